This design comes from an exercise in tuning for small area on the open sky130 flow, not from production work. The RTL was checked by simulation tests, not by an equivalence proof against the original design. Runs are listed by start time; runs that overlapped did not see each other's results, and the first one shown may already differ from the original design. Not every run is shown, and edits may drop behaviour that the tests do not exercise. Power and IR drop assume default switching activity.

==> design.v <==
module ninepin_core (
    input  wire        clk,
    input  wire        rst,
    input  wire        step,
    input  wire        trig,
    input  wire        iec_clk,
    input  wire        iec_data,
    input  wire        iec_atn,
    input  wire [31:0] now_us,
    input  wire        rd_req,
    input  wire [31:0] rd_count,
    output reg         data_pull,
    output wire        busy,
    output reg         ev_valid,
    output reg  [21:0] ev,
    output wire        rd_busy,
    output wire        rd_valid,
    output wire [15:0] rd_frame,
    output wire        rd_done
);
    localparam N            = 64;
    localparam AW           = 6;         
    localparam EOI_US       = 200;
    localparam EOI_PULSE_US = 80;
    localparam TIMEOUT_US   = 10000;
    localparam ST_IDLE        = 3'd0;
    localparam ST_WAIT_START  = 3'd1;
    localparam ST_EOI_ACK     = 3'd2;
    localparam ST_BIT_READY   = 3'd3;
    localparam ST_BIT_SAMPLE  = 3'd4;
    localparam ST_BIT_RELEASE = 3'd5;
    localparam EV_NONE          = 2'd0;
    localparam EV_FRAME         = 2'd1;
    localparam EV_START_TIMEOUT = 2'd2;
    localparam EV_BIT_TIMEOUT   = 2'd3;
    reg [2:0]  st;
    reg [2:0]  idx;
    reg [7:0]  acc;
    reg        eoi;
    reg        abort_flag;
    reg [31:0] t_anchor;
    reg [31:0] t_pulse;
    assign busy = (st != ST_IDLE);
    wire [31:0] elapsed_anchor = now_us - t_anchor;
    wire [31:0] elapsed_pulse  = now_us - t_pulse;
    wire        timed_out      = (elapsed_anchor > TIMEOUT_US);
    wire [15:0] new_frame = {6'b000000, ~iec_atn, eoi, acc};
    wire complete = step && (st == ST_BIT_RELEASE) && (idx == 3'd7) &&
                    (!iec_clk || timed_out);
    reg [15:0]   fs [0:N-1];
    reg [AW-1:0] head;
    reg [AW-1:0] tail;
    always @(posedge clk) begin
        if (complete)
            fs[head] <= new_frame;
    end
    always @(posedge clk) begin
        if (rst) begin
            st         <= ST_IDLE;
            idx        <= 3'd0;
            acc        <= 8'd0;
            eoi        <= 1'b0;
            abort_flag <= 1'b0;
            t_anchor   <= 32'd0;
            t_pulse    <= 32'd0;
            data_pull  <= 1'b0;
            head       <= {AW{1'b0}};
            ev_valid   <= 1'b0;
            ev         <= 22'd0;
        end else begin
            ev_valid <= step;
            ev       <= 22'd0;
            if (step) begin
                case (st)
                    ST_IDLE: begin
                        if (trig) begin
                            data_pull  <= 1'b0;
                            t_anchor   <= now_us;
                            eoi        <= 1'b0;
                            abort_flag <= 1'b0;
                            idx        <= 3'd0;
                            acc        <= 8'd0;
                            st         <= ST_WAIT_START;
                        end
                    end
                    ST_WAIT_START: begin
                        if (!iec_clk) begin
                            idx      <= 3'd0;
                            t_anchor <= now_us;
                            st       <= ST_BIT_READY;
                        end else if (!eoi && elapsed_anchor >= EOI_US) begin
                            eoi        <= 1'b1;
                            abort_flag <= timed_out;
                            data_pull  <= 1'b1;
                            t_pulse    <= now_us;
                            st         <= ST_EOI_ACK;
                        end else if (timed_out) begin
                            st <= ST_IDLE;
                            ev <= {16'd0, 1'b0, 3'd0, EV_START_TIMEOUT};
                        end
                    end
                    ST_EOI_ACK: begin
                        if (elapsed_pulse >= EOI_PULSE_US) begin
                            data_pull <= 1'b0;
                            if (abort_flag) begin
                                st <= ST_IDLE;
                                ev <= {16'd0, 1'b0, 3'd0, EV_START_TIMEOUT};
                            end else begin
                                st <= ST_WAIT_START;
                            end
                        end
                    end
                    ST_BIT_READY: begin
                        if (iec_clk) begin
                            st <= ST_BIT_SAMPLE;
                        end else if (timed_out) begin
                            st <= ST_IDLE;
                            ev <= {16'd0, 1'b0, idx, EV_BIT_TIMEOUT};
                        end
                    end
                    ST_BIT_SAMPLE: begin
                        if (iec_data)
                            acc[idx] <= 1'b1;
                        t_anchor <= now_us;
                        st       <= ST_BIT_RELEASE;
                    end
                    ST_BIT_RELEASE: begin
                        if (!iec_clk || timed_out) begin
                            if (idx != 3'd7 && !iec_clk) begin
                                idx      <= idx + 3'd1;
                                t_anchor <= now_us;
                                st       <= ST_BIT_READY;
                            end else if (idx != 3'd7) begin
                                st <= ST_IDLE;
                                ev <= {16'd0, 1'b1, idx, EV_BIT_TIMEOUT};
                            end else begin
                                data_pull <= 1'b1;
                                head      <= head + 1'b1;
                                st        <= ST_IDLE;
                                ev        <= {new_frame, 1'b0, 3'd0, EV_FRAME};
                            end
                        end
                    end
                    default: st <= ST_IDLE;
                endcase
            end
        end
    end
    reg          rd_active;
    reg [AW-1:0] rd_ptr;
    reg [AW-1:0] rd_left;
    wire [AW-1:0] available  = head - tail;
    wire [31:0]   req_frames = {1'b0, rd_count[31:1]};
    wire [AW-1:0] drain_cnt  = (req_frames < {{(32-AW){1'b0}}, available}) ?
                               req_frames[AW-1:0] : available;
    always @(posedge clk) begin
        if (rst) begin
            rd_active <= 1'b0;
            rd_ptr    <= {AW{1'b0}};
            rd_left   <= {AW{1'b0}};
            tail      <= {AW{1'b0}};
        end else if (!rd_active) begin
            if (rd_req) begin
                rd_active <= 1'b1;
                rd_ptr    <= tail;
                rd_left   <= drain_cnt;
                tail      <= tail + drain_cnt;
            end
        end else begin
            if (rd_left == {AW{1'b0}}) begin
                rd_active <= 1'b0;
            end else begin
                rd_ptr  <= rd_ptr + 1'b1;
                rd_left <= rd_left - 1'b1;
            end
        end
    end
    assign rd_busy  = rd_active;
    assign rd_valid = rd_active && (rd_left != {AW{1'b0}});
    assign rd_done  = rd_active && (rd_left == {AW{1'b0}});
    assign rd_frame = fs[rd_ptr];
endmodule
==> run.sh <==
#!/bin/bash
# synth_recipe.tcl (not shown) runs the flow's synth.tcl, then flattens the netlist and writes it again
# the make line also repeats each setting of config.mk as NAME=value (left out here)
make -C /OpenROAD-flow-scripts/flow DESIGN_CONFIG=/design/flow/config.mk WORK_HOME=/design/flow/orfs CLKGATE_MAP_FILE= SYNTH_SCRIPT=/design/flow/synth_recipe.tcl finish
==> config.mk <==
export PLATFORM = sky130hd
export DESIGN_NAME = ninepin_core
export DESIGN_NICKNAME = ninepin_core
export VERILOG_FILES = /design/flow/design.v
export SDC_FILE = /design/flow/constraint.sdc
export NUM_CORES = 4
export LEC_CHECK = 0
export CAP_MARGIN = 20
export CORE_MARGIN = 2
export CORE_UTILIZATION = 40
export SLEW_MARGIN = 20
==> constraint.sdc <==
create_clock -name core_clock -period 10.0 [get_ports {clk}]
set_input_delay 2.0000 -clock core_clock [delete_from_list [all_inputs] [get_ports {clk}]]
set_output_delay 2.0000 -clock core_clock [all_outputs]
set_load 0.01 [all_outputs]
==> implementation parameters, run 1 <==
Parameter                              Value

STA
  Worst Clk Skew ... 0.0359 ns
  Final hold violation count ... 0
  Maximum clock frequency ... 125 MHz
  Final setup violation count ... 0
  Worst relative slew slack ... 0.286
  Count of final max-slew check failures ... 0
  Final worst-path setup slack ... 2.02 ns
  Share of the clock period used by the worst path after layout ... 0.798
  RSZ-0062 raised after global routing ... false
  Setup TNS Final ... 0 ns
  Minimum clock period after layout ... 7.98 ns
  Measured slew at the worst slew-check pin ... 1.07 ns

Layout
  Share of cells above drive strength 1 ... 0.157
  Leading cell types in the layout, fill and taps excluded ... 640 x sky130_fd_sc_hd__edfxtp_1, 210 x sky130_fd_sc_hd__mux4_2, 209 x sky130_fd_sc_hd__nor2_1
  Most common cell after layout, fill and taps aside ... sky130_fd_sc_hd__edfxtp_1
  Fill cell count ... 7532
  NumNets Final ... 2629
  Multi-input logic area ... 12000 µm²
  Post-layout instance area ... 39500 µm²
  Sequential Area ... 21800 µm²
  Fin cells ... 3687
  Synth-to-layout area growth ... 13.8%

Yosys
  Count of warnings emitted by yosys ... 1
  FFs w/ async S/R, synth ... 0
  Register bit count reported by yosys ... 769
  Post-Syn Area per Cell ... 14.6 µm²
  Post-Synthesis Cell Area ... 34700 µm²
  Number of synthesized flops with an enable pin ... 640
  Largest cells by area after synthesis ... sky130_fd_sc_hd__edfxtp_1 55%, sky130_fd_sc_hd__mux4_2 14%, sky130_fd_sc_hd__dfxtp_1 7.4%
  Fraction of post-synthesis cell area in the top cell type by area ... 0.554
  Most instantiated flip-flop cell in the synthesis netlist ... sky130_fd_sc_hd__edfxtp_1
  Part of the Yosys area used for sequential elements ... 0.628
  Synthesized netlist cell count ... 2377
  Distinct cell type count of the synthesized netlist ... 81
  Largest area contributor in the synthesized netlist ... sky130_fd_sc_hd__edfxtp_1

Die
  Floorplan row count ... 108
  Y dimension of the die ... 299 µm
  Area of the die ... 89200 µm²
  I/O Pins ... 116
  Effective utilization at floorplan ... 0.402
  Area of the core ... 86300 µm²
  Chip Width ... 299 µm

Clocking
  Buffers from clock root to sink, at most ... 3
  Setup bufs post-CTS ... 0
  Clock latency reported for the late side of the worst-skew pair ... 0.64 ns
  # hold bufs at CTS ... 0
  Clk root buf ... sky130_fd_sc_hd__clkbuf_16
  Clock-pin slew on the worst setup and hold paths ... 0.06 ns
  Number of buffers created by CTS ... 78
  Clock sink count ... 769
  Total of cells resized after clock tree synthesis ... 0
  H-tree lvl count ... 3
  TritonCTS clock tree ... done

Power and ir drop
  VDD IR-drop max ... 0.148 mV
  Sequential share of power ... 0.476
  Sw Pwr ... 1860 µW
  Part of the total power dissipated in the clock network ... 0.394
  Leak pwr ... 0.0137 µW
  Power density cells ... 188 nW/µm²
  Switching Fraction ... 0.250
  Total internal power ... 5580 µW
  Combinational power share ... 0.130
  Overall power consumption ... 7430 µW

Route
  Drt initial violations ... 1724
  1st-pass router iterations ... 5
  Wirelength, routed ... 85.9 mm
  Vias ... 20.5k
  DRC violation count after routing ... 0
  Final routed wire length divided by cell count ... 23.3 µm
  Average vias per placed instance ... 5.55
  Residual antenna-violating net count after detailed routing ... 0

Global routing
  Total Routing Usage GR ... 0.192
  Pin count of the biggest net entering global routing ... 139
  Number of global-route vias before repair ... 20.8k
  Wire length of the first global-routing pass ... 130 mm
  Initial antenna violation count ... 3
  Overall overflow remaining after global route ... 0

Placed design
  Placer congestion estimate ... 0.893
  Total cell area at the placement stage ... 36900 µm²
  I/O Buffers ... 102
  Placed wire-length estimate after detailed placement ... 56.5 mm
  Number of cells in the design after placement ... 3540
  Worst slack at placement ... 1.44 ns

Hold path
  Instance count along the most critical hold path ... 2
  Min-delay worst type ... reg2reg
  Min-Delay Endpoint ... t_anchor[19]
  Hold_sp ... t_anchor[19]

Critical path
  Critical Path End Type ... register
  Signal arrival time at the worst endpoint ... 8.23 ns
  Number of cells on the worst reg-to-reg path ... 16
  Critical register-to-register path endpoint ... fs[53][9]
  Critical path class ... in2reg
  Peak fanout along the critical path ... 14
  Data required time of the critical path ... 10.25 ns
  R2R Setup Slk ... 3.65 ns
  Source of the worst register-to-register timing path ... t_anchor[0]
  Worst Setup Start Kind ... input port

Status
  Status ... no timing/DRC/antenna violations

Job
  Max-capacitance violation count ... 0
==> stage by stage <==
| stage | util | hold WS, ns |
|---|---|---|
| floorplan | - | 0.436 |
| global placement | 0.427 | 0.436 |
| detailed placement | 0.427 | 0.446 |
| CTS | 0.457 | 0.455 |
| global route | 0.457 | 0.476 |
| finish | 0.457 | 0.451 |
==> kinds of logic after synthesis <==
logic type               share of synthesized area
other                                     0.000108
buffers and inverters                       0.0274
adder cells (fa/ha/maj)                     0.0340
AO/OA/AOI/OAI                               0.0709
flip-flops                                   0.628
XOR/XNOR                                    0.0114
multiplexers                                 0.150
AND/OR/NAND/NOR                             0.0785
==> how the worst max path moves through the flow <==
stage          cells after the start         to  startpoint  slack, ns
2_1_floorplan                     16  fs[27][0]   now_us[0]       4.19
5_1_grt                           18   fs[9][6]   now_us[0]       1.65
6_report                          18  fs[53][9]   now_us[0]       2.02
3_3_place_gp                      18  fs[53][5]   now_us[0]       1.42
3_5_place_dp                      18   fs[5][1]   now_us[0]       1.44
4_1_cts                           18  fs[53][7]   now_us[0]       2.10
==> cell type report <==
type                       count  area share
timing repair buffer         124      0.0306
multi-input combinational   1389       0.304
clock inverter                41      0.0117
antenna                        1   0.0000633
clock buffer                 105      0.0544
sequential                   769       0.552
inverter                     103     0.00982
tap                         1155      0.0366
==> flip-flops by register name, indices dropped and copies added (netlist names), named ones only <==
| register | flops |
|---|---|
| acc | 8 |
| st | 3 |
| ev | 16 |
| rd_left | 6 |
| t_anchor | 32 |
| head | 6 |
| tail | 6 |
| eoi | 1 |
| ev_valid | 1 |
| rd_active | 1 |
| idx | 3 |
| data_pull | 1 |
| abort_flag | 1 |
| fs | 640 |
| t_pulse | 32 |
| rd_ptr | 6 |
==> metal layers <==
metal / vias to the layer above / GRT usage / share of wire / wire length [µm]
met3: 122 / 0.0304 / 0.054 / 4640
met2: 594 / 0.329 / 0.50 / 43100
li1: 9368 / - / - / -
met1: 10379 / 0.255 / 0.42 / 35800
met5: - / 0 / 0.00030 / 26
met4: 4 / 0.0542 / 0.027 / 2320
==> synthesized netlist by cell type, types with 4 or more instances <==
cell type and number:
sky130_fd_sc_hd__mux4_2 210, sky130_fd_sc_hd__a2111oi_0 5, sky130_fd_sc_hd__fa_1 4, sky130_fd_sc_hd__mux2i_1 37, sky130_fd_sc_hd__xnor2_1 36, sky130_fd_sc_hd__nor2_1 210, sky130_fd_sc_hd__buf_4 15, sky130_fd_sc_hd__ha_1 88
sky130_fd_sc_hd__nor2b_1 12, sky130_fd_sc_hd__nor4_1 18, sky130_fd_sc_hd__o21bai_1 7, sky130_fd_sc_hd__a21o_1 32, sky130_fd_sc_hd__and2_1 9, sky130_fd_sc_hd__edfxtp_1 640, sky130_fd_sc_hd__a221oi_1 8, sky130_fd_sc_hd__a211o_1 4
sky130_fd_sc_hd__o211ai_1 12, sky130_fd_sc_hd__buf_1 14, sky130_fd_sc_hd__nor3_1 26, sky130_fd_sc_hd__dfxtp_1 129, sky130_fd_sc_hd__buf_2 12, sky130_fd_sc_hd__o21ai_0 62, sky130_fd_sc_hd__a211oi_1 18, sky130_fd_sc_hd__nand2_1 184
sky130_fd_sc_hd__xor2_1 9, sky130_fd_sc_hd__inv_1 103, sky130_fd_sc_hd__o22ai_1 10, sky130_fd_sc_hd__nand2b_1 12, sky130_fd_sc_hd__o31a_1 4, sky130_fd_sc_hd__mux2_2 9, sky130_fd_sc_hd__nand4_1 22, sky130_fd_sc_hd__a21oi_1 160
sky130_fd_sc_hd__o2111ai_1 4, sky130_fd_sc_hd__o31ai_1 6, sky130_fd_sc_hd__o21a_1 11, sky130_fd_sc_hd__nand3_1 37, sky130_fd_sc_hd__clkbuf_1 84, sky130_fd_sc_hd__a22oi_1 5, sky130_fd_sc_hd__or3_1 12, sky130_fd_sc_hd__a31oi_1 11
sky130_fd_sc_hd__and3_1 21
==> power groups by stage <==
stage / combinational [µW] / sequential, µW / clock, µW
finish: 966 / 3540 / 2930
detailed placement: 970 / 3610 / 0
global placement: 957 / 3610 / 0
CTS: 974 / 3540 / 2980
floorplan: 725 / 3560 / 0
global route: 1060 / 3550 / 3110
==> critical path, cell delays in order <==
cell,delay [ns]
sky130_fd_sc_hd__clkdlybuf4s50_1,0.44
sky130_fd_sc_hd__inv_1,0.11
sky130_fd_sc_hd__ha_1,0.19
sky130_fd_sc_hd__inv_1,0.06
sky130_fd_sc_hd__fa_1,0.42
sky130_fd_sc_hd__a211oi_1,0.34
sky130_fd_sc_hd__o211ai_1,0.15
sky130_fd_sc_hd__a21oi_1,0.50
sky130_fd_sc_hd__a21oi_1,0.21
sky130_fd_sc_hd__nor2_1,0.19
sky130_fd_sc_hd__o31a_1,0.17
sky130_fd_sc_hd__xnor2_1,0.31
sky130_fd_sc_hd__nor4_4,0.10
sky130_fd_sc_hd__buf_4,0.22
sky130_fd_sc_hd__a21oi_2,0.53
sky130_fd_sc_hd__buf_4,0.32
sky130_fd_sc_hd__nand4_1,0.83
sky130_fd_sc_hd__nor2_1,1.11
==> inputs of run 2 (changes only) <==
==> design.v (replaced) <==
module ninepin_core (
    input  wire        clk,
    input  wire        rst,
    input  wire        step,
    input  wire        trig,
    input  wire        iec_clk,
    input  wire        iec_data,
    input  wire        iec_atn,
    input  wire [31:0] now_us,
    input  wire        rd_req,
    input  wire [31:0] rd_count,
    output reg         data_pull,
    output wire        busy,
    output reg         ev_valid,
    output wire [21:0] ev,
    output wire        rd_busy,
    output wire        rd_valid,
    output wire [15:0] rd_frame,
    output wire        rd_done
);
    localparam EOI_US       = 200;
    localparam EOI_PULSE_US = 80;
    localparam TIMEOUT_US   = 10000;
    localparam ST_IDLE        = 4'b0000;    
    localparam ST_IDLE_FRAME  = 4'b0001;
    localparam ST_IDLE_STO    = 4'b0010;
    localparam ST_IDLE_BTO0   = 4'b0011;
    localparam ST_IDLE_BTO1   = 4'b0111;
    localparam ST_WAIT_START  = 4'b1000;
    localparam ST_EOI_ACK     = 4'b1001;
    localparam ST_BIT_READY   = 4'b1010;
    localparam ST_BIT_SAMPLE  = 4'b1011;
    localparam ST_BIT_RELEASE = 4'b1100;
    reg [3:0]  st;
    reg [2:0]  idx;
    reg [7:0]  acc;         
    reg        eoi;
    reg [31:0] t_anchor;
    reg [13:0] k_pulse;
    wire       abort_flag = (k_pulse[13:8] == 6'd0);
    assign busy = st[3];
    wire [31:0] elapsed   = now_us - t_anchor;
    wire        el_big    = |elapsed[31:14];
    wire        timed_out = el_big || (elapsed[13:0] > TIMEOUT_US);
    wire        ge_eoi    = el_big || (elapsed[13:0] >= EOI_US);
    wire        ge_pulse  = el_big || (elapsed[13:0] >= k_pulse);
    wire [9:0]  new_frame = {~iec_atn, eoi, acc};
    reg  [9:0]  wbuf;       
    reg [5:0]   head;
    wire        complete = step && (st == ST_BIT_RELEASE) && (idx == 3'd7) &&
                           (!iec_clk || timed_out);
    always @(posedge clk) begin
        if (rst) begin
            st        <= ST_IDLE;
            data_pull <= 1'b0;
            ev_valid  <= 1'b0;
            head      <= 6'd0;
        end else begin
            ev_valid <= step;
            if (step) begin
                case (st)
                    ST_WAIT_START: begin
                        if (!iec_clk) begin
                            idx      <= 3'd0;
                            t_anchor <= now_us;
                            st       <= ST_BIT_READY;
                        end else if (!eoi && ge_eoi) begin
                            eoi       <= 1'b1;
                            data_pull <= 1'b1;
                            if (timed_out) begin
                                t_anchor <= now_us;
                                k_pulse  <= EOI_PULSE_US;
                            end else begin
                                k_pulse  <= elapsed[13:0] + EOI_PULSE_US;
                            end
                            st <= ST_EOI_ACK;
                        end else if (timed_out) begin
                            st <= ST_IDLE_STO;
                        end
                    end
                    ST_EOI_ACK: begin
                        if (ge_pulse) begin
                            data_pull <= 1'b0;
                            st <= abort_flag ? ST_IDLE_STO : ST_WAIT_START;
                        end
                    end
                    ST_BIT_READY: begin
                        if (iec_clk)
                            st <= ST_BIT_SAMPLE;
                        else if (timed_out)
                            st <= ST_IDLE_BTO0;
                    end
                    ST_BIT_SAMPLE: begin
                        acc      <= {iec_data, acc[7:1]};
                        t_anchor <= now_us;
                        st       <= ST_BIT_RELEASE;
                    end
                    ST_BIT_RELEASE: begin
                        if (!iec_clk || timed_out) begin
                            if (idx != 3'd7 && !iec_clk) begin
                                idx      <= idx + 3'd1;
                                t_anchor <= now_us;
                                st       <= ST_BIT_READY;
                            end else if (idx != 3'd7) begin
                                st <= ST_IDLE_BTO1;
                            end else begin
                                data_pull <= 1'b1;
                                head      <= head + 6'd1;
                                wbuf      <= new_frame;
                                st        <= ST_IDLE_FRAME;
                            end
                        end
                    end
                    default: begin
                        if (!st[3] && trig) begin
                            data_pull <= 1'b0;
                            t_anchor  <= now_us;
                            eoi       <= 1'b0;
                            idx       <= 3'd0;
                            st        <= ST_WAIT_START;
                        end else begin
                            st <= ST_IDLE;
                        end
                    end
                endcase
            end
        end
    end
    wire ev_frame = (st == ST_IDLE_FRAME);
    wire ev_bto   = !st[3] && st[1] && st[0];
    assign ev = {6'd0, wbuf & {10{ev_frame}}, !st[3] && st[2],
                 idx & {3{ev_bto}}, st[1:0] & {2{!st[3]}}};
    reg [3:0]   rot;
    always @(posedge clk) begin
        if (rst) rot <= 4'd0;
        else     rot <= rot + 4'd1;
    end
    wire [5:0]  wslot = head - 6'd1;         
    wire        wr_here = (wslot[3:0] == rot);
    reg [159:0] ring0, ring1, ring2, ring3;
    always @(posedge clk) begin
        ring0 <= {(wr_here && wslot[5:4] == 2'd0) ? wbuf : ring0[9:0], ring0[159:10]};
        ring1 <= {(wr_here && wslot[5:4] == 2'd1) ? wbuf : ring1[9:0], ring1[159:10]};
        ring2 <= {(wr_here && wslot[5:4] == 2'd2) ? wbuf : ring2[9:0], ring2[159:10]};
        ring3 <= {(wr_here && wslot[5:4] == 2'd3) ? wbuf : ring3[9:0], ring3[159:10]};
    end
    reg       rd_active;
    reg [5:0] rd_left;
    reg [5:0] tail;
    wire [5:0] available = head - tail;
    wire       req_big   = |rd_count[31:7];
    wire [5:0] drain_cnt = (!req_big && rd_count[6:1] < available) ?
                           rd_count[6:1] : available;
    always @(posedge clk) begin
        if (rst) begin
            rd_active <= 1'b0;
            rd_left   <= 6'd0;
            tail      <= 6'd0;
        end else if (!rd_active) begin
            if (rd_req) begin
                rd_active <= 1'b1;
                rd_left   <= drain_cnt;
                tail      <= tail + drain_cnt;
            end
        end else begin
            if (rd_left == 6'd0)
                rd_active <= 1'b0;
            else
                rd_left <= rd_left - 6'd1;
        end
    end
    wire [5:0] rslot = tail - rd_left;
    wire [3:0] rpos  = rslot[3:0] - rot;
    reg  [9:0] rword;
    always @(*) begin
        case (rslot[5:4])
            2'd0: rword = ring0[rpos*10 +: 10];
            2'd1: rword = ring1[rpos*10 +: 10];
            2'd2: rword = ring2[rpos*10 +: 10];
            default: rword = ring3[rpos*10 +: 10];
        endcase
    end
    assign rd_busy  = rd_active;
    assign rd_valid = rd_active && (rd_left != 6'd0);
    assign rd_done  = rd_active && (rd_left == 6'd0);
    assign rd_frame = {6'd0, (rslot == wslot) ? wbuf : rword};
endmodule
==> run 2 against run 1 <==
Still clean on timing, DRC and antenna. Sequential power decreased by 15%. Via count down 12%. Maximum frequency is 2.1% higher. Register-to-register slack better by 1.8 ns. Clock-buffer cell count is 7 lower. Critical endpoint is now rd_frame[0]. Largest cell class unchanged.
==> implementation parameters, run 2 <==
Parameter                              Value

Yosys
  Most numerous cell in the Yosys netlist ... sky130_fd_sc_hd__dfxtp_1
  Register bit count reported by yosys ... 737 (-4.2%)
  FFs w/ async S/R, synth ... 0 (unchanged)
  Post-Syn Area per Cell ... 11.7 µm² (-20%)
  Part of the Yosys area used for sequential elements ... 0.573 (-0.0554)
  Post-Synthesis Cell Area ... 27000 µm² (-22%)
  Fraction of post-synthesis cell area in the top cell type by area ... 0.497 (-0.0567)
  Largest area contributor in the synthesized netlist ... sky130_fd_sc_hd__dfxtp_1
  Synthesized netlist cell count ... 2305 (-3.0%)
  Count of warnings emitted by yosys ... 1 (unchanged)
  Most numerous cell types in the synthesized netlist ... 669 x sky130_fd_sc_hd__dfxtp_1, 191 x sky130_fd_sc_hd__nand2_1, 126 x sky130_fd_sc_hd__nor2_1
  Most instantiated flip-flop cell in the synthesis netlist ... sky130_fd_sc_hd__dfxtp_1
  Largest cells by area after synthesis ... sky130_fd_sc_hd__dfxtp_1 50%, sky130_fd_sc_hd__mux4_2 8.1%, sky130_fd_sc_hd__edfxtp_1 7.6%
  Distinct cell type count of the synthesized netlist ... 93 (+15%)
  Number of synthesized flops with an enable pin ... 68 (-89%)

Clocking
  Clk root buf ... sky130_fd_sc_hd__clkbuf_16
  TritonCTS clock tree ... done
  Buffers from clock root to sink, at most ... 3 (unchanged)
  # hold bufs at CTS ... 0 (unchanged)
  Setup bufs post-CTS ... 0 (unchanged)
  Clock sink count ... 737 (-4.2%)
  Clock latency reported for the late side of the worst-skew pair ... 0.63 ns (about the same)
  Number of buffers created by CTS ... 77 (-1.3%)
  Total of cells resized after clock tree synthesis ... 0 (unchanged)
  H-tree lvl count ... 3 (unchanged)
  Clock-pin slew on the worst setup and hold paths ... 0.06 ns (about the same)

Route
  Drt initial violations ... 1108 (-36%)
  Vias ... 18.0k (-12%)
  DRC violation count after routing ... 0 (unchanged)
  Final routed wire length divided by cell count ... 19.2 µm (-18%)
  Wirelength, routed ... 64.0 mm (-25%)
  1st-pass router iterations ... 5 (unchanged)
  Average vias per placed instance ... 5.40 (-2.8%)
  Residual antenna-violating net count after detailed routing ... 0 (unchanged)

Critical path
  Critical path class ... reg2out
  Worst path slowest cell ... sky130_fd_sc_hd__buf_4
  Cell breakdown of the critical path ... ha_1 > inv_1 > fa_1 > a21o_1 > a21oi_1 > xor2_4 > buf_4 > buf_4 > nor2_4 > buf_4 > a221oi_1 > o21ai_0 > a41oi_1 > a21oi_1 > a221o_1 > clkdlybuf4s50_1
  R2R Setup Slk ... 5.45 ns (+1.80 ns)
  Critical Path End Type ... output pin
  Worst Setup Start Kind ... register
  Signal arrival time at the worst endpoint ... 5.82 ns (-2.41 ns)
  Gate family responsible for the most delay along the worst path ... buffers and inverters
  Peak fanout along the critical path ... 55 (+41)
  Data required time of the critical path ... 8.00 ns (-2.25 ns)
  Number of cells on the worst reg-to-reg path ... 21 (+5)
  Source of the worst register-to-register timing path ... head[0]
  Critical Path Max Stage Delay ... 0.65 ns (-0.46 ns)
  Worst path buffer plus inverter count ... 5 (unchanged)
  Critical register-to-register path endpoint ... tail[5]
  Most frequent CP cell ... sky130_fd_sc_hd__buf_4

STA
  Minimum clock period after layout ... 7.82 ns (-0.163 ns)
  Worst hold margin ... 0.331 ns (-0.120 ns)
  Maximum clock frequency ... 128 MHz (+2.1%)
  Setup TNS Final ... 0 ns (unchanged)
  Final hold violation count ... 0 (unchanged)
  Final setup violation count ... 0 (unchanged)
  Count of final max-slew check failures ... 0 (unchanged)
  Share of the clock period used by the worst path after layout ... 0.782 (-0.0163)
  RSZ-0062 raised after global routing ... false
  Worst Clk Skew ... 0.0438 ns (+0.00788 ns)
  Worst relative slew slack ... 0.228 (-0.0576)
  Measured slew at the worst slew-check pin ... 1.16 ns (+0.0892 ns)

Die
  Chip Width ... 264 µm (-12%)
  Floorplan row count ... 95 (-12%)
  Y dimension of the die ... 264 µm (-12%)
  Effective utilization at floorplan ... 0.403 (+0.000759)
  Area of the core ... 66900 µm² (-22%)
  Area of the die ... 69500 µm² (-22%)
  I/O Pins ... 116 (unchanged)

Layout
  Most common cell after layout, fill and taps aside ... sky130_fd_sc_hd__dfxtp_1
  Post-layout instance area ... 31500 µm² (-20%)
  Leading cell types in the layout, fill and taps excluded ... 669 x sky130_fd_sc_hd__dfxtp_1, 191 x sky130_fd_sc_hd__nand2_1, 121 x sky130_fd_sc_hd__nor2_1
  Multi-input logic area ... 10700 µm² (-11%)
  Fill cell count ... 5981 (-21%)
  Share of cells above drive strength 1 ... 0.145 (-0.0122)
  Diode insertion count for antenna repair ... 0 (-1)
  Sequential Area ... 15400 µm² (-29%)
  Synth-to-layout area growth ... 16.8%
  NumNets Final ... 2552 (-2.9%)

Placed design
  I/O Buffers ... 102 (unchanged)
  Placed wire-length estimate after detailed placement ... 42.3 mm (-25%)
  Placer congestion estimate ... 0.857 (-4.0%)
  Total cell area at the placement stage ... 28800 µm² (-22%)

Global routing
  Overall overflow remaining after global route ... 0 (unchanged)
  Number of global-route vias before repair ... 18.6k (-11%)
  Pin count of the biggest net entering global routing ... 124 (-11%)
  Wire length of the first global-routing pass ... 102 mm (-21%)
  Initial antenna violation count ... 0 (-3)
  Total Routing Usage GR ... 0.185 (-0.00780)

Power and ir drop
  VDD IR-drop max ... 0.205 mV (+39%)
  Overall power consumption ... 7470 µW (+0.44%)
  Leak pwr ... 0.0121 µW (-11%)
  Power density cells ... 237 nW/µm² (+26%)

Hold path
  Instance count along the most critical hold path ... 0 (-2)
  Min-Delay Endpoint ... ring0[120]
  Min-delay worst type ... reg2reg
  Hold_sp ... ring0[130]

Status
  Status ... no timing/DRC/antenna violations

Job
  Max-capacitance violation count ... 0 (unchanged)
[run 2: cell types whose count changed in the layout (fill, tap and decap cells not counted), sizes merged, moves of 13 or more]
cell / previous run / this run
mux2: 9 / 75
edfxtp: 640 / 68
nor3: 26 / 39
and2: 9 / 24
dfxtp: 129 / 669
a21oi: 161 / 117
a31oi: 11 / 38
nand3: 40 / 64
a21o: 32 / 16
a221oi: 8 / 32
mux4: 210 / 97
nor2: 210 / 126
xor2: 9 / 29
[run 2: where the power goes]
part	total (µW)	switching [µW]	internal, µW
clock network	2960	1220	1740
registers	3010	13.0	2990
logic	1500	969	528
[run 2: through the flow]
| step | setup WS [ns] | std cells | util |
|---|---|---|---|
| 2_1_floorplan | 3.53 | 2316 | - |
| 3_3_place_gp | 2.89 | 3192 | 0.430 |
| 3_5_place_dp | 2.85 | 3192 | 0.430 |
| 4_1_cts | 2.14 | 3333 | 0.470 |
| 5_1_grt | 1.80 | 3334 | 0.471 |
| 6_report | 2.18 | 3334 | 0.471 |
[run 2: cell families (layout without fill, tap and decap cells)]
kind of cell / Yosys count / after routing / share of synthesized area
xor+xnor: 53 / 53 / 0.0172
buf+inv: 222 / 367 / 0.0377
other cells: 1 / 12 / 0.000139
simple gates: 578 / 578 / 0.103
fa+ha+maj: 81 / 81 / 0.0390
flops: 737 / 737 / 0.573
compound gates: 434 / 434 / 0.108
mux: 199 / 199 / 0.123
[run 2: worst max path at each step]
stage	from	end	slack, ns	cells past startpoint
final	rd_left[0]	rd_frame[0]	2.18	16
after global routing	rd_left[0]	rd_frame[8]	1.80	15
after CTS	rd_left[0]	rd_frame[9]	2.14	14
after detailed placement	rd_left[0]	rd_frame[9]	2.85	14
after global placement	rd_left[0]	rd_frame[9]	2.89	14
after floorplan	now_us[2]	t_anchor[0]	3.53	12
[run 2: worst reg2reg max path, stage by stage (launching register included)]
cell	delay, ns
sky130_fd_sc_hd__dfxtp_1	0.50
sky130_fd_sc_hd__inv_1	0.15
sky130_fd_sc_hd__ha_1	0.24
sky130_fd_sc_hd__inv_1	0.07
sky130_fd_sc_hd__fa_1	0.43
sky130_fd_sc_hd__inv_1	0.08
sky130_fd_sc_hd__ha_1	0.23
sky130_fd_sc_hd__o21a_1	0.11
sky130_fd_sc_hd__o21a_1	0.16
sky130_fd_sc_hd__o21a_1	0.16
sky130_fd_sc_hd__o21a_1	0.16
sky130_fd_sc_hd__o21ai_0	0.13
sky130_fd_sc_hd__nand2_1	0.20
sky130_fd_sc_hd__mux2_2	0.37
sky130_fd_sc_hd__ha_1	0.28
sky130_fd_sc_hd__a21o_1	0.17
sky130_fd_sc_hd__a21oi_1	0.23
sky130_fd_sc_hd__o21bai_1	0.09
sky130_fd_sc_hd__a21oi_1	0.17
sky130_fd_sc_hd__xor2_1	0.09
sky130_fd_sc_hd__or3_1	0.32
sky130_fd_sc_hd__a21oi_1	0.14
[run 2: area by class of cell]
| class | count | share of cell area |
|---|---|---|
| Inverter | 98 | 0.0117 |
| Timing Repair Buffer | 128 | 0.0396 |
| Clock inverter | 43 | 0.0166 |
| Multi-Input combinational cell | 1357 | 0.339 |
| Sequential cell | 737 | 0.490 |
| Tap cell | 873 | 0.0347 |
| Clock buffer | 98 | 0.0685 |
[run 2: metal layers]
metal	wire length [µm]	track usage	vias up
met1	29600	0.252	8838
met4	1650	0.0638	0
li1	-	-	8559
met3	3930	0.0411	111
met5	0	0	-
met2	28800	0.290	483
==> inputs of run 3 (changes only) <==
==> design.v (replaced) <==
module ninepin_core (
    input  wire        clk,
    input  wire        rst,
    input  wire        step,
    input  wire        trig,
    input  wire        iec_clk,
    input  wire        iec_data,
    input  wire        iec_atn,
    input  wire [31:0] now_us,
    input  wire        rd_req,
    input  wire [31:0] rd_count,
    output wire        data_pull,
    output wire        busy,
    output reg         ev_valid,
    output wire [21:0] ev,
    output wire        rd_busy,
    output wire        rd_valid,
    output wire [15:0] rd_frame,
    output wire        rd_done
);
    localparam EOI_PULSE_US = 80;
    localparam ST_IDLE0       = 4'b0000;    
    localparam ST_IDLE1       = 4'b0100;    
    localparam ST_IDLE_FRAME  = 4'b0101;    
    localparam ST_IDLE_STO    = 4'b0010;
    localparam ST_IDLE_BTO0   = 4'b0011;
    localparam ST_IDLE_BTO1   = 4'b0111;
    localparam ST_WAIT_START  = 4'b1000;
    localparam ST_BIT_READY   = 4'b1001;
    localparam ST_BIT_SAMPLE  = 4'b1010;
    localparam ST_BIT_RELEASE = 4'b1011;
    genvar i;
    reg [3:0]  st;
    reg [2:0]  idx;
    reg [7:0]  acc;         
    reg        eoi;
    reg [31:0] t_anchor;
    wire in_eoi = st[3] & st[2];
    assign busy      = st[3];
    assign data_pull = in_eoi | (~st[3] & st[2] & ~st[1]);
    wire [13:0] k_pulse    = {st[1:0], eoi, idx, acc};
    wire        abort_flag = (k_pulse[13:8] == 6'd0);
    wire [14:0] bw;                     
    wire [13:0] el;
    assign bw[0] = 1'b0;
    generate for (i = 0; i < 14; i = i + 1) begin : g_el
        assign el[i]   = now_us[i] ^ t_anchor[i] ^ bw[i];
        assign bw[i+1] = (~now_us[i] & t_anchor[i]) |
                         (~(now_us[i] ^ t_anchor[i]) & bw[i]);
    end endgenerate
    wire [18:0] hc;
    wire [17:0] hd;
    assign hc[0] = bw[14];
    generate for (i = 0; i < 18; i = i + 1) begin : g_eh
        assign hd[i]   = now_us[14+i] ^ t_anchor[14+i] ^ hc[i];
        assign hc[i+1] = hc[i] & t_anchor[14+i];
    end endgenerate
    wire el_big = |hd;
    localparam [13:0] C_TO = 14'd10001, C_EOI = 14'd200;
    wire [14:0] b_to, b_eoi, b_k;
    assign b_to[0] = 1'b0; assign b_eoi[0] = 1'b0; assign b_k[0] = 1'b0;
    generate for (i = 0; i < 14; i = i + 1) begin : g_cmp
        if (C_TO[i])  assign b_to[i+1]  = ~el[i] | b_to[i];
        else          assign b_to[i+1]  = ~el[i] & b_to[i];
        if (C_EOI[i]) assign b_eoi[i+1] = ~el[i] | b_eoi[i];
        else          assign b_eoi[i+1] = ~el[i] & b_eoi[i];
        assign b_k[i+1] = (~el[i] & k_pulse[i]) | (~(el[i] ^ k_pulse[i]) & b_k[i]);
    end endgenerate
    wire timed_out = el_big | ~b_to[14];
    wire ge_eoi    = el_big | ~b_eoi[14];
    wire ge_pulse  = el_big | ~b_k[14];
    localparam [13:0] C_PL = EOI_PULSE_US;
    wire [13:0] el_a = el & {14{~timed_out}};
    wire [14:0] pc;
    wire [13:0] kl;
    assign pc[0] = 1'b0;
    generate for (i = 0; i < 14; i = i + 1) begin : g_pl
        if (C_PL[i]) begin
            assign kl[i]    = ~(el_a[i] ^ pc[i]);
            assign pc[i+1]  = el_a[i] | pc[i];
        end else begin
            assign kl[i]    = el_a[i] ^ pc[i];
            assign pc[i+1]  = el_a[i] & pc[i];
        end
    end endgenerate
    wire [9:0]  new_frame = {~iec_atn, eoi, acc};
    reg  [9:0]  wbuf;       
    reg  [5:0]  head;
    always @(posedge clk) begin
        if (rst) begin
            st       <= ST_IDLE0;
            ev_valid <= 1'b0;
            head     <= 6'd0;
        end else begin
            ev_valid <= step;
            if (step) begin
                if (in_eoi) begin
                    if (ge_pulse) begin
                        eoi <= 1'b1;
                        st  <= abort_flag ? ST_IDLE_STO : ST_WAIT_START;
                    end
                end else begin
                    case (st)
                        ST_WAIT_START: begin
                            if (!iec_clk) begin
                                idx      <= 3'd0;
                                t_anchor <= now_us;
                                st       <= ST_BIT_READY;
                            end else if (!eoi && ge_eoi) begin
                                if (timed_out)
                                    t_anchor <= now_us;
                                {st[1:0], eoi, idx, acc} <= kl;
                                st[3:2] <= 2'b11;
                            end else if (timed_out) begin
                                st <= ST_IDLE_STO;
                            end
                        end
                        ST_BIT_READY: begin
                            if (iec_clk)
                                st <= ST_BIT_SAMPLE;
                            else if (timed_out)
                                st <= ST_IDLE_BTO0;
                        end
                        ST_BIT_SAMPLE: begin
                            acc      <= {iec_data, acc[7:1]};
                            t_anchor <= now_us;
                            st       <= ST_BIT_RELEASE;
                        end
                        ST_BIT_RELEASE: begin
                            if (!iec_clk || timed_out) begin
                                if (idx != 3'd7 && !iec_clk) begin
                                    idx      <= idx + 3'd1;
                                    t_anchor <= now_us;
                                    st       <= ST_BIT_READY;
                                end else if (idx != 3'd7) begin
                                    st <= ST_IDLE_BTO1;
                                end else begin
                                    head <= head + 6'd1;
                                    wbuf <= new_frame;
                                    st   <= ST_IDLE_FRAME;
                                end
                            end
                        end
                        default: begin
                            if (!st[3] && trig) begin
                                t_anchor <= now_us;
                                eoi      <= 1'b0;
                                idx      <= 3'd0;
                                st       <= ST_WAIT_START;
                            end else begin
                                st <= {1'b0, data_pull & ~st[3], 2'b00};
                            end
                        end
                    endcase
                end
            end
        end
    end
    wire ev_frame = ~st[3] & ~st[1] & st[0];
    wire ev_bto   = ~st[3] & st[1] & st[0];
    assign ev = {6'd0, wbuf & {10{ev_frame}}, ev_bto & st[2],
                 idx & {3{ev_bto}}, st[1:0] & {2{~st[3]}}};
    reg [3:0]   rot;
    always @(posedge clk) begin
        if (rst) rot <= 4'd0;
        else     rot <= rot + 4'd1;
    end
    wire        wr_here = (head[3:0] == rot);
    wire [1:0]  wring   = head[5:4] - {1'b0, head[3:0] == 4'd0};
    reg [159:0] ring0, ring1, ring2, ring3;
    always @(posedge clk) begin
        ring0 <= {ring0[9:0], (wr_here && wring == 2'd0) ? wbuf : ring0[159:150], ring0[149:10]};
        ring1 <= {ring1[9:0], (wr_here && wring == 2'd1) ? wbuf : ring1[159:150], ring1[149:10]};
        ring2 <= {ring2[9:0], (wr_here && wring == 2'd2) ? wbuf : ring2[159:150], ring2[149:10]};
        ring3 <= {ring3[9:0], (wr_here && wring == 2'd3) ? wbuf : ring3[159:150], ring3[149:10]};
    end
    reg       rd_active;
    reg [5:0] rd_ptr;       
    reg [5:0] tail;
    wire [5:0] available = head - tail;
    wire       req_big   = |rd_count[31:7];
    wire       take_all  = req_big || !(rd_count[6:1] < available);
    wire [5:0] rd_next   = rd_ptr + 6'd1;
    always @(posedge clk) begin
        if (rst) begin
            rd_active <= 1'b0;
            tail      <= 6'd0;
        end else if (!rd_active) begin
            if (rd_req) begin
                rd_active <= 1'b1;
                rd_ptr    <= tail;
                tail      <= take_all ? head : tail + rd_count[6:1];
            end
        end else begin
            if (rd_ptr == tail)
                rd_active <= 1'b0;
            else
                rd_ptr <= rd_next;
        end
    end
    wire [3:0] rpos = rd_ptr[3:0] - rot;
    wire [15:0] pos_oh = 16'd1 << rpos;
    reg  [9:0] r0, r1, r2, r3;
    integer q;
    always @(*) begin
        r0 = 10'd0; r1 = 10'd0; r2 = 10'd0; r3 = 10'd0;
        for (q = 0; q < 16; q = q + 1) begin
            r0 = r0 | (ring0[q*10 +: 10] & {10{pos_oh[q]}});
            r1 = r1 | (ring1[q*10 +: 10] & {10{pos_oh[q]}});
            r2 = r2 | (ring2[q*10 +: 10] & {10{pos_oh[q]}});
            r3 = r3 | (ring3[q*10 +: 10] & {10{pos_oh[q]}});
        end
    end
    wire [9:0] rword = rd_ptr[5] ? (rd_ptr[4] ? r3 : r2) : (rd_ptr[4] ? r1 : r0);
    assign rd_busy  = rd_active;
    assign rd_valid = rd_active && (rd_ptr != tail);
    assign rd_done  = rd_active && (rd_ptr == tail);
    wire rd_newest = (rd_next == head);
    assign rd_frame = {6'd0, rd_newest ? wbuf : rword};
endmodule
==> flow/run.sh (new file) <==
#!/bin/bash
# Own layout flow: the standard ORFS flow (standard.sh) with
#  - the standard synthesis script, but an area-oriented ABC mapping script,
#  - port buffers of the smallest buffer cell (every port is still buffered),
#  - clock tree synthesis with small clock buffers and no dummy loads.
# Each tool's full output is in orfs/logs/ (ORFS's per-step logs) and in
# flow_make.log here.
set -euo pipefail
W=$(pwd)
export FLOW_WORK=$W
export MY_ABC_SCRIPT=$W/flow/abc.script
export BUFFER_PORTS_ARGS="-buffer_cell sky130_fd_sc_hd__buf_1"
export CTS_ARGS="-sink_clustering_enable -repair_clock_nets -dont_use_dummy_load -buf_list sky130_fd_sc_hd__clkbuf_8 -sink_clustering_size 18 -sink_clustering_max_diameter 45"
sed "s|SYNTH_SCRIPT=[^ ]*synth_recipe.tcl|SYNTH_SCRIPT=$W/flow/my_synth.tcl|" standard.sh > my_standard.sh
grep -q "SYNTH_SCRIPT=$W/flow/my_synth.tcl" my_standard.sh
bash my_standard.sh finish > flow_make.log 2>&1
test -s out/final.def
==> flow/abc.script (new file) <==
strash
&get -n
&fraig -x
&put
scorr
dc2
dretime
strash
&get -n
&dch -f
&nf
&put
==> flow/my_synth.tcl (new file) <==
# The standard flow's synthesis script (synth_recipe.tcl, unchanged), with the ABC
# technology-mapping script replaced by an area-oriented one.  ABC maps only
# the combinational logic: the registers are mapped by dfflibmap before it,
# so they are exactly those of the standard synthesis.
proc abc {args} {
  set i [lsearch $args -script]
  if {$i >= 0} {
    set args [lreplace $args [expr {$i + 1}] [expr {$i + 1}] $::env(MY_ABC_SCRIPT)]
  }
  yosys abc {*}$args
}
source $::env(FLOW_WORK)/synth_recipe.tcl
==> standard.sh (new file) <==
#!/bin/bash
# synth_recipe.tcl (not shown) runs the flow's synth.tcl, then flattens the netlist and writes it again
# the make line also repeats each setting of config.mk as NAME=value (left out here)
make -C /OpenROAD-flow-scripts/flow DESIGN_CONFIG=/design/flow/config.mk WORK_HOME=/design/flow/orfs CLKGATE_MAP_FILE= SYNTH_SCRIPT=/design/flow/synth_recipe.tcl "${@:-finish}"
removed: run.sh
==> run 3 against run 2 <==
The layout now fails its checks (negative setup slack). Setup slack worse by 2.8 ns. Flip-flop and latch count down 15. Final cell count fell by 19%. Global-route usage rose by 2.1 points. Register-to-register slack lost 4.9 ns. Clock-buffer cell count fell by 31. Sequential share of layout area is 11 points higher. Utilization is 1.1 points lower. Sequential power grew 2%. Highest routed layer unchanged.
==> implementation parameters, run 3 <==
Parameter                              Value

Status
  Status ... complete, but fails checks
  Violated layout checks ..... negative setup slack

Clocking
  TritonCTS clock tree ... done
  Clock-pin slew on the worst setup and hold paths ... 0.10 ns (+0.04 ns)
  Clock latency reported for the late side of the worst-skew pair ... 0.70 ns (+0.07 ns)
  Number of buffers created by CTS ... 67 (-13%)
  Clk root buf ... sky130_fd_sc_hd__clkbuf_8
  # hold bufs at CTS ... 0 (unchanged)
  H-tree lvl count ... 3 (unchanged)
  Buffers from clock root to sink, at most ... 3 (unchanged)
  Clock sink count ... 722 (-2.0%)

Route
  DRC violation count after routing ... 0 (unchanged)
  Residual antenna-violating net count after detailed routing ... 0 (unchanged)
  Wirelength, routed ... 58.9 mm (-8.1%)
  Vias ... 15.2k (-16%)
  Average vias per placed instance ... 5.64 (+4.5%)
  1st-pass router iterations ... 6 (+1)
  Drt initial violations ... 1571 (+42%)
  Final routed wire length divided by cell count ... 21.9 µm (+14%)

Die
  Area of the core ... 55000 µm² (-18%)
  Effective utilization at floorplan ... 0.403 (+0.000440)
  Floorplan row count ... 86 (-9.5%)
  Area of the die ... 57300 µm² (-17%)
  Y dimension of the die ... 239 µm (-9.2%)
  I/O Pins ... 116 (unchanged)
  Chip Width ... 239 µm (-9.2%)

Critical path
  Critical Path Max Stage Delay ... 0.49 ns (-0.16 ns)
  Peak fanout along the critical path ... 4 (-93%)
  Signal arrival time at the worst endpoint ... 11.10 ns (+5.28 ns)
  Endpoint of the worst setup timing path ... st[1]
  Worst path buffer plus inverter count ... 5 (unchanged)
  Most frequent CP cell ... sky130_fd_sc_hd__fa_2
  Worst Setup Start Kind ... input port
  Worst path slowest cell ... sky130_fd_sc_hd__or4_1
  Number of cells on the critical path ... 44 (+28)
  Source of the worst register-to-register timing path ... t_anchor[0]
  Critical Path End Type ... register
  Number of cells on the worst reg-to-reg path ... 42 (+100%)
  Gate family responsible for the most delay along the worst path ... adder cells
  Data required time of the critical path ... 10.53 ns (+2.53 ns)
  Critical path class ... in2reg
  Launch point of the worst path ... now_us[0]
  R2R Setup Slk ... 0.57 ns (-4.88 ns)
  Critical register-to-register path endpoint ... st[1]

Yosys
  Most numerous cell types in the synthesized netlist ... 662 x sky130_fd_sc_hd__dfxtp_1, 138 x sky130_fd_sc_hd__a222oi_1, 97 x sky130_fd_sc_hd__nand2_1
  Post-Syn Area per Cell ... 13.0 µm² (+11%)
  Most instantiated flip-flop cell in the synthesis netlist ... sky130_fd_sc_hd__dfxtp_1
  FFs w/ async S/R, synth ... 0 (unchanged)
  Distinct cell type count of the synthesized netlist ... 53 (-43%)
  Largest area contributor in the synthesized netlist ... sky130_fd_sc_hd__dfxtp_1
  Count of warnings emitted by yosys ... 1 (unchanged)
  Synthesized netlist cell count ... 1710 (-26%)
  Fraction of post-synthesis cell area in the top cell type by area ... 0.598 (+0.101)
  Post-Synthesis Cell Area ... 22200 µm² (-18%)
  Most numerous cell in the Yosys netlist ... sky130_fd_sc_hd__dfxtp_1
  Number of synthesized flops with an enable pin ... 60 (-12%)
  Largest cells by area after synthesis ... sky130_fd_sc_hd__dfxtp_1 60%, sky130_fd_sc_hd__edfxtp_1 8.1%, sky130_fd_sc_hd__a222oi_1 6.2%
  Register bit count reported by yosys ... 722 (-2.0%)
  Part of the Yosys area used for sequential elements ... 0.679 (+0.106)

Global routing
  Number of global-route vias before repair ... 15.4k (-17%)
  Total Routing Usage GR ... 0.205 (+0.0206)
  Initial antenna violation count ... 0 (unchanged)
  Wire length of the first global-routing pass ... 90.1 mm (-12%)
  Pin count of the biggest net entering global routing ... 44 (-65%)
  Overall overflow remaining after global route ... 0 (unchanged)

STA
  Minimum clock period after layout ... 10.57 ns (+2.75 ns)
  Worst Clk Skew ... 0.113 ns (+0.0688 ns)
  Worst relative slew slack ... 0.295 (+0.0670)
  Final hold violation count ... 0 (unchanged)
  Count of final max-slew check failures ... 0 (unchanged)
  Measured slew at the worst slew-check pin ... 1.06 ns (-0.102 ns)
  Final setup violation count ... 2 (+2)
  RSZ-0062 raised after global routing ... true
  Final worst-path setup slack ... -0.569 ns (-2.75 ns)
  Share of the clock period used by the worst path after layout ... 1.06 (+0.275)
  Maximum clock frequency ... 94.6 MHz (-26%)

Power and ir drop
  VDD IR-drop max ... 0.0905 mV (-56%)
  Leak pwr ... 0.00937 µW (-23%)
  Power density cells ... 199 nW/µm² (-16%)

Placed design
  Placed wire-length estimate after detailed placement ... 34.5 mm (-19%)
  Worst slack at placement ... -1.40 ns (-4.25 ns)
  I/O Buffers ... 102 (unchanged)
  Placer congestion estimate ... 0.888 (+3.6%)
  Number of cells in the design after placement ... 2615 (-18%)

Layout
  Fin cells ... 2689 (-19%)
  Synth-to-layout area growth ... 14.0%
  Share of cells above drive strength 1 ... 0.102 (-0.0431)
  Leading cell types in the layout, fill and taps excluded ... 662 x sky130_fd_sc_hd__dfxtp_1, 138 x sky130_fd_sc_hd__a222oi_1, 101 x sky130_fd_sc_hd__buf_1
  Most common cell after layout, fill and taps aside ... sky130_fd_sc_hd__dfxtp_1
  NumNets Final ... 2078 (-19%)

Job
  Max-capacitance violation count ... 0 (unchanged)

Hold path
  Min-delay worst type ... reg2reg
  Hold_sp ... ring0[135]
[run 3: cell types whose count changed after synthesis, sizes merged, moves of 35 or more]
cell,previous run,this run
mux2,75,40
a21oi,117,49
a222oi,0,138
clkinv,2,62
o21ai,72,31
a22oi,4,51
mux4,97,0
nor2,126,80
buf,52,12
clkbuf,72,0
nand2,191,97
inv,96,0
[run 3: repair_timing]
item / in CTS / in global routing
gates resized for setup: 6 / 6
endpoints found under the hold margin: 0 / 0
setup buffers: 3 / 3
endpoints found under the setup margin: 3 / 4
gates cloned: 0 / 0
pin swaps: 4 / 2
[run 3: metal layers]
metal	vias to the layer above	track usage	wire, µm
met5	-	0	0
met4	0	0.0663	1480
met3	110	0.0444	4210
met2	551	0.330	27200
met1	7540	0.275	26000
li1	6967	-	-
[run 3: how the worst min path moves through the flow]
stage	to	depth (start not counted)
detailed placement	ring1[105]	0
floorplan	ring0[39]	0
global placement	ring2[20]	0
finish	ring0[125]	0
global route	ring2[124]	0
CTS	ring0[155]	0
[run 3: metrics by stage]
stage               power [µW]  instance area (µm²)   util  setup TNS, ns  hold WS (ns)
finish                    5030                25300  0.460         -0.688         0.286
global route              5220                25300  0.460          -1.32         0.291
CTS                       5060                25200  0.459         -0.542         0.282
detailed placement        3590                24300  0.441         -16.63         0.335
global placement          3590                24300  0.441          -9.62         0.333
floorplan                 3360                22500      -          -5.04         0.327
[run 3: final cells by class]
cell class	instances	area (µm²)
Antenna cell	1	2.50
Clock buffer	67	922
Fill cell	4969	29700
Inverter	62	258
Multi-Input combinational cell	925	7230
Sequential cell	722	15100
Tap cell	748	936
Timing Repair Buffer	164	872
[run 3: logic make-up (layout without fill, tap and decap cells)]
family | after synthesis | in the layout | synth area share
AOI/OAI and AO/OA | 402 | 402 | 0.146
xor gates and xnor gates | 46 | 46 | 0.0182
adders and majority gates | 64 | 64 | 0.0415
buffers and inverters | 74 | 293 | 0.0146
DFF | 722 | 722 | 0.679
muxes | 42 | 42 | 0.0212
other | 1 | 13 | 0.000169
and+or+nand+nor | 359 | 359 | 0.0798
[run 3: power breakdown]
part / internal, µW / switching, µW / leakage [µW]
sequential: 3020 / 59.0 / 0.00594
combinational: 140 / 323 / 0.00295
clock: 598 / 893 / 0.000482
total: 3750 / 1270 / 0.00937
==> inputs of run 4 (changes only) <==
--- a/design.v
+++ b/design.v
@@ -72,5 +72,4 @@
     localparam [13:0] C_PL = EOI_PULSE_US;
-    wire [13:0] el_a = el & {14{~timed_out}};
     wire [14:0] pc;
-    wire [13:0] kl;
+    wire [13:0] el_p;
     assign pc[0] = 1'b0;
@@ -78,9 +77,10 @@
         if (C_PL[i]) begin
-            assign kl[i]    = ~(el_a[i] ^ pc[i]);
-            assign pc[i+1]  = el_a[i] | pc[i];
+            assign el_p[i]  = ~(el[i] ^ pc[i]);
+            assign pc[i+1]  = el[i] | pc[i];
         end else begin
-            assign kl[i]    = el_a[i] ^ pc[i];
-            assign pc[i+1]  = el_a[i] & pc[i];
-        end
-    end endgenerate
+            assign el_p[i]  = el[i] ^ pc[i];
+            assign pc[i+1]  = el[i] & pc[i];
+        end
+    end endgenerate
+    wire [13:0] kl = timed_out ? C_PL : el_p;
     wire [9:0]  new_frame = {~iec_atn, eoi, acc};
@@ -179,5 +179,7 @@
     reg [5:0] tail;
-    wire [5:0] available = head - tail;
+    wire [5:0] rc        = rd_count[6:1];
     wire       req_big   = |rd_count[31:7];
-    wire       take_all  = req_big || !(rd_count[6:1] < available);
+    wire [6:0] t_rc      = {1'b0, tail} + {1'b0, rc};
+    wire       h_wrap    = head < tail;
+    wire       take_all  = req_big || !(t_rc < {h_wrap, head});
     wire [5:0] rd_next   = rd_ptr + 6'd1;
@@ -190,4 +192,3 @@
                 rd_active <= 1'b1;
-                rd_ptr    <= tail;
-                tail      <= take_all ? head : tail + rd_count[6:1];
+                tail      <= take_all ? head : t_rc[5:0];
             end
@@ -196,8 +197,10 @@
                 rd_active <= 1'b0;
-            else
-                rd_ptr <= rd_next;
-        end
-    end
+        end
+    end
+    always @(posedge clk)
+        rd_ptr <= rd_active ? rd_next : tail;
+    wire rd_newest = (rd_next == head);
     wire [3:0] rpos = rd_ptr[3:0] - rot;
     wire [15:0] pos_oh = 16'd1 << rpos;
+    wire [3:0]  ring_oh = (4'd1 << rd_ptr[5:4]) & {4{~rd_newest}};
     reg  [9:0] r0, r1, r2, r3;
@@ -213,3 +216,5 @@
     end
-    wire [9:0] rword = rd_ptr[5] ? (rd_ptr[4] ? r3 : r2) : (rd_ptr[4] ? r1 : r0);
+    wire [9:0] rword = (r0 & {10{ring_oh[0]}}) | (r1 & {10{ring_oh[1]}}) |
+                       (r2 & {10{ring_oh[2]}}) | (r3 & {10{ring_oh[3]}}) |
+                       (wbuf & {10{rd_newest}});
     assign rd_busy  = rd_active;
@@ -217,4 +222,3 @@
     assign rd_done  = rd_active && (rd_ptr == tail);
-    wire rd_newest = (rd_next == head);
-    assign rd_frame = {6'd0, rd_newest ? wbuf : rword};
+    assign rd_frame = {6'd0, rword};
 endmodule
==> flow/run.sh (replaced) <==
#!/bin/bash
# Own layout flow: the standard ORFS flow (standard.sh) with
#  - the standard synthesis script, but adders left to ABC (no full-adder
#    cell extraction) and an area-oriented ABC mapping script,
#  - port buffers of the smallest buffer cell (every port is still buffered),
#  - clock tree synthesis with clkbuf_8 buffers, small sink clusters and no
#    dummy loads.
# Each tool's full output is in orfs/logs/ (ORFS's per-step logs) and in
# flow_make.log here.
set -euo pipefail
W=$(pwd)
export FLOW_WORK=$W
export MY_ABC_SCRIPT=$W/flow/abc.script
export BUFFER_PORTS_ARGS="-buffer_cell sky130_fd_sc_hd__buf_1"
export CTS_ARGS="-sink_clustering_enable -repair_clock_nets -dont_use_dummy_load -buf_list sky130_fd_sc_hd__clkbuf_8 -sink_clustering_size 18 -sink_clustering_max_diameter 45"
sed "s|SYNTH_SCRIPT=[^ ]*synth_recipe.tcl|SYNTH_SCRIPT=$W/flow/my_synth.tcl ADDER_MAP_FILE=|" standard.sh > my_standard.sh
grep -q "SYNTH_SCRIPT=$W/flow/my_synth.tcl ADDER_MAP_FILE=" my_standard.sh
bash my_standard.sh finish > flow_make.log 2>&1
test -s out/final.def
==> run 4 against run 3 <==
Now clean on timing, DRC and antenna. Area after synthesis down 2.5%. Combinational power up 4.8%. Routed wire length down 4.3%. Critical path depth down 16. Final cell count down 4.8%. Power down 1.5%. Global-route usage down 0.71 points. Critical endpoint is now acc[2]. Largest cell class unchanged. Highest routed layer unchanged.
==> implementation parameters, run 4 <==
Parameter                              Value

Status
  Status ... no timing/DRC/antenna violations

Power and ir drop
  VDD IR-drop max ... 0.105 mV (+16%)
  Leak pwr ... 0.00891 µW (-5.0%)
  Power density cells ... 205 nW/µm² (+2.9%)

Global routing
  Initial antenna violation count ... 2 (+2)
  Total Routing Usage GR ... 0.198 (-0.00714)
  Wire length of the first global-routing pass ... 86.2 mm (-4.3%)
  Number of global-route vias before repair ... 14.9k (-3.6%)
  Pin count of the biggest net entering global routing ... 41 (-6.8%)
  Overall overflow remaining after global route ... 0 (unchanged)

Clocking
  Clock sink count ... 722 (unchanged)
  TritonCTS clock tree ... done
  Buffers from clock root to sink, at most ... 3 (unchanged)
  Clk root buf ... sky130_fd_sc_hd__clkbuf_8
  # hold bufs at CTS ... 0 (unchanged)
  H-tree lvl count ... 2 (-1)
  Clock latency reported for the late side of the worst-skew pair ... 0.70 ns (about the same)
  Total of cells resized after clock tree synthesis ... 0 (-6)
  Number of buffers created by CTS ... 61 (-9.0%)
  Clock-pin slew on the worst setup and hold paths ... 0.10 ns (about the same)

STA
  Worst Clk Skew ... 0.0853 ns (-0.0273 ns)
  RSZ-0062 raised after global routing ... false
  Setup TNS Final ... 0 ns (+0.688 ns)
  Final setup violation count ... 0 (-2)
  Worst relative slew slack ... 0.347 (+0.0516)
  Count of final max-slew check failures ... 0 (unchanged)
  Worst hold margin ... 0.298 ns (+0.0113 ns)
  Final worst-path setup slack ... 0.658 ns (+1.23 ns)
  Maximum clock frequency ... 107 MHz (+13%)
  Measured slew at the worst slew-check pin ... 0.971 ns (-0.0838 ns)
  Minimum clock period after layout ... 9.34 ns (-1.23 ns)
  Share of the clock period used by the worst path after layout ... 0.934 (-0.123)
  Final hold violation count ... 0 (unchanged)

Critical path
  Data required time of the critical path ... 10.26 ns (-0.27 ns)
  Critical path class ... in2reg
  Critical register-to-register path endpoint ... acc[2]
  Source of the worst register-to-register timing path ... t_anchor[0]
  Critical Path End Type ... register
  Worst Setup Start Kind ... input port
  Signal arrival time at the worst endpoint ... 9.60 ns (-1.50 ns)
  R2R Setup Slk ... 1.63 ns (+1.06 ns)
  Number of cells on the worst reg-to-reg path ... 27 (-36%)
  Peak fanout along the critical path ... 8 (+4)

Yosys
  Register bit count reported by yosys ... 722 (unchanged)
  Post-Synthesis Cell Area ... 21600 µm² (-2.5%)
  Most numerous cell types in the synthesized netlist ... 668 x sky130_fd_sc_hd__dfxtp_1, 141 x sky130_fd_sc_hd__a222oi_1, 80 x sky130_fd_sc_hd__nand2_1
  Synthesized netlist cell count ... 1649 (-3.6%)
  Count of warnings emitted by yosys ... 1 (unchanged)
  Most numerous cell in the Yosys netlist ... sky130_fd_sc_hd__dfxtp_1
  Distinct cell type count of the synthesized netlist ... 55 (+3.8%)
  Part of the Yosys area used for sequential elements ... 0.694 (+0.0150)
  Largest cells by area after synthesis ... sky130_fd_sc_hd__dfxtp_1 62%, sky130_fd_sc_hd__edfxtp_1 7.5%, sky130_fd_sc_hd__a222oi_1 6.5%
  Largest area contributor in the synthesized netlist ... sky130_fd_sc_hd__dfxtp_1
  Most instantiated flip-flop cell in the synthesis netlist ... sky130_fd_sc_hd__dfxtp_1
  Number of synthesized flops with an enable pin ... 54 (-10%)
  FFs w/ async S/R, synth ... 0 (unchanged)
  Post-Syn Area per Cell ... 13.1 µm² (+1.1%)
  Fraction of post-synthesis cell area in the top cell type by area ... 0.619 (+0.0212)

Die
  Area of the die ... 55900 µm² (-2.5%)
  Effective utilization at floorplan ... 0.403 (about the same)
  Chip Width ... 236 µm (-1.3%)
  Y dimension of the die ... 236 µm (-1.3%)
  I/O Pins ... 116 (unchanged)
  Area of the core ... 53600 µm² (-2.5%)
  Floorplan row count ... 85 (-1.2%)

Route
  Wirelength, routed ... 56.3 mm (-4.3%)
  Final routed wire length divided by cell count ... 22.0 µm (+0.48%)
  Drt initial violations ... 1537 (-2.2%)
  1st-pass router iterations ... 7 (+1)
  DRC violation count after routing ... 0 (unchanged)
  Vias ... 14.7k (-2.9%)
  Residual antenna-violating net count after detailed routing ... 0 (unchanged)
  Average vias per placed instance ... 5.75 (+2.0%)

Layout
  Share of cells above drive strength 1 ... 0.0714 (-0.0302)
  Multi-input logic area ... 6560 µm² (-9.3%)
  Final core utilization ... 0.451 (-0.00830)
  Leading cell types in the layout, fill and taps excluded ... 668 x sky130_fd_sc_hd__dfxtp_1, 141 x sky130_fd_sc_hd__a222oi_1, 102 x sky130_fd_sc_hd__buf_1
  Synth-to-layout area growth ... 12.0%
  NumNets Final ... 1937 (-6.8%)
  Most common cell after layout, fill and taps aside ... sky130_fd_sc_hd__dfxtp_1
  Sequential Area ... 15000 µm² (-0.40%)
  Fill cell count ... 4937 (-0.64%)
  Fin cells ... 2560 (-4.8%)

Job
  Max-capacitance violation count ... 0 (unchanged)

Hold path
  Instance count along the most critical hold path ... 0 (unchanged)
  Min-delay worst type ... reg2reg
  Hold_sp ... ring1[25]
  Min-Delay Endpoint ... ring1[15]

Placed design
  I/O Buffers ... 102 (unchanged)
  Placed wire-length estimate after detailed placement ... 33.0 mm (-4.4%)
  Placer congestion estimate ... 0.843 (-5.1%)
  Number of cells in the design after placement ... 2497 (-4.5%)
  Worst slack at placement ... -0.0321 ns (+1.36 ns)
[run 4: metal layers]
metal	vias to the layer above	share of wire	global-route usage
li1	6808	-	-
met1	7309	0.45	0.268
met2	523	0.47	0.331
met3	84	0.061	0.0293
met4	0	0.019	0.0541
met5	-	0	0
[run 4: worst max-delay path, stage by stage]
cell	delay [ns]
sky130_fd_sc_hd__buf_1	0.09
sky130_fd_sc_hd__nor2b_1	0.07
sky130_fd_sc_hd__maj3_1	0.38
sky130_fd_sc_hd__maj3_1	0.40
sky130_fd_sc_hd__maj3_1	0.38
sky130_fd_sc_hd__a21oi_1	0.18
sky130_fd_sc_hd__maj3_1	0.21
sky130_fd_sc_hd__o21ai_0	0.12
sky130_fd_sc_hd__maj3_1	0.39
sky130_fd_sc_hd__maj3_1	0.39
sky130_fd_sc_hd__maj3_1	0.39
sky130_fd_sc_hd__maj3_1	0.39
sky130_fd_sc_hd__maj3_1	0.38
sky130_fd_sc_hd__maj3_1	0.38
sky130_fd_sc_hd__maj3_1	0.46
sky130_fd_sc_hd__and4_1	0.28
sky130_fd_sc_hd__and4_1	0.26
sky130_fd_sc_hd__and4_1	0.23
sky130_fd_sc_hd__and4_1	0.25
sky130_fd_sc_hd__and3_1	0.21
sky130_fd_sc_hd__a41oi_1	0.23
sky130_fd_sc_hd__and2_0	0.19
sky130_fd_sc_hd__nor3_1	0.06
sky130_fd_sc_hd__buf_4	0.15
sky130_fd_sc_hd__a41o_1	0.30
sky130_fd_sc_hd__o21ai_0	0.16
sky130_fd_sc_hd__nand3_1	0.09
sky130_fd_sc_hd__nor2_1	0.58
[run 4: kinds of logic (layout without fill, tap and decap cells)]
| kind of cell | count (synthesis) | in the layout | synth area share |
|---|---|---|---|
| flip-flops | 722 | 722 | 0.694 |
| AO/OA/AOI/OAI | 419 | 419 | 0.158 |
| AND/OR/NAND/NOR | 310 | 310 | 0.0709 |
| XOR/XNOR | 78 | 78 | 0.0316 |
| buffers and inverters | 48 | 251 | 0.0104 |
| multiplexers | 40 | 40 | 0.0208 |
| adder cells (fa/ha/maj) | 31 | 31 | 0.0144 |
| other | 1 | 13 | 0.000174 |
[run 4: metrics by stage]
| step | power, µW | instance area, µm² |
|---|---|---|
| after global routing | 5140 | 24200 |
| after floorplan | 3360 | 21700 |
| after detailed placement | 3600 | 23300 |
| after CTS | 4990 | 24200 |
| final | 4950 | 24200 |
| after global placement | 3600 | 23300 |
[run 4: worst max path at each step]
stage / from / to / slack, ns / depth (start not counted)
5_1_grt: now_us[0] / st[1] / 0.05 / 30
3_3_place_gp: now_us[1] / st[0] / -0.001 / 28
6_report: now_us[0] / acc[2] / 0.66 / 28
3_5_place_dp: now_us[0] / st[3] / -0.03 / 28
4_1_cts: now_us[0] / st[3] / 0.63 / 28
2_1_floorplan: now_us[0] / wbuf[0] / 0.06 / 23
[run 4: layout make-up]
| cell class | count | share of cell area |
|---|---|---|
| Multi-Input combinational cell | 890 | 0.271 |
| Tap cell | 696 | 0.0360 |
| Clock buffer | 61 | 0.0347 |
| Timing Repair Buffer | 154 | 0.0329 |
| Sequential cell | 722 | 0.620 |
| Inverter | 36 | 0.00558 |
| Antenna cell | 1 | 0.000103 |
[run 4: power breakdown]
group / total [µW] / leakage, µW / internal [µW] / switching, µW
Clock: 1410 / 0.000439 / 540 / 870
Sequential: 3060 / 0.00593 / 3000 / 57.3
Combinational: 485 / 0.00254 / 143 / 342
Total: 4950 / 0.00891 / 3680 / 1270
[run 4: what timing repair did]
item / in CTS / in global routing
endpoints found under the setup margin: 0 / 1
setup buffers: 0 / 1
hold endpoints to repair: 0 / 0
==> inputs of run 5 (changes only) <==
==> flow/abc.script (replaced) <==
strash
&get -n
&fraig -x
&put
scorr
dc2
dretime
strash
&get -n
&dch -f
&nf -p -R 1000
&put
--- a/config.mk
+++ b/config.mk
@@ -9,3 +9,3 @@
 export CORE_MARGIN = 2
-export CORE_UTILIZATION = 40
+export CORE_UTILIZATION = 65
 export SLEW_MARGIN = 20
==> run 5 against run 4 <==
Still clean. Global-route usage grew 11 points. Critical path depth grew 18. Power shrank 1.8%. Maximum frequency grew 3.1%. Via count grew 0.18%. First-iteration DRC count grew 17%. Setup slack gained 0.28 ns. Critical path type unchanged. Critical endpoint is now head[5]. Largest power group unchanged. Highest routed layer unchanged.
==> implementation parameters, run 5 <==
Parameter                              Value

Status
  Status ... no timing/DRC/antenna violations

Route
  Final routed wire length divided by cell count ... 23.0 µm (+4.5%)
  Wirelength, routed ... 52.8 mm (-6.3%)
  Average vias per placed instance ... 6.43 (+12%)
  DRC violation count after routing ... 0 (unchanged)
  1st-pass router iterations ... 6 (-1)
  Drt initial violations ... 1803 (+17%)
  Residual antenna-violating net count after detailed routing ... 0 (unchanged)
  Vias ... 14.8k (+0.18%)

Critical path
  Worst Setup Start Kind ... input port
  Signal arrival time at the worst endpoint ... 9.58 ns (-0.02 ns)
  Critical path class ... in2reg
  R2R Setup Slk ... 2.08 ns (+0.45 ns)
  Source of the worst register-to-register timing path ... t_anchor[1]
  Data required time of the critical path ... 10.52 ns (+0.26 ns)
  Peak fanout along the critical path ... 5 (-3)
  Critical register-to-register path endpoint ... head[5]
  Most frequent CP cell ... sky130_fd_sc_hd__o21ai_0
  Critical Path Max Stage Delay ... 0.49 ns (-0.09 ns)
  Worst path slowest cell ... sky130_fd_sc_hd__nor4_1
  Critical Path End Type ... register
  Gate family responsible for the most delay along the worst path ... simple AND/OR/NAND/NOR gates
  Worst path buffer plus inverter count ... 2 (unchanged)
  Number of cells on the worst reg-to-reg path ... 45 (+67%)

Yosys
  Number of synthesized flops with an enable pin ... 54 (unchanged)
  Fraction of post-synthesis cell area in the top cell type by area ... 0.621 (+0.00245)
  Register bit count reported by yosys ... 722 (unchanged)
  Largest area contributor in the synthesized netlist ... sky130_fd_sc_hd__dfxtp_1
  Distinct cell type count of the synthesized netlist ... 49 (-11%)
  Synthesized netlist cell count ... 1669 (+1.2%)
  Most instantiated flip-flop cell in the synthesis netlist ... sky130_fd_sc_hd__dfxtp_1
  Most numerous cell types in the synthesized netlist ... 668 x sky130_fd_sc_hd__dfxtp_1, 142 x sky130_fd_sc_hd__a222oi_1, 98 x sky130_fd_sc_hd__nand2_1
  Most numerous cell in the Yosys netlist ... sky130_fd_sc_hd__dfxtp_1
  Count of warnings emitted by yosys ... 1 (unchanged)
  FFs w/ async S/R, synth ... 0 (unchanged)
  Post-Synthesis Cell Area ... 21500 µm² (-0.39%)
  Part of the Yosys area used for sequential elements ... 0.697 (+0.00274)
  Largest cells by area after synthesis ... sky130_fd_sc_hd__dfxtp_1 62%, sky130_fd_sc_hd__edfxtp_1 7.5%, sky130_fd_sc_hd__a222oi_1 6.6%
  Post-Syn Area per Cell ... 12.9 µm² (-1.6%)

Die
  Area of the core ... 32500 µm² (-39%)
  Effective utilization at floorplan ... 0.662 (+0.258)
  I/O Pins ... 116 (unchanged)
  Area of the die ... 34600 µm² (-38%)
  Floorplan row count ... 66 (-22%)
  Chip Width ... 186 µm (-21%)
  Y dimension of the die ... 186 µm (-21%)

Power and ir drop
  Power density cells ... 207 nW/µm² (+1.0%)
  Leak pwr ... 0.00872 µW (-2.1%)
  VDD IR-drop max ... 0.130 mV (+24%)

Global routing
  Met3 GRT Util ... 0.0579 (+0.0287)
  Met1 global-route usage ... 0.418 (+0.150)
  Initial antenna violation count ... 1 (-1)
  Met2 global-route usage ... 0.501 (+0.170)
  Busiest metal layer after global routing ... met2
  Wire length of the first global-routing pass ... 80.9 mm (-6.1%)
  Overall overflow remaining after global route ... 0 (unchanged)
  Number of global-route vias before repair ... 14.4k (-3.4%)
  Total Routing Usage GR ... 0.309 (+0.111)
  Pin count of the biggest net entering global routing ... 41 (unchanged)

STA
  Worst relative slew slack ... 0.246 (-0.100)
  Minimum clock period after layout ... 9.06 ns (-0.282 ns)
  Worst Clk Skew ... 0.0631 ns (-0.0221 ns)
  Final setup violation count ... 0 (unchanged)
  Final hold violation count ... 0 (unchanged)
  Share of the clock period used by the worst path after layout ... 0.906 (-0.0282)
  Setup TNS Final ... 0 ns (unchanged)
  Count of final max-slew check failures ... 0 (unchanged)
  Worst hold margin ... 0.308 ns (+0.0105 ns)
  RSZ-0062 raised after global routing ... false
  Maximum clock frequency ... 110 MHz (+3.1%)
  Measured slew at the worst slew-check pin ... 1.13 ns (+0.156 ns)

Clocking
  Total of cells resized after clock tree synthesis ... 0 (unchanged)
  Buffers from clock root to sink, at most ... 3 (unchanged)
  Setup bufs post-CTS ... 0 (unchanged)
  Number of buffers created by CTS ... 55 (-9.8%)
  H-tree lvl count ... 2 (unchanged)
  Clock-pin slew on the worst setup and hold paths ... 0.10 ns (about the same)
  Clock sink count ... 722 (unchanged)
  Clock latency reported for the late side of the worst-skew pair ... 0.67 ns (-0.03 ns)
  Clk root buf ... sky130_fd_sc_hd__clkbuf_8
  TritonCTS clock tree ... done
  # hold bufs at CTS ... 0 (unchanged)

Placed design
  Placed wire-length estimate after detailed placement ... 30.2 mm (-8.4%)
  Total cell area at the placement stage ... 22800 µm² (-2.6%)
  Placer congestion estimate ... 0.898 (+6.6%)
  Number of cells in the design after placement ... 2239 (-10%)
  I/O Buffers ... 102 (unchanged)

Hold path
  Min-Delay Endpoint ... ring1[110]
  Hold_sp ... ring1[120]
  Min-delay worst type ... reg2reg
  Instance count along the most critical hold path ... 0 (unchanged)

Layout
  Leading cell types in the layout, fill and taps excluded ... 668 x sky130_fd_sc_hd__dfxtp_1, 142 x sky130_fd_sc_hd__a222oi_1, 102 x sky130_fd_sc_hd__buf_1
  Most common cell after layout, fill and taps aside ... sky130_fd_sc_hd__dfxtp_1
  Post-layout instance area ... 23500 µm² (-2.8%)
  NumNets Final ... 1926 (-0.57%)
  Fin cells ... 2294 (-10%)
  Share of cells above drive strength 1 ... 0.0551 (-0.0163)
  Diode insertion count for antenna repair ... 0 (-1)
  Synth-to-layout area growth ... 9.25%

Job
  Max-capacitance violation count ... 0 (unchanged)
## run 5: changes by cell type after synthesis, sizes merged, moves of 4 or more
cell,delta
a21oi,+4
a22oi,+5
and4,-5
maj3,-10
nand2,+18
nand2b,+5
nand4,-6
nor2,+7
nor2b,+5
o21ai,+21
xnor2,+4
xor2,-10
## run 5: layout make-up
cell class                 instances  area, µm²
clock buffer                      55        757
fill                            2322       9020
inverter                          39        146
multi-input combinational        907       6480
sequential                       722      15000
tap                              442        553
timing repair buffer             129        586
## run 5: metal layers
| layer | share of wire | vias up |
|---|---|---|
| met5 | 0 | - |
| met4 | 0.026 | 0 |
| met3 | 0.087 | 95 |
| met2 | 0.47 | 683 |
| met1 | 0.42 | 7223 |
| li1 | - | 6750 |
## run 5: through the flow
step,power (µW),util,setup slack (ns)
after detailed placement,3580,0.699,0.347
final,4860,0.723,0.940
after global placement,3580,0.699,0.573
after floorplan,3360,-,0.632
after CTS,4880,0.723,0.984
after global routing,5030,0.723,0.115
## run 5: worst max-delay path by stage
stage,from,end,slack (ns),depth (start not counted)
after global routing,now_us[0],head[5],0.12,46
after detailed placement,now_us[0],head[5],0.35,46
after global placement,now_us[0],head[5],0.57,46
after CTS,now_us[0],head[5],0.98,46
final,now_us[0],head[5],0.94,46
after floorplan,now_us[1],t_anchor[0],0.63,39
## run 5: where the power goes
group	internal, µW	total [µW]	leakage, µW	switching, µW
combinational	133	470	0.00239	337
sequential	3000	3060	0.00594	58.5
clock	491	1330	0.000395	841
## run 5: kinds of logic (layout without fill, tap and decap cells)
group                    count (synthesis)  in the layout  share of synthesized area
flip-flops                             722            722                      0.697
AO/OA/AOI/OAI                          427            427                      0.157
AND/OR/NAND/NOR                        335            335                     0.0749
XOR/XNOR                                72             72                     0.0293
buffers and inverters                   51            223                     0.0110
multiplexers                            40             40                     0.0209
adder cells (fa/ha/maj)                 21             21                    0.00977
other                                    1             12                   0.000174
==> inputs of run 6 (changes only) <==
--- a/flow/run.sh
+++ b/flow/run.sh
@@ -14,3 +14,3 @@
 export BUFFER_PORTS_ARGS="-buffer_cell sky130_fd_sc_hd__buf_1"
-export CTS_ARGS="-sink_clustering_enable -repair_clock_nets -dont_use_dummy_load -buf_list sky130_fd_sc_hd__clkbuf_8 -sink_clustering_size 18 -sink_clustering_max_diameter 45"
+export CTS_ARGS="-sink_clustering_enable -repair_clock_nets -dont_use_dummy_load -buf_list sky130_fd_sc_hd__clkbuf_8 -sink_clustering_size 18 -sink_clustering_max_diameter 55"
 sed "s|SYNTH_SCRIPT=[^ ]*synth_recipe.tcl|SYNTH_SCRIPT=$W/flow/my_synth.tcl ADDER_MAP_FILE=|" standard.sh > my_standard.sh
--- a/config.mk
+++ b/config.mk
@@ -9,3 +9,3 @@
 export CORE_MARGIN = 2
-export CORE_UTILIZATION = 65
+export CORE_UTILIZATION = 70
 export SLEW_MARGIN = 20
==> run 6 against run 5 <==
Still clean. Critical endpoint unchanged. Clock power is 5% lower. Non-clock buffer count stayed put. Critical path depth stayed put. Largest power group unchanged. Global-route usage is 1.2 points higher. Synthesized cell count stayed put. First-iteration DRC count is 10% higher. Via count is 0.49% higher. Highest routed layer unchanged. Design area is 0.63% lower. Final cell count is 2.3% lower. Combinational power hardly changed. Routed wire length is 1.3% lower. Sequential power hardly changed.
==> implementation parameters, run 6 <==
Parameter                              Value

Yosys
  Part of the Yosys area used for sequential elements ... 0.697 (unchanged)
  Fraction of post-synthesis cell area in the top cell type by area ... 0.621 (unchanged)
  Largest cells by area after synthesis ... sky130_fd_sc_hd__dfxtp_1 62%, sky130_fd_sc_hd__edfxtp_1 7.5%, sky130_fd_sc_hd__a222oi_1 6.6%
  Post-Synthesis Cell Area ... 21500 µm² (unchanged)
  Post-Syn Area per Cell ... 12.9 µm² (unchanged)
  Most instantiated flip-flop cell in the synthesis netlist ... sky130_fd_sc_hd__dfxtp_1
  Number of synthesized flops with an enable pin ... 54 (unchanged)
  Count of warnings emitted by yosys ... 1 (unchanged)
  Most numerous cell in the Yosys netlist ... sky130_fd_sc_hd__dfxtp_1
  Most numerous cell types in the synthesized netlist ... 668 x sky130_fd_sc_hd__dfxtp_1, 142 x sky130_fd_sc_hd__a222oi_1, 98 x sky130_fd_sc_hd__nand2_1
  FFs w/ async S/R, synth ... 0 (unchanged)
  Synthesized netlist cell count ... 1669 (unchanged)
  Largest area contributor in the synthesized netlist ... sky130_fd_sc_hd__dfxtp_1
  Register bit count reported by yosys ... 722 (unchanged)
  Distinct cell type count of the synthesized netlist ... 49 (unchanged)

Layout
  Most common cell after layout, fill and taps aside ... sky130_fd_sc_hd__dfxtp_1
  Leading cell types in the layout, fill and taps excluded ... 668 x sky130_fd_sc_hd__dfxtp_1, 142 x sky130_fd_sc_hd__a222oi_1, 102 x sky130_fd_sc_hd__buf_1
  Diode insertion count for antenna repair ... 0 (unchanged)
  NumNets Final ... 1919 (-0.36%)
  Synth-to-layout area growth ... 8.57%
  Share of cells above drive strength 1 ... 0.0520 (-0.00304)

Die
  Area of the core ... 30400 µm² (-6.5%)
  Area of the die ... 32200 µm² (-7.0%)
  Y dimension of the die ... 179 µm (-3.6%)
  Effective utilization at floorplan ... 0.707 (+0.0458)
  Chip Width ... 179 µm (-3.6%)
  I/O Pins ... 116 (unchanged)
  Floorplan row count ... 64 (-3.0%)

Clocking
  Setup bufs post-CTS ... 0 (unchanged)
  Total of cells resized after clock tree synthesis ... 0 (unchanged)
  Clock latency reported for the late side of the worst-skew pair ... 0.63 ns (-0.04 ns)
  TritonCTS clock tree ... done
  H-tree lvl count ... 2 (unchanged)
  Clk root buf ... sky130_fd_sc_hd__clkbuf_8
  Clock sink count ... 722 (unchanged)
  Clock-pin slew on the worst setup and hold paths ... 0.10 ns (about the same)
  Number of buffers created by CTS ... 48 (-13%)
  Buffers from clock root to sink, at most ... 3 (unchanged)
  # hold bufs at CTS ... 0 (unchanged)

STA
  Worst Clk Skew ... 0.0710 ns (+0.00787 ns)
  Count of final max-slew check failures ... 0 (unchanged)
  Final setup violation count ... 0 (unchanged)
  Minimum clock period after layout ... 8.88 ns (-0.181 ns)
  Worst relative slew slack ... 0.214 (-0.0326)
  Final worst-path setup slack ... 1.12 ns (+0.181 ns)
  Maximum clock frequency ... 113 MHz (+2.0%)
  Measured slew at the worst slew-check pin ... 1.18 ns (+0.0511 ns)
  RSZ-0062 raised after global routing ... false
  Share of the clock period used by the worst path after layout ... 0.888 (-0.0181)
  Setup TNS Final ... 0 ns (unchanged)
  Final hold violation count ... 0 (unchanged)

Global routing
  Total Routing Usage GR ... 0.321 (+0.0123)
  Initial antenna violation count ... 0 (-1)
  Met1 global-route usage ... 0.442 (+0.0234)
  Met3 GRT Util ... 0.0549 (-0.00306)
  Pin count of the biggest net entering global routing ... 41 (unchanged)
  Busiest metal layer after global routing ... met2
  Overall overflow remaining after global route ... 0 (unchanged)
  Met2 global-route usage ... 0.515 (+0.0144)
  Number of global-route vias before repair ... 14.3k (-0.021%)
  Wire length of the first global-routing pass ... 79.1 mm (-2.2%)

Route
  Final routed wire length divided by cell count ... 23.2 µm (+1.0%)
  Residual antenna-violating net count after detailed routing ... 0 (unchanged)
  DRC violation count after routing ... 0 (unchanged)
  Average vias per placed instance ... 6.61 (+2.9%)
  Wirelength, routed ... 52.1 mm (-1.3%)
  Drt initial violations ... 1990 (+10%)
  Vias ... 14.8k (+0.49%)
  1st-pass router iterations ... 8 (+2)

Placed design
  I/O Buffers ... 102 (unchanged)
  Placed wire-length estimate after detailed placement ... 30.4 mm (+0.87%)
  Worst slack at placement ... 0.368 ns (+0.0202 ns)
  Placer congestion estimate ... 0.892 (-0.68%)

Power and ir drop
  Leak pwr ... 0.00867 µW (-0.58%)
  Power density cells ... 205 nW/µm² (-0.98%)
  VDD IR-drop max ... 0.116 mV (-11%)

Critical path
  Most frequent CP cell ... sky130_fd_sc_hd__o21ai_0
  Number of cells on the worst reg-to-reg path ... 45 (unchanged)
  R2R Setup Slk ... 2.23 ns (+0.15 ns)
  Data required time of the critical path ... 10.49 ns (-0.03 ns)
  Peak fanout along the critical path ... 5 (unchanged)
  Signal arrival time at the worst endpoint ... 9.37 ns (-0.21 ns)
  Critical Path End Type ... register
  Critical Path Max Stage Delay ... 0.41 ns (-0.08 ns)
  Critical path class ... in2reg
  Critical register-to-register path endpoint ... head[5]
  Worst path slowest cell ... sky130_fd_sc_hd__maj3_1
  Source of the worst register-to-register timing path ... t_anchor[1]
  Worst Setup Start Kind ... input port

Hold path
  Min-delay worst type ... reg2reg
  Hold_sp ... ring0[115]
  Min-Delay Endpoint ... ring0[105]
  Instance count along the most critical hold path ... 0 (unchanged)

Status
  Status ... no timing/DRC/antenna violations

Job
  Max-capacitance violation count ... 0 (unchanged)
==> run 6: kinds of logic (layout without fill, tap and decap cells) <==
| family | Yosys count | count (layout) | synth area share |
|---|---|---|---|
| other | 1 | 12 | 0.000174 |
| AND/OR/NAND/NOR | 335 | 335 | 0.0749 |
| XOR/XNOR | 72 | 72 | 0.0293 |
| AO/OA/AOI/OAI | 427 | 427 | 0.157 |
| buffers and inverters | 51 | 216 | 0.0110 |
| multiplexers | 40 | 40 | 0.0209 |
| adder cells (fa/ha/maj) | 21 | 21 | 0.00977 |
| flip-flops | 722 | 722 | 0.697 |
==> run 6: worst max path at each step <==
stage	startpoint	end
2_1_floorplan	now_us[1]	t_anchor[0]
3_3_place_gp	now_us[0]	head[5]
3_5_place_dp	now_us[0]	head[5]
4_1_cts	now_us[0]	head[5]
5_1_grt	now_us[0]	st[1]
6_report	now_us[0]	head[5]
==> run 6: critical path: cells and delay by family <==
kind / cells / cell delay (ns)
buffers and inverters: 2 / 0.31
adders and majority gates: 4 / 1.63
AOI/OAI and AO/OA: 20 / 2.24
and+or+nand+nor: 20 / 3.18
==> run 6: routing by layer <==
metal  share of wire  routed length [µm]
met2            0.46               23900
met4           0.030                1550
met3            0.10                5210
met5               0                   0
met1            0.41               21400
==> run 6: where the power goes <==
group | internal (µW) | switching [µW] | total (µW)
clock network | 432 | 824 | 1260
logic | 133 | 336 | 469
registers | 3000 | 58.5 | 3060
total | 3570 | 1220 | 4780
==> run 6: layout make-up <==
type / instances / area, µm²
clock buffer: 48 / 661
tap: 396 / 495
timing repair buffer: 129 / 586
multi-input combinational: 907 / 6480
fill: 2000 / 7060
inverter: 39 / 146
sequential: 722 / 15000
==> run 6: metrics by stage <==
stage,std cells,utilization,instance area (µm²),power [µW],hold slack [ns]
2_1_floorplan,1680,-,21600,3360,0.330
3_3_place_gp,2193,0.746,22700,3570,0.331
3_5_place_dp,2193,0.746,22700,3580,0.335
4_1_cts,2241,0.768,23400,4780,0.302
5_1_grt,2241,0.768,23400,4930,0.291
6_report,2241,0.768,23400,4780,0.298
==> inputs of run 7 (changes only) <==
--- a/flow/run.sh
+++ b/flow/run.sh
@@ -14,3 +14,3 @@
 export BUFFER_PORTS_ARGS="-buffer_cell sky130_fd_sc_hd__buf_1"
-export CTS_ARGS="-sink_clustering_enable -repair_clock_nets -dont_use_dummy_load -buf_list sky130_fd_sc_hd__clkbuf_8 -sink_clustering_size 18 -sink_clustering_max_diameter 55"
+export CTS_ARGS="-sink_clustering_enable -repair_clock_nets -dont_use_dummy_load -buf_list sky130_fd_sc_hd__clkbuf_8 -sink_clustering_size 19 -sink_clustering_max_diameter 55 -root_buf sky130_fd_sc_hd__clkbuf_4"
 sed "s|SYNTH_SCRIPT=[^ ]*synth_recipe.tcl|SYNTH_SCRIPT=$W/flow/my_synth.tcl ADDER_MAP_FILE=|" standard.sh > my_standard.sh
--- a/config.mk
+++ b/config.mk
@@ -9,3 +9,3 @@
 export CORE_MARGIN = 2
-export CORE_UTILIZATION = 70
+export CORE_UTILIZATION = 72
 export SLEW_MARGIN = 20
==> run 7 against run 6 <==
Sequential power is essentially flat. Critical path depth did not move. Highest routed layer is now met5. Register-to-register slack got worse by 0.26 ns. Maximum frequency down 1.3%. Critical path type unchanged. Routed wire length increased by 0.65%. Sequential share of layout area increased by 0.11 points. Largest cell class unchanged. Still clean on timing, DRC and antenna.
==> implementation parameters, run 7 <==
Parameter                              Value

Yosys
  Synthesized-area fraction occupied by xor and xnor cells ... 0.0293 (unchanged)
  Fraction of post-synthesis cell area in the top cell type by area ... 0.621 (unchanged)
  Most numerous cell in the Yosys netlist ... sky130_fd_sc_hd__dfxtp_1
  Count of warnings emitted by yosys ... 1 (unchanged)
  Synthesized netlist cell count ... 1669 (unchanged)
  Most instantiated flip-flop cell in the synthesis netlist ... sky130_fd_sc_hd__dfxtp_1
  Distinct cell type count of the synthesized netlist ... 49 (unchanged)
  Largest cells by area after synthesis ... sky130_fd_sc_hd__dfxtp_1 62%, sky130_fd_sc_hd__edfxtp_1 7.5%, sky130_fd_sc_hd__a222oi_1 6.6%
  Main combinational cell family by area after synthesis ... compound AO/OA/AOI/OAI gates
  Post-Synthesis Cell Area ... 21500 µm² (unchanged)
  FFs w/ async S/R, synth ... 0 (unchanged)
  Multiplexer share of the synthesized area ... 0.0209 (unchanged)
  Part of the Yosys area used for sequential elements ... 0.697 (unchanged)
  Complex-gate fraction of the synthesized area ... 0.157 (unchanged)
  Post-synthesis simple-gate area fraction ... 0.0749 (unchanged)
  Adder and majority cell fraction of the synthesized area ... 0.00977 (unchanged)
  Most numerous cell types in the synthesized netlist ... 668 x sky130_fd_sc_hd__dfxtp_1, 142 x sky130_fd_sc_hd__a222oi_1, 98 x sky130_fd_sc_hd__nand2_1
  Number of synthesized flops with an enable pin ... 54 (unchanged)
  Post-Syn Area per Cell ... 12.9 µm² (unchanged)
  Register bit count reported by yosys ... 722 (unchanged)
  Largest area contributor in the synthesized netlist ... sky130_fd_sc_hd__dfxtp_1

STA
  Count of final max-slew check failures ... 0 (unchanged)
  Worst hold margin ... 0.241 ns (-0.0576 ns)
  Worst Clk Skew ... 0.143 ns (+0.0723 ns)
  Maximum clock frequency ... 111 MHz (-1.3%)
  Setup TNS Final ... 0 ns (unchanged)
  Final hold violation count ... 0 (unchanged)
  RSZ-0062 raised after global routing ... false
  Measured slew at the worst slew-check pin ... 1.19 ns (+0.00739 ns)
  Minimum clock period after layout ... 8.99 ns (+0.113 ns)
  Share of the clock period used by the worst path after layout ... 0.899 (+0.0113)
  Worst relative slew slack ... 0.207 (-0.00647)
  Final setup violation count ... 0 (unchanged)

Clocking
  H-tree lvl count ... 2 (unchanged)
  TritonCTS clock tree ... done
  Clock sink count ... 722 (unchanged)
  Buffers from clock root to sink, at most ... 3 (unchanged)
  Clock-pin slew on the worst setup and hold paths ... 0.11 ns (about the same)
  # hold bufs at CTS ... 0 (unchanged)
  Clk root buf ... sky130_fd_sc_hd__clkbuf_4
  Number of buffers created by CTS ... 47 (-2.1%)
  Clock latency reported for the late side of the worst-skew pair ... 0.79 ns (+0.16 ns)

Power and ir drop
  Part of the total power dissipated in the clock network ... 0.255 (-0.008)
  Power density cells ... 203 nW/µm² (-0.71%)
  Switching Fraction ... 0.255 (+0.000852)
  Combinational power share ... 0.100 (+0.002)
  Total internal power ... 3530 µW (-1.0%)
  Leak pwr ... 0.00866 µW (-0.17%)
  VDD IR-drop max ... 0.112 mV (-3.5%)
  Sw Pwr ... 1210 µW (-0.55%)
  Sequential share of power ... 0.645 (+0.006)

Route
  Wirelength, routed ... 52.4 mm (+0.65%)
  Drt initial violations ... 1964 (-1.3%)
  Residual antenna-violating net count after detailed routing ... 0 (unchanged)
  Vias ... 14.9k (+0.83%)
  Final routed wire length divided by cell count ... 23.4 µm (+0.83%)
  Average vias per placed instance ... 6.68 (+1.0%)
  DRC violation count after routing ... 0 (unchanged)
  1st-pass router iterations ... 9 (+1)

Critical path
  Launch point of the worst path ... now_us[0]
  Critical path class ... in2reg
  Number of cells on the worst reg-to-reg path ... 45 (unchanged)
  Data required time of the critical path ... 10.55 ns (+0.06 ns)
  Peak fanout along the critical path ... 5 (unchanged)
  Most frequent CP cell ... sky130_fd_sc_hd__o21ai_0
  Critical Path End Type ... register
  Worst path slowest cell ... sky130_fd_sc_hd__maj3_1
  Source of the worst register-to-register timing path ... t_anchor[1]
  Critical Path Max Stage Delay ... 0.42 ns (about the same)
  Signal arrival time at the worst endpoint ... 9.54 ns (+0.17 ns)
  Worst Setup Start Kind ... input port

Layout
  Synth-to-layout area growth ... 8.38%
  Leading cell types in the layout, fill and taps excluded ... 668 x sky130_fd_sc_hd__dfxtp_1, 142 x sky130_fd_sc_hd__a222oi_1, 102 x sky130_fd_sc_hd__buf_1
  Share of cells above drive strength 1 ... 0.0520 (unchanged)
  NumNets Final ... 1919 (unchanged)
  Most common cell after layout, fill and taps aside ... sky130_fd_sc_hd__dfxtp_1
  Fill cell count ... 1823 (-8.9%)

Die
  Area of the die ... 31300 µm² (-2.7%)
  I/O Pins ... 116 (unchanged)
  Area of the core ... 29600 µm² (-2.9%)
  Floorplan row count ... 63 (-1.6%)
  Y dimension of the die ... 177 µm (-1.4%)
  Effective utilization at floorplan ... 0.728 (+0.0208)
  Chip Width ... 177 µm (-1.4%)

Global routing
  Number of global-route vias before repair ... 14.8k (+3.3%)
  Total Routing Usage GR ... 0.333 (+0.0115)
  Initial antenna violation count ... 2 (+2)
  Wire length of the first global-routing pass ... 80.9 mm (+2.2%)
  Overall overflow remaining after global route ... 0 (unchanged)
  Pin count of the biggest net entering global routing ... 41 (unchanged)

Job
  Max-capacitance violation count ... 0 (unchanged)

Placed design
  Placer congestion estimate ... 0.934 (+4.7%)
  Placed wire-length estimate after detailed placement ... 30.8 mm (+1.1%)
  I/O Buffers ... 102 (unchanged)

Hold path
  Min-delay worst type ... reg2reg
  Instance count along the most critical hold path ... 0 (unchanged)
  Hold_sp ... ring2[95]

Status
  Status ... no timing/DRC/antenna violations
==> run 7: what timing repair did <==
action / CTS / global route
gates resized for setup: 0 / 1
endpoints found under the setup margin: 0 / 1
setup buffers: 0 / 0
==> run 7: layout make-up <==
class	count	area, µm²	share of cell area
Sequential cell	722	15000	0.643
Multi-Input combinational cell	907	6480	0.278
Clock buffer	47	616	0.0264
Timing Repair Buffer	130	593	0.0254
Tap cell	390	488	0.0209
Inverter	39	146	0.00628
Antenna cell	2	5.00	0.000215
==> run 7: final timing paths <==
check / to / slack [ns]
max: head[5] / 1.01
min: ring2[85] / 0.24
max reg2reg: head[5] / 1.97
min reg2reg: ring2[85] / 0.24
==> run 7: logic make-up (layout without fill, tap and decap cells) <==
kind of cell	after synthesis	count (layout)
buffers and inverters	51	216
adders and majority gates	21	21
DFF	722	722
xor gates and xnor gates	72	72
muxes	40	40
and+or+nand+nor	335	335
AOI/OAI and AO/OA	427	427
other	1	14
==> run 7: through the flow <==
stage	util	worst slack, ns	cell area, µm²	power [µW]	std cells
3_3_place_gp	0.768	0.576	22700	3570	2188
3_5_place_dp	0.768	0.279	22700	3580	2188
2_1_floorplan	-	0.632	21600	3360	1680
5_1_grt	0.789	0.176	23300	4890	2236
6_report	0.789	1.01	23300	4740	2237
4_1_cts	0.789	0.949	23300	4740	2235
==> run 7: power groups by stage <==
stage,combinational (µW),clock [µW],sequential (µW)
floorplan,259,0,3100
global placement,451,0,3120
detailed placement,459,0,3120
CTS,461,1220,3060
global route,497,1320,3070
finish,472,1210,3060
==> run 7: layer usage <==
| metal | GRT usage | part of all wire | vias to the layer above |
|---|---|---|---|
| li1 | - | - | 6737 |
| met3 | 0.0631 | 0.10 | 120 |
| met2 | 0.528 | 0.46 | 827 |
| met5 | 0 | 0.00034 | - |
| met1 | 0.463 | 0.41 | 7260 |
| met4 | 0.113 | 0.031 | 2 |
==> run 7: worst max-delay path, delay by kind of cell <==
family / cells / cell delay (ns)
compound gates: 20 / 2.31
fa+ha+maj: 4 / 1.65
buf+inv: 2 / 0.29
simple gates: 20 / 3.27

==> separate check: timing with driven ports <==
Ports are ideal in the flow. The routed layouts listed here were re-timed in OpenROAD.
Step 1 (the two cells are an assumption about what drives the block):
set clk [get_ports {clk}]
set_driving_cell -lib_cell sky130_fd_sc_hd__clkbuf_16 $clk
set_driving_cell -lib_cell sky130_fd_sc_hd__buf_2 [delete_from_list [all_inputs] $clk]
Step 2 also shifts input and output timing later by t, the mid clock arrival at the registers, as if the neighbouring blocks saw the same clock.
Slacks: ideal / step 1 / step 2; pairs: ideal / step 1.
run	shift t [ns]	setup WS [ns]	worst setup path after step 2
run 1	0.683	2.019 / 2.039 / 1.355	input to register
run 2	0.674	2.182 / 2.120 / 2.794	register to output
run 3	0.701	-0.569 / -0.555 / -1.256	input to register
run 4	0.705	0.658 / 0.670 / -0.035	input to register
run 5	0.684	0.940 / 0.968 / 0.284	input to register
run 6	0.635	1.121 / 1.143 / 0.508	input to register
run 7	0.760	1.008 / 1.032 / 0.271	input to register
With both steps, setup timing fails in run 4, where it was met with ideal ports. The setup slack of run 7, which loses most, moves by +0.024 ns with the drivers and by -0.737 ns with both steps.
